Background: an optimization exercise with open tools, aiming at small area, a short achievable clock period and few clock cycles. Do not read the settings as production practice. In this exercise RTL edits were held to simulation tests only and were not proved equivalent to the original. Order is by start time. A run may have started before the one above it ended, and the first run may already hold edits. Not every run is shown, and edits may drop behaviour that the tests do not exercise. Power is estimated from default activity; no workload was simulated.

==> flow/design.v <==
module mav_encoder (
    input  wire        clk,
    input  wire        rst,         
    input  wire        cmd_valid,
    output wire        cmd_ready,
    input  wire [79:0] cmd_data,
    output reg         rsp_valid,
    output reg  [31:0] rsp_data,
    output reg         out_valid,
    output reg  [7:0]  out_data,
    output reg         out_last
);
    localparam [3:0] OP_INIT    = 4'h1;
    localparam [3:0] OP_BEGIN   = 4'h2;
    localparam [3:0] OP_FIELD   = 4'h3;
    localparam [3:0] OP_END     = 4'h4;
    localparam [3:0] OP_CRCINIT = 4'h5;
    localparam [3:0] OP_CRCBYTE = 4'h6;
    localparam [3:0] OP_RDREG   = 4'h7;
    localparam [3:0] E_UNKNOWN_ID  = 4'd2;
    localparam [3:0] E_MISSING     = 4'd3;
    localparam [3:0] E_UNSUPPORTED = 4'd4;
    localparam [3:0] E_RANGE       = 4'd5;
    localparam [3:0] E_TOO_LARGE   = 4'd6;
    localparam [3:0] E_PROTOCOL    = 4'd14;
    localparam [3:0] E_ILLEGAL     = 4'd15;
    localparam [1:0] S_IDLE  = 2'd0;    
    localparam [1:0] S_FIELD = 2'd1;    
    localparam [1:0] S_CRC   = 2'd2;    
    localparam [1:0] S_EMIT  = 2'd3;    
    function [15:0] crc_step;
        input [15:0] r_in;
        input [7:0]  b;
        reg   [15:0] r;
        integer      i;
        begin
            r = r_in ^ {b, 8'h00};
            for (i = 0; i < 8; i = i + 1)
                r = r[15] ? ((r << 1) ^ 16'h1021) : (r << 1);
            crc_step = r;
        end
    endfunction
    function [7:0] crc_extra;
        input [23:0] id;
        begin
            case (id)
                24'd0:   crc_extra = 8'd50;
                24'd1:   crc_extra = 8'd124;
                24'd30:  crc_extra = 8'd39;
                24'd33:  crc_extra = 8'd104;
                24'd74:  crc_extra = 8'd142;
                24'd251: crc_extra = 8'd170;
                24'd253: crc_extra = 8'd83;
                default: crc_extra = (id >= 24'd50000) ? (id[7:0] ^ id[15:8]) : 8'd0;
            endcase
        end
    endfunction
    reg [7:0]  sysid;           
    reg [7:0]  compid;          
    reg [7:0]  seq;
    reg        configured;
    reg        phase;           
    reg [3:0]  lasterr;
    reg [23:0] msgid;
    reg        mode;            
    reg [8:0]  plen;            
    reg [15:0] crc;
    reg [7:0]  pbuf [0:254];    
    reg [1:0]  state;
    reg [63:0] fbytes;          
    reg [3:0]  fcnt;            
    reg [8:0]  pos;             
    reg [7:0]  seq_cap;         
    assign cmd_ready = (state == S_IDLE);
    wire accept = cmd_valid && cmd_ready;
    wire [3:0]  op      = cmd_data[79:76];
    wire [3:0]  f_wt    = cmd_data[75:72];
    wire        f_pres  = cmd_data[71];
    wire        f_empty = cmd_data[70];
    wire [64:0] f_val   = cmd_data[64:0];
    wire [3:0]  r_reg   = cmd_data[3:0];
    reg illegal;
    always @(*) begin
        case (op)
            OP_INIT:    illegal = |cmd_data[75:16];
            OP_BEGIN:   illegal = |cmd_data[75:26];
            OP_FIELD:   illegal = |cmd_data[69:65];
            OP_END:     illegal = |cmd_data[75:0];
            OP_CRCINIT: illegal = |cmd_data[75:0];
            OP_CRCBYTE: illegal = |cmd_data[75:8];
            OP_RDREG:   illegal = (|cmd_data[75:4]) || r_reg[3];
            default:    illegal = 1'b1;
        endcase
    end
    reg [3:0] f_width;
    reg       f_signed;
    always @(*) begin
        f_signed = 1'b0;
        case (f_wt)
            4'd0:  f_width = 4'd1;
            4'd1:  begin f_width = 4'd1; f_signed = 1'b1; end
            4'd2:  f_width = 4'd2;
            4'd3:  begin f_width = 4'd2; f_signed = 1'b1; end
            4'd4:  f_width = 4'd4;
            4'd5:  begin f_width = 4'd4; f_signed = 1'b1; end
            4'd6:  f_width = 4'd8;
            4'd7:  begin f_width = 4'd8; f_signed = 1'b1; end
            4'd8:  f_width = 4'd4;
            4'd9:  f_width = 4'd8;
            default: f_width = 4'd1;      
        endcase
    end
    reg f_in_range;
    always @(*) begin
        case ({f_signed, f_width})
            {1'b0, 4'd1}: f_in_range = ~|f_val[64:8];
            {1'b0, 4'd2}: f_in_range = ~|f_val[64:16];
            {1'b0, 4'd4}: f_in_range = ~|f_val[64:32];
            {1'b0, 4'd8}: f_in_range = ~f_val[64];
            {1'b1, 4'd1}: f_in_range = (&f_val[64:7])  || ~|f_val[64:7];
            {1'b1, 4'd2}: f_in_range = (&f_val[64:15]) || ~|f_val[64:15];
            {1'b1, 4'd4}: f_in_range = (&f_val[64:31]) || ~|f_val[64:31];
            default:      f_in_range = (&f_val[64:63]) || ~|f_val[64:63];
        endcase
    end
    wire [8:0] pidx = pos - 9'd11;    
    reg  [7:0] frame_byte;
    always @(*) begin
        case (pos)
            9'd0:  frame_byte = 8'hFD;
            9'd1:  frame_byte = plen[7:0];
            9'd2:  frame_byte = 8'h00;
            9'd3:  frame_byte = 8'h00;
            9'd4:  frame_byte = seq_cap;
            9'd5:  frame_byte = sysid;
            9'd6:  frame_byte = compid;
            9'd7:  frame_byte = msgid[7:0];
            9'd8:  frame_byte = msgid[15:8];
            9'd9:  frame_byte = msgid[23:16];
            9'd10: frame_byte = 8'h00;
            default: begin
                if (pos == plen + 9'd11)
                    frame_byte = crc[7:0];
                else if (pos == plen + 9'd12)
                    frame_byte = crc[15:8];
                else
                    frame_byte = pbuf[pidx[7:0]];
            end
        endcase
    end
    reg [23:0] rd_value;
    always @(*) begin
        case (r_reg[2:0])
            3'd0: rd_value = {16'd0, lasterr, 1'b0, mode, configured, phase};
            3'd1: rd_value = {20'd0, lasterr};
            3'd2: rd_value = {16'd0, seq};
            3'd3: rd_value = {16'd0, sysid};
            3'd4: rd_value = {16'd0, compid};
            3'd5: rd_value = msgid;
            3'd6: rd_value = {15'd0, plen};
            default: rd_value = {8'd0, crc};
        endcase
    end
    wire [15:0] crc_next_cmd = crc_step(crc, cmd_data[7:0]);
    wire [15:0] crc_next_pos = crc_step(crc, frame_byte);
    wire [8:0]  plen_inc     = (plen == 9'd256) ? 9'd256 : plen + 9'd1;
    always @(posedge clk) begin
        if (rst) begin
            seq        <= 8'd0;
            configured <= 1'b0;
            phase      <= 1'b0;
            lasterr    <= 4'd0;
            msgid      <= 24'd0;
            mode       <= 1'b0;
            plen       <= 9'd0;
            crc        <= 16'hFFFF;
            state      <= S_IDLE;
            fbytes     <= 64'd0;
            fcnt       <= 4'd0;
            pos        <= 9'd0;
            seq_cap    <= 8'd0;
            rsp_valid  <= 1'b0;
            rsp_data   <= 32'd0;
            out_valid  <= 1'b0;
            out_data   <= 8'd0;
            out_last   <= 1'b0;
        end else begin
            rsp_valid <= 1'b0;
            out_valid <= 1'b0;
            out_last  <= 1'b0;
            case (state)
            S_IDLE: if (accept) begin
                if (illegal) begin
                    lasterr   <= E_ILLEGAL;
                    rsp_valid <= 1'b1;
                    rsp_data  <= {1'b1, 3'b000, E_ILLEGAL, 24'd0};
                end else begin
                    case (op)
                    OP_INIT: begin
                        sysid      <= cmd_data[15:8];
                        compid     <= cmd_data[7:0];
                        seq        <= 8'd0;
                        configured <= 1'b1;
                        plen       <= 9'd0;
                        phase      <= 1'b0;
                        lasterr    <= 4'd0;
                        rsp_valid  <= 1'b1;
                        rsp_data   <= 32'd0;
                    end
                    OP_BEGIN: begin
                        rsp_valid <= 1'b1;
                        if (!configured || phase) begin
                            lasterr  <= E_PROTOCOL;
                            rsp_data <= {1'b1, 3'b000, E_PROTOCOL, 24'd0};
                        end else if (!cmd_data[25]) begin
                            lasterr  <= E_UNKNOWN_ID;
                            rsp_data <= {1'b1, 3'b000, E_UNKNOWN_ID, 24'd0};
                        end else begin
                            msgid    <= cmd_data[23:0];
                            mode     <= cmd_data[24];
                            plen     <= 9'd0;
                            lasterr  <= 4'd0;
                            phase    <= 1'b1;
                            rsp_data <= {24'd0, crc_extra(cmd_data[23:0])};
                        end
                    end
                    OP_FIELD: begin
                        if (!phase) begin
                            lasterr   <= E_PROTOCOL;
                            rsp_valid <= 1'b1;
                            rsp_data  <= {1'b1, 3'b000, E_PROTOCOL, 24'd0};
                        end else if (!f_pres || f_wt > 4'd10 ||
                                     (!(f_wt == 4'd10 && f_empty) && !f_in_range)) begin
                            phase     <= 1'b0;
                            plen      <= 9'd0;
                            rsp_valid <= 1'b1;
                            if (!f_pres) begin
                                lasterr  <= E_MISSING;
                                rsp_data <= {1'b1, 3'b000, E_MISSING, 24'd0};
                            end else if (f_wt > 4'd10) begin
                                lasterr  <= E_UNSUPPORTED;
                                rsp_data <= {1'b1, 3'b000, E_UNSUPPORTED, 24'd0};
                            end else begin
                                lasterr  <= E_RANGE;
                                rsp_data <= {1'b1, 3'b000, E_RANGE, 24'd0};
                            end
                        end else begin
                            fbytes <= (f_wt == 4'd10 && f_empty) ? 64'h41 : f_val[63:0];
                            fcnt   <= f_width;
                            state  <= S_FIELD;
                        end
                    end
                    OP_END: begin
                        if (!phase) begin
                            lasterr   <= E_PROTOCOL;
                            rsp_valid <= 1'b1;
                            rsp_data  <= {1'b1, 3'b000, E_PROTOCOL, 24'd0};
                        end else if (plen == 9'd256) begin
                            phase     <= 1'b0;
                            plen      <= 9'd0;
                            lasterr   <= E_TOO_LARGE;
                            rsp_valid <= 1'b1;
                            rsp_data  <= {1'b1, 3'b000, E_TOO_LARGE, 24'd0};
                        end else begin
                            seq_cap <= seq;
                            seq     <= seq + 8'd1;
                            crc     <= mode ? crc_step(16'hFFFF, crc_extra(msgid)) : 16'hFFFF;
                            pos     <= 9'd1;
                            state   <= S_CRC;
                        end
                    end
                    OP_CRCINIT: begin
                        crc       <= 16'hFFFF;
                        rsp_valid <= 1'b1;
                        rsp_data  <= 32'h0000FFFF;
                    end
                    OP_CRCBYTE: begin
                        crc       <= crc_next_cmd;
                        rsp_valid <= 1'b1;
                        rsp_data  <= {16'd0, crc_next_cmd};
                    end
                    default: begin  
                        rsp_valid <= 1'b1;
                        if ((r_reg == 4'd3 || r_reg == 4'd4) && !configured) begin
                            lasterr  <= E_PROTOCOL;
                            rsp_data <= {1'b1, 3'b000, E_PROTOCOL, 24'd0};
                        end else begin
                            rsp_data <= {8'd0, rd_value};
                        end
                    end
                    endcase
                end
            end
            S_FIELD: begin
                if (plen < 9'd255)
                    pbuf[plen[7:0]] <= fbytes[7:0];
                plen   <= plen_inc;
                fbytes <= fbytes >> 8;
                fcnt   <= fcnt - 4'd1;
                if (fcnt == 4'd1) begin
                    rsp_valid <= 1'b1;
                    rsp_data  <= {23'd0, plen_inc};
                    state     <= S_IDLE;
                end
            end
            S_CRC: begin
                crc <= crc_next_pos;
                if (pos == plen + 9'd10) begin
                    pos   <= 9'd0;
                    state <= S_EMIT;
                end else begin
                    pos <= pos + 9'd1;
                end
            end
            default: begin  
                out_valid <= 1'b1;
                out_data  <= frame_byte;
                pos       <= pos + 9'd1;
                if (pos == plen + 9'd12) begin
                    out_last  <= 1'b1;
                    rsp_valid <= 1'b1;
                    rsp_data  <= {23'd0, plen + 9'd13};
                    phase     <= 1'b0;
                    plen      <= 9'd0;
                    state     <= S_IDLE;
                end
            end
            endcase
        end
    end
endmodule
==> flow/run.sh <==
#!/bin/bash
# synth_recipe.tcl (not shown) runs the flow's synth.tcl, then flattens the netlist and writes it again
# the make line also repeats each setting of config.mk as NAME=value (left out here)
make -C /OpenROAD-flow-scripts/flow DESIGN_CONFIG=/design/flow/config.mk WORK_HOME=/design/flow/orfs CLKGATE_MAP_FILE= SYNTH_SCRIPT=/design/flow/synth_recipe.tcl finish
==> flow/config.mk <==
export PLATFORM = sky130hd
export DESIGN_NAME = mav_encoder
export DESIGN_NICKNAME = mav_encoder
export VERILOG_FILES = /design/flow/design.v
export SDC_FILE = /design/flow/constraint.sdc
export NUM_CORES = 4
export LEC_CHECK = 0
export CAP_MARGIN = 20
export CORE_MARGIN = 2
export CORE_UTILIZATION = 30
export PLACE_DENSITY = 0.5
export SLEW_MARGIN = 20
==> flow/constraint.sdc <==
create_clock -name core_clock -period 8.0 [get_ports {clk}]
set_input_delay 1.6000 -clock core_clock [delete_from_list [all_inputs] [get_ports {clk}]]
set_output_delay 1.6000 -clock core_clock [all_outputs]
set_load 0.01 [all_outputs]
==> results.yml, run 1 <==
run_status:
  outcome: "complete, no violations"
global_route:
  grt_pass1_wl_um: 407400
  grt_pass1_vias: 53756
  antenna_found_initial: 8
  grt_max_degree: 203
  grt_overflow: 0
  grt_use_total: 0.1766
setup_path:
  reg2reg_from: "pos[0]$_SDFFE_PP0P_"
  r2r-end: "crc[5]$_SDFFE_PP1P_"
  critPathRequiredTime_ns: 8.81
  crit_end: "crc[5]$_SDFFE_PP1P_"
  r2r_setup_slack_ns: 1.99
  end_kind: "register"
  crit_type: "register to register"
  startpoint: "pos[0]$_SDFFE_PP0P_"
  cp_cell_sequence: "inv_1 -> ha_4 -> buf_12 -> mux4_2 -> nand2_1 -> and3_1 -> a2111oi_0 -> a211oi_1 -> nor3b_1 -> nand4b_1 -> o21ba_2 -> xnor2_2 -> xor2_1 -> nor3_1 -> o41ai_2"
  slowest_delay_ns: 0.95
  arrival_ns: 6.82
  worst-path-buf-inv: 2
  crit_fanout: 78
  path_delay_family: "compound AO/OA/AOI/OAI gates"
  slowest_stage: "a2111oi_0"
  worstSetupPathDepth: 15
  start_kind: "register"
  r2r_cells: 15
floorplanning:
  core_sq_mm: 0.3116
  initial_utilization: 0.3014
  die_w_um: 563.6
  fp-row-count: 205
  ios: 127
  die_area_sq_mm: 0.3176
  die_h_um: 563.6
sta:
  setup_violations: 0
  maxSlewViolCount: 0
  worst_slew_pin_slew_ns: 1.236
  tns_ns: 0
  slew_headroom: 0.1707
  fin_worst_skew_ns: 0.06196
  final_hold_viol_count: 0
  period_needed_ns: 6.011
  rsz0062_at_grt: "false"
  finalCritPeriodShare: 0.7514
  fmax_ghz: 0.1664
routing:
  wl_per_cell_um: 27.97
  drtPass1Iterations: 7
  vias_per_cell: 5.300
  drt_iter0_drc: 6206
  num_vias: 54213
  drc: 0
  wl_um: 286100
  antenna_left: 0
clock_network:
  cts_post_setup_buffers_inserted: 0
  numClockSinks: 2247
  cts_root_buf: "clkbuf_16"
  cts_buffer_depth: 4
  insertion_delay_ns: 0.91
  cts-buffers-inserted: 235
  clk_pin_slew_ns: 0.06
  htree_levels: 4
  cts_resized: 0
  cts_hold_buffers: 0
  cts_tree: "done"
placed_design:
  port_buffers: 123
  dp_hpwl_um: 176400
  gp_congestion: 0.9044
  dpl.cell_count: 9796
run:
  maxCapViolCount: 0
layout:
  final_common_cell: "edfxtp_1"
  fillers: 29688
  syn2layout_area_growth_pct: 14.06
  finalNonFillerCells: 10229
  layout-drive-gt1-share: 0.1827
  layout.nets: 6005
  layout_common_cells: "edfxtp_1, nand2_1, mux4_2"
synth:
  yosysSeqAreaShare: 0.6980
  ys_ff_latch: 2247
  async_flop_share: 0
  ys_warn_count: 1
  synth_cells: 5798
  synth_edf_count: 2056
  synth-main-ff-cell: "edfxtp_1"
  yosys.cell_types.count: 102
  avgSynthCellArea_sq_um: 16.20
  syn_area_sq_mm: 0.09394
min_path:
  hp-class: "register to register"
[through the flow]
| stage | util | instance area (sq um) | hold slack, ns | worst slack (ns) |
|---|---|---|---|---|
| 2_1_floorplan | - | 93940 | 0.4315 | 3.514 |
| 3_3_place_gp | 0.3200 | 99720 | 0.4388 | 2.055 |
| 3_5_place_dp | 0.3200 | 99720 | 0.4420 | 2.034 |
| 4_1_cts | 0.3435 | 107100 | 0.4502 | 2.017 |
| 5_1_grt | 0.3438 | 107100 | 0.4692 | 1.724 |
| 6_report | 0.3438 | 107100 | 0.4487 | 1.989 |
[synthesized netlist by cell type (all sizes together) (17+ instances only)]
| master | instances | share of area |
|---|---|---|
| a22oi | 19 | 0.0015 |
| xor2 | 45 | 0.0046 |
| nor3 | 57 | 0.0031 |
| a21oi | 221 | 0.012 |
| clkbuf | 193 | 0.0077 |
| a32oi | 23 | 0.0021 |
| a31oi | 43 | 0.0030 |
| mux2i | 75 | 0.0080 |
| nand2 | 615 | 0.025 |
| inv | 43 | 0.0017 |
| nor2 | 488 | 0.020 |
| nand4 | 55 | 0.0037 |
| xnor2 | 62 | 0.0066 |
| buf | 210 | 0.014 |
| or3 | 17 | 0.0011 |
| nand3 | 212 | 0.011 |
| o21ai | 92 | 0.0051 |
| ha | 26 | 0.0035 |
| nor4 | 37 | 0.0027 |
| nand2b | 20 | 0.0013 |
| mux4 | 517 | 0.12 |
| a211oi | 82 | 0.0068 |
| and3 | 97 | 0.0065 |
| o211ai | 25 | 0.0020 |
| dfxtp | 191 | 0.041 |
| edfxtp | 2056 | 0.66 |
| a311oi | 27 | 0.0026 |
[sequential cells by signal (all words and copies together) (netlist names), 2 cells and up]
name / cells
state: 2
rsp_data: 29
crc: 16
lasterr: 4
fbytes: 64
pbuf: 2040
fcnt: 4
pos: 9
compid: 8
out_data: 8
sysid: 8
msgid: 24
seq: 8
plen: 9
seq_cap: 8
[logic make-up (layout without fill, tap and decap cells)]
family,count (synthesis),in the layout,synth area share
fa+ha+maj,26,26,0.003463
simple gates,1678,1678,0.08029
other cells,1,4,0.00003992
buf+inv,447,735,0.02384
flops,2247,2247,0.6980
xor+xnor,107,107,0.01114
compound gates,686,686,0.04966
mux,606,606,0.1336
[tightest hold or removal path: cells and delay by family, from the launching register on]
family / cells / cell delay (ns)
and+or+nand+nor: 2 / 0.10
DFF: 1 / 0.31
[routing by layer]
metal  up-vias  track usage  wire [um]
li1      23098            -          -
met1     28431       0.2492     124500
met2      2233       0.2750     131000
met3       447      0.02908      20130
met4         4      0.06274      10420
met5         -            0         27
[worst min-delay path by stage]
stage	endpoint	slack (ns)	from	cells past startpoint
6_report	rsp_data[20]$_SDFFE_PP0P_	0.45	rsp_data[20]$_SDFFE_PP0P_	2
2_1_floorplan	seq_cap[5]$_SDFFE_PP0P_	0.43	seq_cap[5]$_SDFFE_PP0P_	2
5_1_grt	fbytes[61]$_SDFFE_PP0P_	0.47	fbytes[61]$_SDFFE_PP0P_	2
4_1_cts	rsp_data[20]$_SDFFE_PP0P_	0.45	rsp_data[20]$_SDFFE_PP0P_	2
3_5_place_dp	rsp_data[20]$_SDFFE_PP0P_	0.44	rsp_data[20]$_SDFFE_PP0P_	2
3_3_place_gp	fbytes[57]$_SDFFE_PP0P_	0.44	fbytes[57]$_SDFFE_PP0P_	2
[area by class of cell]
cell class / instances / area [sq um] / area share
antenna: 1 / 2.502 / 0.00002336
clock buffer: 286 / 6197 / 0.05784
clock inverter: 143 / 1140 / 0.01064
inverter: 44 / 165.2 / 0.001541
multi-input combinational: 3106 / 26340 / 0.2458
sequential: 2247 / 65600 / 0.6122
tap: 4140 / 5180 / 0.04835
timing repair buffer: 262 / 2526 / 0.02358
Testbench counts, summed over its fixed seeds: cycles 24,970.
Power of run 1 is not shown: the default activity estimate is doubtful for this run.
==> run 2, diff against run 1 <==
==> flow/design.v (replaced) <==
module mav_encoder (
    input  wire        clk,
    input  wire        rst,         
    input  wire        cmd_valid,
    output wire        cmd_ready,
    input  wire [79:0] cmd_data,
    output reg         rsp_valid,
    output reg  [31:0] rsp_data,
    output reg         out_valid,
    output reg  [7:0]  out_data,
    output reg         out_last
);
    localparam [3:0] OP_INIT    = 4'h1;
    localparam [3:0] OP_BEGIN   = 4'h2;
    localparam [3:0] OP_FIELD   = 4'h3;
    localparam [3:0] OP_END     = 4'h4;
    localparam [3:0] OP_CRCINIT = 4'h5;
    localparam [3:0] OP_CRCBYTE = 4'h6;
    localparam [3:0] OP_RDREG   = 4'h7;
    localparam [3:0] E_UNKNOWN_ID  = 4'd2;
    localparam [3:0] E_MISSING     = 4'd3;
    localparam [3:0] E_UNSUPPORTED = 4'd4;
    localparam [3:0] E_RANGE       = 4'd5;
    localparam [3:0] E_TOO_LARGE   = 4'd6;
    localparam [3:0] E_PROTOCOL    = 4'd14;
    localparam [3:0] E_ILLEGAL     = 4'd15;
    localparam [1:0] M_HDR = 2'd0;      
    localparam [1:0] M_PAY = 2'd1;      
    localparam [1:0] M_CL  = 2'd2;      
    localparam [1:0] M_CH  = 2'd3;      
    function [15:0] crc_step;
        input [15:0] r_in;
        input [7:0]  b;
        reg   [15:0] r;
        integer      i;
        begin
            r = r_in ^ {b, 8'h00};
            for (i = 0; i < 8; i = i + 1)
                r = r[15] ? ((r << 1) ^ 16'h1021) : (r << 1);
            crc_step = r;
        end
    endfunction
    function [7:0] crc_extra;
        input [23:0] id;
        begin
            case (id)
                24'd0:   crc_extra = 8'd50;
                24'd1:   crc_extra = 8'd124;
                24'd30:  crc_extra = 8'd39;
                24'd33:  crc_extra = 8'd104;
                24'd74:  crc_extra = 8'd142;
                24'd251: crc_extra = 8'd170;
                24'd253: crc_extra = 8'd83;
                default: crc_extra = (id >= 24'd50000) ? (id[7:0] ^ id[15:8]) : 8'd0;
            endcase
        end
    endfunction
    reg [7:0]  sysid;           
    reg [7:0]  compid;          
    reg [7:0]  seq;
    reg        configured;
    reg        phase;           
    reg [3:0]  lasterr;
    reg [23:0] msgid;
    reg        mode;            
    reg [8:0]  plen;            
    reg [15:0] crc;
    reg [2047:0] pbuf;
    reg [7:0]  wbase;           
    reg [7:0]  wptr;            
    reg        v_r;
    reg [79:0] c_r;
    wire       stall;
    assign cmd_ready = ~(v_r & stall);
    always @(posedge clk) begin
        if (rst)
            v_r <= 1'b0;
        else if (cmd_ready)
            v_r <= cmd_valid;
    end
    always @(posedge clk) begin
        if (cmd_ready)
            c_r <= cmd_data;
    end
    reg        em_busy;
    reg [1:0]  em_st;
    reg [3:0]  hcnt;            
    reg [7:0]  rd_ptr;          
    reg [7:0]  unread;          
    reg [7:0]  pdata;           
    reg        absorb;          
    reg [7:0]  f_len;           
    reg [7:0]  f_seq;
    reg [23:0] f_msgid;
    reg        space_ok;        
    wire [3:0]  op      = c_r[79:76];
    wire [3:0]  f_wt    = c_r[75:72];
    wire        f_pres  = c_r[71];
    wire        f_empty = c_r[70];
    wire [64:0] f_val   = c_r[64:0];
    wire [3:0]  r_reg   = c_r[3:0];
    wire is_init  = (op == OP_INIT);
    wire is_field = (op == OP_FIELD);
    wire is_end   = (op == OP_END);
    wire is_wait  = (op == OP_INIT) || (op == OP_CRCINIT) ||
                    (op == OP_CRCBYTE) || (op == OP_RDREG);
    assign stall = (is_end & em_busy & (em_st != M_CH)) |
                   (is_wait & em_busy) |
                   (is_field & em_busy & ~space_ok);
    wire exec     = v_r & ~stall;
    wire fld_exec = v_r & is_field & (~em_busy | space_ok);
    reg illegal;
    always @(*) begin
        case (op)
            OP_INIT:    illegal = |c_r[75:16];
            OP_BEGIN:   illegal = |c_r[75:26];
            OP_FIELD:   illegal = |c_r[69:65];
            OP_END:     illegal = |c_r[75:0];
            OP_CRCINIT: illegal = |c_r[75:0];
            OP_CRCBYTE: illegal = |c_r[75:8];
            OP_RDREG:   illegal = (|c_r[75:4]) || r_reg[3];
            default:    illegal = 1'b1;
        endcase
    end
    reg [3:0] f_width;
    reg       f_signed;
    always @(*) begin
        f_signed = 1'b0;
        case (f_wt)
            4'd0:  f_width = 4'd1;
            4'd1:  begin f_width = 4'd1; f_signed = 1'b1; end
            4'd2:  f_width = 4'd2;
            4'd3:  begin f_width = 4'd2; f_signed = 1'b1; end
            4'd4:  f_width = 4'd4;
            4'd5:  begin f_width = 4'd4; f_signed = 1'b1; end
            4'd6:  f_width = 4'd8;
            4'd7:  begin f_width = 4'd8; f_signed = 1'b1; end
            4'd8:  f_width = 4'd4;
            4'd9:  f_width = 4'd8;
            default: f_width = 4'd1;      
        endcase
    end
    reg f_in_range;
    always @(*) begin
        case ({f_signed, f_width})
            {1'b0, 4'd1}: f_in_range = ~|f_val[64:8];
            {1'b0, 4'd2}: f_in_range = ~|f_val[64:16];
            {1'b0, 4'd4}: f_in_range = ~|f_val[64:32];
            {1'b0, 4'd8}: f_in_range = ~f_val[64];
            {1'b1, 4'd1}: f_in_range = (&f_val[64:7])  || ~|f_val[64:7];
            {1'b1, 4'd2}: f_in_range = (&f_val[64:15]) || ~|f_val[64:15];
            {1'b1, 4'd4}: f_in_range = (&f_val[64:31]) || ~|f_val[64:31];
            default:      f_in_range = (&f_val[64:63]) || ~|f_val[64:63];
        endcase
    end
    wire [9:0] plen_sum  = {1'b0, plen} + {6'd0, f_width};
    wire [8:0] plen_add  = (plen_sum > 10'd256) ? 9'd256 : plen_sum[8:0];
    wire [63:0] fbytes = {f_val[63:8], (f_wt == 4'd10 && f_empty) ? 8'h41 : f_val[7:0]};
    wire [2:0]  c0     = wptr[2:0];
    wire [63:0] rot    = {fbytes, fbytes} >> ((4'd8 - {1'b0, c0}) * 8);
    wire [31:0] rowsel = fld_exec ? (32'd1 << wptr[7:3]) : 32'd0;
    reg  [7:0]  kmask;
    integer     k;
    always @(*)
        for (k = 0; k < 8; k = k + 1)
            kmask[k] = (plen + k) <= 9'd255;
    wire [7:0]  cmask  = {kmask, kmask} >> (4'd8 - {1'b0, c0});
    wire [7:0]  colhi  = cmask & (8'hFF << c0);      
    wire [7:0]  collo  = cmask & ~(8'hFF << c0);     
    genvar gj;
    generate
        for (gj = 0; gj < 256; gj = gj + 1) begin : g_pbuf
            wire en = (rowsel[gj / 8] & colhi[gj % 8]) |
                      (rowsel[(gj / 8 + 31) % 32] & collo[gj % 8]);
            always @(posedge clk) begin
                if (en)
                    pbuf[gj*8 +: 8] <= rot[(gj % 8)*8 +: 8];
            end
        end
    endgenerate
    always @(posedge clk)
        pdata <= pbuf[rd_ptr*8 +: 8];
    reg [23:0] rd_value;
    always @(*) begin
        case (r_reg[2:0])
            3'd0: rd_value = {16'd0, lasterr, 1'b0, mode, configured, phase};
            3'd1: rd_value = {20'd0, lasterr};
            3'd2: rd_value = {16'd0, seq};
            3'd3: rd_value = {16'd0, sysid};
            3'd4: rd_value = {16'd0, compid};
            3'd5: rd_value = msgid;
            3'd6: rd_value = {15'd0, plen};
            default: rd_value = {8'd0, crc};
        endcase
    end
    wire [15:0] crc_nxt  = absorb ? crc_step(crc, out_data) : crc;
    wire [15:0] crc_cmd  = crc_step(crc, c_r[7:0]);
    wire [15:0] crc_seed = mode ? crc_step(16'hFFFF, crc_extra(msgid)) : 16'hFFFF;
    reg [7:0] hdr_byte;
    always @(*) begin
        case (hcnt)
            4'd0:  hdr_byte = 8'hFD;
            4'd1:  hdr_byte = f_len;
            4'd4:  hdr_byte = f_seq;
            4'd5:  hdr_byte = sysid;
            4'd6:  hdr_byte = compid;
            4'd7:  hdr_byte = f_msgid[7:0];
            4'd8:  hdr_byte = f_msgid[15:8];
            4'd9:  hdr_byte = f_msgid[23:16];
            default: hdr_byte = 8'h00;
        endcase
    end
    wire fetch = em_busy & ((em_st == M_HDR && hcnt == 4'd10) || em_st == M_PAY) &
                 (unread != 8'd0);
    always @(posedge clk) begin
        if (rst) begin
            seq        <= 8'd0;
            configured <= 1'b0;
            phase      <= 1'b0;
            lasterr    <= 4'd0;
            msgid      <= 24'd0;
            mode       <= 1'b0;
            plen       <= 9'd0;
            crc        <= 16'hFFFF;
            wbase      <= 8'd0;
            wptr       <= 8'd0;
            em_busy    <= 1'b0;
            em_st      <= M_HDR;
            hcnt       <= 4'd0;
            rd_ptr     <= 8'd0;
            unread     <= 8'd0;
            absorb     <= 1'b0;
            f_len      <= 8'd0;
            f_seq      <= 8'd0;
            f_msgid    <= 24'd0;
            space_ok   <= 1'b1;
            rsp_valid  <= 1'b0;
            rsp_data   <= 32'd0;
            out_valid  <= 1'b0;
            out_data   <= 8'd0;
            out_last   <= 1'b0;
        end else begin
            rsp_valid <= 1'b0;
            out_valid <= 1'b0;
            out_last  <= 1'b0;
            space_ok  <= ({1'b0, unread} + plen) <= 10'd240;
            if (em_busy) begin
                crc       <= crc_nxt;
                out_valid <= 1'b1;
                if (fetch) begin
                    rd_ptr <= rd_ptr + 8'd1;
                    unread <= unread - 8'd1;
                end
                case (em_st)
                M_HDR: begin
                    out_data <= hdr_byte;
                    absorb   <= (hcnt != 4'd0);
                    hcnt     <= hcnt + 4'd1;
                    if (hcnt == 4'd10)
                        em_st <= (unread != 8'd0) ? M_PAY : M_CL;
                end
                M_PAY: begin
                    out_data <= pdata;
                    absorb   <= 1'b1;
                    if (unread == 8'd0)
                        em_st <= M_CL;
                end
                M_CL: begin
                    out_data <= crc_nxt[7:0];
                    absorb   <= 1'b0;
                    em_st    <= M_CH;
                end
                default: begin  
                    out_data <= crc[15:8];
                    out_last <= 1'b1;
                    em_busy  <= 1'b0;
                end
                endcase
            end
            if (exec) begin
                rsp_valid <= 1'b1;
                if (illegal) begin
                    lasterr  <= E_ILLEGAL;
                    rsp_data <= {1'b1, 3'b000, E_ILLEGAL, 24'd0};
                end else begin
                    case (op)
                    OP_INIT: begin
                        sysid      <= c_r[15:8];
                        compid     <= c_r[7:0];
                        seq        <= 8'd0;
                        configured <= 1'b1;
                        plen       <= 9'd0;
                        wptr       <= wbase;
                        phase      <= 1'b0;
                        lasterr    <= 4'd0;
                        rsp_data   <= 32'd0;
                    end
                    OP_BEGIN: begin
                        if (!configured || phase) begin
                            lasterr  <= E_PROTOCOL;
                            rsp_data <= {1'b1, 3'b000, E_PROTOCOL, 24'd0};
                        end else if (!c_r[25]) begin
                            lasterr  <= E_UNKNOWN_ID;
                            rsp_data <= {1'b1, 3'b000, E_UNKNOWN_ID, 24'd0};
                        end else begin
                            msgid    <= c_r[23:0];
                            mode     <= c_r[24];
                            plen     <= 9'd0;
                            wptr     <= wbase;
                            lasterr  <= 4'd0;
                            phase    <= 1'b1;
                            rsp_data <= {24'd0, crc_extra(c_r[23:0])};
                        end
                    end
                    OP_FIELD: begin
                        if (!phase) begin
                            lasterr  <= E_PROTOCOL;
                            rsp_data <= {1'b1, 3'b000, E_PROTOCOL, 24'd0};
                        end else if (!f_pres || f_wt > 4'd10 ||
                                     (!(f_wt == 4'd10 && f_empty) && !f_in_range)) begin
                            phase <= 1'b0;
                            plen  <= 9'd0;
                            wptr  <= wbase;
                            if (!f_pres) begin
                                lasterr  <= E_MISSING;
                                rsp_data <= {1'b1, 3'b000, E_MISSING, 24'd0};
                            end else if (f_wt > 4'd10) begin
                                lasterr  <= E_UNSUPPORTED;
                                rsp_data <= {1'b1, 3'b000, E_UNSUPPORTED, 24'd0};
                            end else begin
                                lasterr  <= E_RANGE;
                                rsp_data <= {1'b1, 3'b000, E_RANGE, 24'd0};
                            end
                        end else begin
                            plen     <= plen_add;
                            wptr     <= wptr + {4'd0, f_width};
                            rsp_data <= {23'd0, plen_add};
                        end
                    end
                    OP_END: begin
                        if (!phase) begin
                            lasterr  <= E_PROTOCOL;
                            rsp_data <= {1'b1, 3'b000, E_PROTOCOL, 24'd0};
                        end else if (plen[8]) begin
                            phase    <= 1'b0;
                            plen     <= 9'd0;
                            wptr     <= wbase;
                            lasterr  <= E_TOO_LARGE;
                            rsp_data <= {1'b1, 3'b000, E_TOO_LARGE, 24'd0};
                        end else begin
                            seq      <= seq + 8'd1;
                            phase    <= 1'b0;
                            plen     <= 9'd0;
                            wbase    <= wptr;
                            rsp_data <= {23'd0, plen + 9'd13};
                            f_len    <= plen[7:0];
                            f_seq    <= seq;
                            f_msgid  <= msgid;
                            unread   <= plen[7:0];
                            crc      <= crc_seed;
                            em_busy  <= 1'b1;
                            em_st    <= M_HDR;
                            hcnt     <= 4'd0;
                            absorb   <= 1'b0;
                        end
                    end
                    OP_CRCINIT: begin
                        crc      <= 16'hFFFF;
                        rsp_data <= 32'h0000FFFF;
                    end
                    OP_CRCBYTE: begin
                        crc      <= crc_cmd;
                        rsp_data <= {16'd0, crc_cmd};
                    end
                    default: begin  
                        if ((r_reg == 4'd3 || r_reg == 4'd4) && !configured) begin
                            lasterr  <= E_PROTOCOL;
                            rsp_data <= {1'b1, 3'b000, E_PROTOCOL, 24'd0};
                        end else begin
                            rsp_data <= {8'd0, rd_value};
                        end
                    end
                    endcase
                end
            end
        end
    end
endmodule
==> run 2 against run 1 <==
Against the previous run:
- still clean
- final cell count grew 5.1%
- synthesized cell count grew 3.8%
- worst hold slack gained 0.0050 ns
- clock skew grew 0.040 ns
- fmax grew 9.8%
- synthesized area grew 6.0%
- first-iteration DRC count grew 86%
- register-to-register slack gained 0.93 ns
- critical endpoint is now cmd_ready
==> results.yml, run 2 <==
setup_path:
  arrival_ns: 3.87
  crit_type: "register to output pin"
  startpoint: "em_st[0]$_SDFF_PP0_"
  start_kind: "register"
  reg2reg_from: "c_r[78]$_DFFE_PN_"
  r2r_setup_slack_ns: 2.92
  crit_fanout: 24
  end_kind: "output pin"
  critPathRequiredTime_ns: 6.40
power_and_ir_drop:
  power_frac_comb: 0.034
  clock_power_share: 0.447
  p_leak_nw: 35.27
  p_sw_mw: 5.686
  swShare: 0.2194
  peakVddDrop_mv: 0.1941
  cellPowerDensity_mw_per_mm2: 225.0
  power_mw: 25.92
  p_seq_frac: 0.519
  intPower_mw: 20.24
sta:
  fin_worst_skew_ns: 0.1022
  maxSlewViolCount: 0
  tns_ns: 0
  final_hold_viol_count: 0
  setup_violations: 0
  finalCritPeriodShare: 0.6843
  period_needed_ns: 5.474
  slew_headroom: 0.1674
  rsz0062_at_grt: "false"
  worst_slew_pin_slew_ns: 1.249
  fmax_ghz: 0.1827
synth:
  ys_ff_latch: 2343
  synth_most_common_cell: "edfxtp_1"
  syn_area_sq_mm: 0.09953
  synth.cells.most_frequent: "edfxtp_1, mux4_2, nand2_1, nor2_1, a21oi_1"
  synth_edf_count: 2144
  ys_warn_count: 1
  avgSynthCellArea_sq_um: 16.53
  yosysTopAreaCellShare: 0.6468
  synth-main-ff-cell: "edfxtp_1"
  synth_cells: 6020
  yosysSeqAreaShare: 0.6869
  async_flop_share: 0
  synth_area_leaders: "edfxtp_1, mux4_2, dfxtp_1"
  synth_area_leader_cell: "edfxtp_1"
  yosys.cell_types.count: 83
floorplanning:
  core_sq_mm: 0.3303
  die_w_um: 580
  initial_utilization: 0.3014
  die_h_um: 580
  ios: 127
  fp-row-count: 211
  die_area_sq_mm: 0.3364
layout:
  syn2layout_area_growth_pct: 15.74
  finalNonFillerCells: 10752
  fillers: 31039
  layout-drive-gt1-share: 0.2123
  layout_common_cells: "edfxtp_1, mux4_2, nand2_1"
  final_common_cell: "edfxtp_1"
  largest_register_ffs: 2048
  layout.nets: 6292
  fin_area_sq_mm: 0.1152
routing:
  num_vias: 62653
  drtPass1Iterations: 6
  drt_iter0_drc: 11556
  antenna_left: 0
  drc: 0
  vias_per_cell: 5.827
  wl_um: 385300
  wl_per_cell_um: 35.84
global_route:
  grt_pass1_wl_um: 520100
  grt_use_total: 0.2229
  grt_overflow: 0
  grt_max_degree: 113
  top_usage_layer: "met2"
  use_met3: 0.04252
  grt_pass1_vias: 59870
  use_met2: 0.3451
  met1_usage: 0.3080
  antenna_found_initial: 69
placed_design:
  dpl-instance-area_sq_mm: 0.1071
  gp_congestion: 0.9221
  port_buffers: 123
  dp_hpwl_um: 227900
  dpl.cell_count: 10287
clock_network:
  cts_resized: 0
  cts_hold_buffers: 0
  cts_root_buf: "clkbuf_16"
  numClockSinks: 2343
  cts_buffer_depth: 4
  cts_tree: "done"
  insertion_delay_ns: 0.93
  cts_post_setup_buffers_inserted: 0
  htree_levels: 4
  clk_pin_slew_ns: 0.06
  cts-buffers-inserted: 246
run_status:
  outcome: "complete, no violations"
min_path:
  hp-class: "register to register"
  min-delay-start: "rsp_data[12]$_SDFFE_PP0P_"
run:
  maxCapViolCount: 0
-- run 2: cell count changes after synthesis, sizes merged, moves of 88 or more --
| cell | delta |
|---|---|
| nand2 | -120 |
| a21oi | +161 |
| nand3 | -156 |
| clkbuf | +134 |
| buf | -120 |
| mux4 | +126 |
| edfxtp | +88 |
-- run 2: final cells by class --
cell class                      count  area [sq um]  share of cell area
Multi-Input combinational cell   3209         30150              0.2617
Clock buffer                      298          6422             0.05575
Tap cell                         4366          5463             0.04742
Clock inverter                    146          1556             0.01351
Inverter                           53         200.2            0.001738
Sequential cell                  2343         68390              0.5937
Antenna cell                       21         52.55           0.0004562
Timing Repair Buffer              316          2964             0.02573
-- run 2: metal layers --
metal | part of all wire | wire length [um] | vias up
met2 | 0.46 | 176700 | 4911
met4 | 0.042 | 16190 | 2
li1 | - | - | 24280
met5 | 0.000021 | 8 | -
met1 | 0.38 | 147400 | 32654
met3 | 0.12 | 45040 | 806
-- run 2: worst paths after layout --
path | to | cells after the start
worst max-delay path | cmd_ready | 6
worst min register to register | rsp_data[12]$_SDFFE_PP0P_ | 2
worst min-delay path | rsp_data[12]$_SDFFE_PP0P_ | 2
worst max register to register | pbuf[728]$_DFFE_PP_ | 7
-- run 2: per-stage QoR --
stage               utilization  hold WS, ns  worst slack, ns
floorplan                     -       0.4244            3.410
global placement         0.3239       0.4427            3.075
detailed placement       0.3244       0.4482            2.979
CTS                      0.3486       0.4559            2.480
global route             0.3486       0.4714            2.264
finish                   0.3488       0.4538            2.526
-- run 2: cells by family after synthesis --
| group | Yosys count | share of synthesized area |
|---|---|---|
| AOI/OAI and AO/OA | 850 | 0.05281 |
| xor gates and xnor gates | 119 | 0.01047 |
| adders and majority gates | 40 | 0.005255 |
| buffers and inverters | 470 | 0.01810 |
| DFF | 2343 | 0.6869 |
| muxes | 844 | 0.1663 |
| other | 1 | 0.00003768 |
| and+or+nand+nor | 1353 | 0.06011 |
-- run 2: power by group through the flow --
stage	Sequential [mW]	Clock (mW)	Combinational [mW]
after CTS	13.5	11.7	0.872
after global routing	13.4	12.1	0.894
after detailed placement	13.7	0	0.870
after global placement	13.7	0	0.860
final	13.5	11.6	0.893
after floorplan	13.7	0	0.256
-- run 2: critical path, stage by stage (launching register included) --
cell and delay (ns):
dfxtp_1 0.79, nand2_1 0.56, o21ai_0 0.39, a21oi_1 0.14, o211a_1 0.42, clkinv_2 0.14
clkdlybuf4s50_1 0.54
Testbench counts for the RTL of run 2, summed over its fixed seeds: cycles 8,843.
==> run 3, diff against run 2 <==
--- a/flow/design.v
+++ b/flow/design.v
@@ -70,17 +70,29 @@
     reg [7:0]  wptr;            
     reg        v_r;
     reg [79:0] c_r;
-    wire       stall;
-    assign cmd_ready = ~(v_r & stall);
+    reg        ready_r;
+    reg        is_field;        
+    reg        is_end;
+    reg        is_wait;         
+    assign cmd_ready = ready_r;
+    wire [3:0] op_in    = cmd_data[79:76];
+    wire       field_in = (op_in == OP_FIELD) && ~|cmd_data[69:65];
+    wire       end_in   = (op_in == OP_END);
+    wire       wait_in  = (op_in == OP_INIT) || (op_in == OP_CRCINIT) ||
+                          (op_in == OP_CRCBYTE) || (op_in == OP_RDREG);
     always @(posedge clk) begin
         if (rst)
             v_r <= 1'b0;
-        else if (cmd_ready)
+        else if (ready_r)
             v_r <= cmd_valid;
     end
     always @(posedge clk) begin
-        if (cmd_ready)
-            c_r <= cmd_data;
+        if (ready_r) begin
+            c_r      <= cmd_data;
+            is_field <= field_in;
+            is_end   <= end_in;
+            is_wait  <= wait_in;
+        end
     end
     reg        em_busy;
     reg [1:0]  em_st;
@@ -88,27 +100,19 @@
     reg [7:0]  rd_ptr;          
     reg [7:0]  unread;          
     reg [7:0]  pdata;           
+    reg        unr0_d;          
     reg        absorb;          
     reg [7:0]  f_len;           
     reg [7:0]  f_seq;
     reg [23:0] f_msgid;
-    reg        space_ok;        
     wire [3:0]  op      = c_r[79:76];
     wire [3:0]  f_wt    = c_r[75:72];
     wire        f_pres  = c_r[71];
     wire        f_empty = c_r[70];
     wire [64:0] f_val   = c_r[64:0];
     wire [3:0]  r_reg   = c_r[3:0];
-    wire is_init  = (op == OP_INIT);
-    wire is_field = (op == OP_FIELD);
-    wire is_end   = (op == OP_END);
-    wire is_wait  = (op == OP_INIT) || (op == OP_CRCINIT) ||
-                    (op == OP_CRCBYTE) || (op == OP_RDREG);
-    assign stall = (is_end & em_busy & (em_st != M_CH)) |
-                   (is_wait & em_busy) |
-                   (is_field & em_busy & ~space_ok);
-    wire exec     = v_r & ~stall;
-    wire fld_exec = v_r & is_field & (~em_busy | space_ok);
+    wire exec     = v_r & ready_r;
+    wire fld_exec = exec & is_field;
     reg illegal;
     always @(*) begin
         case (op)
@@ -159,11 +163,8 @@
     wire [2:0]  c0     = wptr[2:0];
     wire [63:0] rot    = {fbytes, fbytes} >> ((4'd8 - {1'b0, c0}) * 8);
     wire [31:0] rowsel = fld_exec ? (32'd1 << wptr[7:3]) : 32'd0;
-    reg  [7:0]  kmask;
-    integer     k;
-    always @(*)
-        for (k = 0; k < 8; k = k + 1)
-            kmask[k] = (plen + k) <= 9'd255;
+    wire [7:0]  kmask  = {{4{f_width[3]}}, {2{f_width[3] | f_width[2]}},
+                          ~f_width[0], 1'b1};
     wire [7:0]  cmask  = {kmask, kmask} >> (4'd8 - {1'b0, c0});
     wire [7:0]  colhi  = cmask & (8'hFF << c0);      
     wire [7:0]  collo  = cmask & ~(8'hFF << c0);     
@@ -178,8 +179,22 @@
             end
         end
     endgenerate
-    always @(posedge clk)
-        pdata <= pbuf[rd_ptr*8 +: 8];
+    wire [31:0]  rd_row = 32'd1 << rd_ptr[7:3];
+    wire [7:0]   rd_col = 8'd1 << rd_ptr[2:0];
+    reg  [31:0]  rd_part;       
+    reg  [31:0]  rd_q;
+    integer      rb, rj;
+    always @(*) begin
+        rd_part = 32'd0;
+        for (rj = 0; rj < 256; rj = rj + 1)
+            for (rb = 0; rb < 8; rb = rb + 1)
+                rd_part[(rj / 64)*8 + rb] = rd_part[(rj / 64)*8 + rb] |
+                              (rd_row[rj / 8] & rd_col[rj % 8] & pbuf[rj*8 + rb]);
+    end
+    always @(posedge clk) begin
+        rd_q  <= rd_part;
+        pdata <= rd_q[7:0] | rd_q[15:8] | rd_q[23:16] | rd_q[31:24];
+    end
     reg [23:0] rd_value;
     always @(*) begin
         case (r_reg[2:0])
@@ -210,8 +225,24 @@
             default: hdr_byte = 8'h00;
         endcase
     end
-    wire fetch = em_busy & ((em_st == M_HDR && hcnt == 4'd10) || em_st == M_PAY) &
+    wire fetch = em_busy & ((em_st == M_HDR && hcnt >= 4'd9) || em_st == M_PAY) &
                  (unread != 8'd0);
+    wire space_nxt = ({1'b0, unread} + plen) <= 10'd240;    
+    wire busy_nxt  = (em_busy & (em_st != M_CH)) | (exec & is_end);
+    wire ch_nxt    = em_busy & (em_st == M_CL);
+    wire v_nxt     = ready_r ? cmd_valid : v_r;
+    wire field_nxt = ready_r ? field_in : is_field;
+    wire end_nxt   = ready_r ? end_in   : is_end;
+    wire wait_nxt  = ready_r ? wait_in  : is_wait;
+    wire stall_nxt = (end_nxt & busy_nxt & ~ch_nxt) |
+                     (wait_nxt & busy_nxt) |
+                     (field_nxt & busy_nxt & ~space_nxt);
+    always @(posedge clk) begin
+        if (rst)
+            ready_r <= 1'b1;
+        else
+            ready_r <= ~(v_nxt & stall_nxt);
+    end
     always @(posedge clk) begin
         if (rst) begin
             seq        <= 8'd0;
@@ -229,11 +260,11 @@
             hcnt       <= 4'd0;
             rd_ptr     <= 8'd0;
             unread     <= 8'd0;
+            unr0_d     <= 1'b1;
             absorb     <= 1'b0;
             f_len      <= 8'd0;
             f_seq      <= 8'd0;
             f_msgid    <= 24'd0;
-            space_ok   <= 1'b1;
             rsp_valid  <= 1'b0;
             rsp_data   <= 32'd0;
             out_valid  <= 1'b0;
@@ -242,8 +273,8 @@
         end else begin
             rsp_valid <= 1'b0;
             out_valid <= 1'b0;
+            unr0_d    <= (unread == 8'd0);
             out_last  <= 1'b0;
-            space_ok  <= ({1'b0, unread} + plen) <= 10'd240;
             if (em_busy) begin
                 crc       <= crc_nxt;
                 out_valid <= 1'b1;
@@ -257,12 +288,12 @@
                     absorb   <= (hcnt != 4'd0);
                     hcnt     <= hcnt + 4'd1;
                     if (hcnt == 4'd10)
-                        em_st <= (unread != 8'd0) ? M_PAY : M_CL;
+                        em_st <= (f_len != 8'd0) ? M_PAY : M_CL;
                 end
                 M_PAY: begin
                     out_data <= pdata;
                     absorb   <= 1'b1;
-                    if (unread == 8'd0)
+                    if (unr0_d)
                         em_st <= M_CL;
                 end
                 M_CL: begin
==> flow/config.mk (replaced) <==
export PLATFORM = sky130hd
export DESIGN_NAME = mav_encoder
export DESIGN_NICKNAME = mav_encoder
export VERILOG_FILES = /design/flow/design.v
export SDC_FILE = /design/flow/constraint.sdc
export NUM_CORES = 4
export LEC_CHECK = 0
export CAP_MARGIN = 40
export CORE_MARGIN = 2
export CORE_UTILIZATION = 32
export PLACE_DENSITY = 0.5
export SETUP_SLACK_MARGIN = 4.5
export SLEW_MARGIN = 40
==> run 3 against run 2 <==
Against the previous run:
- still clean on timing, DRC and antenna
- critical path depth is 4 higher
- final cell count is 6.5% higher
- die area is 10% lower
- synthesized area is 4.2% lower
- utilization is 5.0 points higher
- synthesized cell count is 10% higher
- global-route usage is 12 points higher
- via count is 24% higher
- largest cell class unchanged
- largest power group unchanged
==> results.yml, run 3 <==
layout:
  layout.nets: 7371
  syn2layout_area_growth_pct: 23.90
  largest_register_ffs: 2048
  fillers: 27356
  final_common_cell: "edfxtp_1"
  layout-drive-gt1-share: 0.2060
  layout_common_cells: "edfxtp_1, nor2_1, nand2_1"
  multiInputGateArea_sq_mm: 0.02887
  seq_area_sq_mm: 0.06912
  final_util: 0.3983
  fin_area_sq_mm: 0.1181
routing:
  drtPass1Iterations: 6
  wl_per_cell_um: 46.53
  num_vias: 77923
  vias_per_cell: 6.807
  drc: 0
  wl_um: 532700
  antenna_left: 0
  drt_iter0_drc: 17178
setup_path:
  end_kind: "register"
  crit_type: "register to register"
  arrival_ns: 4.35
  critPathRequiredTime_ns: 8.68
  crit_fanout: 17
  start_kind: "register"
clock_network:
  insertion_delay_ns: 0.92
  clk_pin_slew_ns: 0.06
  cts_root_buf: "clkbuf_16"
  cts_buffer_depth: 4
  htree_levels: 5
  numClockSinks: 2379
  cts_tree: "done"
  cts-buffers-inserted: 267
synth:
  yosysTopAreaCellShare: 0.6754
  avgSynthCellArea_sq_um: 14.35
  synthSimpleGateAreaFrac: 0.08393
  yosys.cell_types.count: 92
  synth_edf_count: 2144
  muxShareOfSynthArea: 0.01383
  ys_ff_latch: 2379
  yosys.area_share.xor_xnor: 0.01062
  synth-main-ff-cell: "edfxtp_1"
  synth.cells.most_frequent: "edfxtp_1, nor2_1, nand2_1, a221oi_1, a22o_1"
  synth_compound_area_frac: 0.1466
  synth_most_common_cell: "edfxtp_1"
  yosysSeqAreaShare: 0.7247
  syn_area_sq_mm: 0.09533
  ys_warn_count: 1
  synthAdderAreaFrac: 0.005486
  synth_cells: 6641
  synth_comb_area_leader: "compound AO/OA/AOI/OAI gates"
  async_flop_share: 0
  synth_area_leaders: "edfxtp_1, dfxtp_1, a221oi_1"
  synth_area_leader_cell: "edfxtp_1"
power_and_ir_drop:
  cellPowerDensity_mw_per_mm2: 228.7
  power_mw: 27.02
  peakVddDrop_mv: 0.1546
  p_leak_nw: 37.02
floorplanning:
  ios: 127
  die_w_um: 549.8
  core_sq_mm: 0.2965
  initial_utilization: 0.3215
  die_h_um: 549.8
  fp-row-count: 200
  die_area_sq_mm: 0.3023
global_route:
  grt_use_total: 0.3405
  grt_pass1_wl_um: 682500
  grt_pass1_vias: 69609
  grt_max_degree: 95
  antenna_found_initial: 77
  grt_overflow: 0
sta:
  finalCritPeriodShare: 0.4578
  worst_slew_pin_slew_ns: 1.031
  rsz0062_at_grt: "true"
  fmax_ghz: 0.2730
  maxSlewViolCount: 0
  tns_ns: 0
  setup_violations: 0
  final_hold_viol_count: 0
  fin_worst_skew_ns: 0.1153
  period_needed_ns: 3.662
  slew_headroom: 0.3128
placed_design:
  dpl-instance-area_sq_mm: 0.1055
  port_buffers: 123
  gp_congestion: 1.043
  dp_hpwl_um: 337300
min_path:
  hp-class: "register to register"
run_status:
  outcome: "complete, no violations"
run:
  maxCapViolCount: 0
[run 3: cell types whose count changed after synthesis, moves of 41 or more]
cell	previous run	this run
a21oi_1	381	340
a221oi_1	32	374
a22o_1	38	370
a22oi_1	55	289
clkbuf_1	327	233
mux2i_1	159	80
mux4_2	643	3
nand2_1	495	436
nand3_1	54	102
nand4_1	45	169
nor2_1	480	682
o22ai_1	46	158
[run 3: final timing paths]
kind,to,depth (start not counted),slack [ns],startpoint
setup / recovery,rd_q[30]$_DFF_P_,10,4.34,rd_ptr[0]$_SDFFE_PP0P_
hold / removal,f_msgid[7]$_SDFFE_PP0P_,2,0.45,f_msgid[7]$_SDFFE_PP0P_
setup reg to reg,rd_q[30]$_DFF_P_,10,4.34,rd_ptr[0]$_SDFFE_PP0P_
hold reg to reg,f_msgid[7]$_SDFFE_PP0P_,2,0.45,f_msgid[7]$_SDFFE_PP0P_
[run 3: kinds of logic after synthesis]
family	Yosys count
AO/OA/AOI/OAI	1895
multiplexers	123
buffers and inverters	359
XOR/XNOR	114
other	1
adder cells (fa/ha/maj)	40
AND/OR/NAND/NOR	1730
flip-flops	2379
[run 3: layout make-up]
type                    instances  area share
flip-flops and latches       2379      0.5852
multi-input cells            3910      0.2444
clock buffers                 347     0.06169
repair buffers                640     0.05448
well taps                    3939     0.04173
clock inverters               127    0.009545
inverters                      50    0.001801
diodes                         55    0.001165
[run 3: report_power, final]
group          internal [mW]  switching, mW
clock network           6.99           5.24
registers               13.6         0.0629
logic                  0.227          0.924
[run 3: what timing repair did]
item | in CTS | in global routing
gates resized for setup | 335 | 57
setup endpoints to repair | 3882 | 1200
gates cloned | 6 | 3
pin swaps | 47 | 26
setup buffers | 104 | 34
hold buffers | 0 | 0
[run 3: routing by layer]
layer / part of all wire / GRT usage / up-vias / routed length (um)
li1: - / - / 28247 / -
met1: 0.36 / 0.4428 / 39407 / 192700
met2: 0.41 / 0.4772 / 8437 / 218500
met3: 0.16 / 0.1347 / 1804 / 84130
met4: 0.070 / 0.1980 / 28 / 37130
met5: 0.00044 / 0 / - / 236
[run 3: worst max-delay path: stages, from the launching register on]
cell and delay, ns:
dfxtp_1 0.41, inv_1 0.11, ha_2 0.27, nand2_8 0.23, buf_8 0.31, nor2_1 0.23, buf_4 0.27, a22o_1 0.25
a221oi_1 0.40, nand4_1 0.22, or4_1 0.68
[run 3: per-stage QoR]
| step | std cells | worst slack (ns) | hold WS (ns) |
|---|---|---|---|
| after floorplan | 6643 | 4.093 | 0.3856 |
| after global placement | 10741 | 2.993 | 0.4384 |
| after detailed placement | 10769 | 3.337 | 0.4435 |
| after CTS | 11353 | 4.321 | 0.4512 |
| after global routing | 11401 | 4.457 | 0.4721 |
| final | 11447 | 4.338 | 0.4521 |
Testbench counts for the RTL of run 3, summed over its fixed seeds: cycles 8,843.
==> run 4, diff against run 3 <==
--- a/flow/design.v
+++ b/flow/design.v
@@ -97,7 +97,8 @@
     reg        em_busy;
     reg [1:0]  em_st;
     reg [3:0]  hcnt;            
-    reg [7:0]  rd_ptr;          
+    reg [31:0] rd_row;          
+    reg [7:0]  rd_col;          
     reg [7:0]  unread;          
     reg [7:0]  pdata;           
     reg        unr0_d;          
@@ -161,11 +162,13 @@
     wire [8:0] plen_add  = (plen_sum > 10'd256) ? 9'd256 : plen_sum[8:0];
     wire [63:0] fbytes = {f_val[63:8], (f_wt == 4'd10 && f_empty) ? 8'h41 : f_val[7:0]};
     wire [2:0]  c0     = wptr[2:0];
-    wire [63:0] rot    = {fbytes, fbytes} >> ((4'd8 - {1'b0, c0}) * 8);
+    wire [127:0] rot2  = {fbytes, fbytes} << {c0, 3'b000};
+    wire [63:0] rot    = rot2[127:64];       
     wire [31:0] rowsel = fld_exec ? (32'd1 << wptr[7:3]) : 32'd0;
     wire [7:0]  kmask  = {{4{f_width[3]}}, {2{f_width[3] | f_width[2]}},
                           ~f_width[0], 1'b1};
-    wire [7:0]  cmask  = {kmask, kmask} >> (4'd8 - {1'b0, c0});
+    wire [15:0] cmask2 = {kmask, kmask} << c0;
+    wire [7:0]  cmask  = cmask2[15:8];       
     wire [7:0]  colhi  = cmask & (8'hFF << c0);      
     wire [7:0]  collo  = cmask & ~(8'hFF << c0);     
     genvar gj;
@@ -179,8 +182,6 @@
             end
         end
     endgenerate
-    wire [31:0]  rd_row = 32'd1 << rd_ptr[7:3];
-    wire [7:0]   rd_col = 8'd1 << rd_ptr[2:0];
     reg  [31:0]  rd_part;       
     reg  [31:0]  rd_q;
     integer      rb, rj;
@@ -258,7 +259,8 @@
             em_busy    <= 1'b0;
             em_st      <= M_HDR;
             hcnt       <= 4'd0;
-            rd_ptr     <= 8'd0;
+            rd_row     <= 32'd1;
+            rd_col     <= 8'd1;
             unread     <= 8'd0;
             unr0_d     <= 1'b1;
             absorb     <= 1'b0;
@@ -279,7 +281,9 @@
                 crc       <= crc_nxt;
                 out_valid <= 1'b1;
                 if (fetch) begin
-                    rd_ptr <= rd_ptr + 8'd1;
+                    rd_col <= {rd_col[6:0], rd_col[7]};
+                    if (rd_col[7])
+                        rd_row <= {rd_row[30:0], rd_row[31]};
                     unread <= unread - 8'd1;
                 end
                 case (em_st)
==> run 4 against run 3 <==
Against the previous run:
- routed wire length is 7.8% lower
- clock power is 3% higher
- sequential share of layout area is 1.9 points higher
- global-route usage is 3.5 points lower
- total power is 2.0% higher
- synthesized cell count is 5.6% higher
- first-iteration DRC count is 5.4% higher
- critical path depth is 5 lower
- via count is 1.9% lower
- flip-flop and latch count is 32 higher
- non-clock buffer count is 259 lower
- register-to-register slack worse by 0.09 ns
==> results.yml, run 4 <==
clock_network:
  htree_levels: 5
  cts-buffers-inserted: 269
  numClockSinks: 2411
  cts_tree: "done"
  cts_buffer_depth: 4
  clk_pin_slew_ns: 0.06
  insertion_delay_ns: 0.95
  cts_root_buf: "clkbuf_16"
synth:
  synth_cells: 7010
  synth_edf_count: 2144
  ys_ff_latch: 2411
  synth_most_common_cell: "edfxtp_1"
  synth-main-ff-cell: "edfxtp_1"
  syn_area_sq_mm: 0.09802
  yosysTopAreaCellShare: 0.6568
  synth_area_leaders: "edfxtp_1, dfxtp_1, a22oi_1"
  synthSimpleGateAreaFrac: 0.08563
  synth_compound_area_frac: 0.1421
  muxShareOfSynthArea: 0.02085
  yosys.cell_types.count: 95
  synth.cells.most_frequent: "edfxtp_1, nand2_1, a22oi_1, nand3_1, clkbuf_1"
  synth_area_leader_cell: "edfxtp_1"
  synthAdderAreaFrac: 0.004187
  synth_comb_area_leader: "compound AO/OA/AOI/OAI gates"
  yosysSeqAreaShare: 0.7114
  yosys.area_share.xor_xnor: 0.009204
  async_flop_share: 0
  avgSynthCellArea_sq_um: 13.98
  ys_warn_count: 1
power_and_ir_drop:
  p_leak_nw: 35.05
  peakVddDrop_mv: 0.1572
  cellPowerDensity_mw_per_mm2: 238.5
sta:
  worst_slew_pin_slew_ns: 1.007
  tns_ns: 0
  maxSlewViolCount: 0
  finalCritPeriodShare: 0.4694
  final_hold_viol_count: 0
  setup_violations: 0
  period_needed_ns: 3.755
  rsz0062_at_grt: "true"
  fin_worst_skew_ns: 0.09074
  setup_ws_ns: 4.245
  fmax_ghz: 0.2663
  slew_headroom: 0.3287
routing:
  vias_per_cell: 6.680
  antenna_left: 0
  num_vias: 76405
  drtPass1Iterations: 8
  wl_per_cell_um: 42.93
  drc: 0
  drt_iter0_drc: 18112
  wl_um: 491000
floorplanning:
  core_sq_mm: 0.3053
  die_w_um: 557.5
  ios: 127
  die_area_sq_mm: 0.3108
  initial_utilization: 0.3211
  die_h_um: 557.5
  fp-row-count: 203
setup_path:
  end_kind: "register"
  start_kind: "register"
  critPathRequiredTime_ns: 8.73
  crit_fanout: 33
  arrival_ns: 4.48
  r2r_cells: 5
  crit_type: "register to register"
placed_design:
  dp_hpwl_um: 302100
  dpl.cell_count: 10870
  gp_congestion: 1.003
  dpl-instance-area_sq_mm: 0.1051
  port_buffers: 123
  dpl_worst_slack_ns: 3.479
layout:
  fillers: 28659
  final_common_cell: "edfxtp_1"
  layout.nets: 7190
  layout-drive-gt1-share: 0.1569
  finalNonFillerCells: 11438
  layout_common_cells: "edfxtp_1, a22oi_1, nand2_1"
  largest_register_ffs: 2048
  syn2layout_area_growth_pct: 17.85
  final_util: 0.3784
  fin_area_sq_mm: 0.1155
min_path:
  whs_path_depth: 2
  hp-class: "register to register"
global_route:
  grt_pass1_vias: 69651
  grt_overflow: 0
  grt_pass1_wl_um: 645400
  grt_max_degree: 117
  grt_use_total: 0.3058
  antenna_found_initial: 70
run_status:
  outcome: "complete, no violations"
run:
  maxCapViolCount: 0
-- run 4: cell types whose count changed in the layout (fill, tap and decap cells not counted), moves of 179 or more --
| cell | previous run | this run |
|---|---|---|
| nand3_1 | 98 | 444 |
| a22oi_1 | 285 | 464 |
| buf_4 | 354 | 172 |
| a22o_1 | 362 | 143 |
| a221oi_1 | 324 | 39 |
| nor2_1 | 488 | 195 |
-- run 4: per-layer routing --
layer	vias up	global-route usage	wire, um
li1	28379	-	-
met1	38496	0.4092	180500
met2	7918	0.4335	203000
met3	1586	0.1095	76240
met4	26	0.1564	31030
met5	-	0.001852	279
-- run 4: final timing paths --
path / to / from / slack (ns)
max reg2reg: rd_q[11]$_DFF_P_ / rd_col[4]$_SDFFE_PP0P_ / 4.25
max: rd_q[11]$_DFF_P_ / rd_col[4]$_SDFFE_PP0P_ / 4.25
min: rsp_data[9]$_SDFFE_PP0P_ / rsp_data[9]$_SDFFE_PP0P_ / 0.45
min reg2reg: rsp_data[9]$_SDFFE_PP0P_ / rsp_data[9]$_SDFFE_PP0P_ / 0.45
-- run 4: kinds of logic after synthesis --
family | Yosys count
other | 1
XOR/XNOR | 103
buffers and inverters | 671
flip-flops | 2411
multiplexers | 159
adder cells (fa/ha/maj) | 31
AO/OA/AOI/OAI | 1957
AND/OR/NAND/NOR | 1677
-- run 4: area by class of cell --
class                           instances  area [sq um]  share of cell area
Inverter                               83         314.1            0.002719
Clock buffer                          328          7202             0.06235
Antenna cell                           54         135.1            0.001170
Clock inverter                        151          1503             0.01301
Sequential cell                      2411         69810              0.6044
Multi-Input combinational cell       3930         27750              0.2402
Tap cell                             4100          5130             0.04441
Timing Repair Buffer                  381          3666             0.03174
-- run 4: what timing repair did --
action / 4_1_cts / 5_1_grt
resized for setup: 199 / 27
setup endpoints to repair: 2006 / 354
pin swaps: 5 / 2
hold buffers: 0 / 0
setup buffers: 18 / 7
-- run 4: stage by stage --
stage	total power, mW	hold slack, ns
finish	27.55	0.4500
global route	28.00	0.4754
CTS	27.47	0.4541
detailed placement	15.15	0.4449
global placement	15.11	0.4395
floorplan	14.39	0.3856
-- run 4: power breakdown --
group	leakage [nW]	internal (mW)	switching (mW)
Combinational	9.22	0.219	0.931
Sequential	21.6	13.8	0.0706
Clock	4.26	7.14	5.42
-- run 4: critical path, cell delays in order, from the launching register on --
cell and delay, ns:
dfxtp_4 0.53, inv_2 0.68, buf_4 0.56, o21ai_0 0.47, nor4_1 0.86, nand4_1 0.36
Testbench counts for the RTL of run 4, summed over its fixed seeds: cycles 8,843.
==> run 5, diff against run 4 <==
--- a/flow/design.v
+++ b/flow/design.v
@@ -97,8 +97,7 @@
     reg        em_busy;
     reg [1:0]  em_st;
     reg [3:0]  hcnt;            
-    reg [31:0] rd_row;          
-    reg [7:0]  rd_col;          
+    reg [7:0]  rd_ptr;          
     reg [7:0]  unread;          
     reg [7:0]  pdata;           
     reg        unr0_d;          
@@ -182,6 +181,8 @@
             end
         end
     endgenerate
+    wire [31:0]  rd_row = 32'd1 << rd_ptr[7:3];
+    wire [7:0]   rd_col = 8'd1 << rd_ptr[2:0];
     reg  [31:0]  rd_part;       
     reg  [31:0]  rd_q;
     integer      rb, rj;
@@ -259,8 +260,7 @@
             em_busy    <= 1'b0;
             em_st      <= M_HDR;
             hcnt       <= 4'd0;
-            rd_row     <= 32'd1;
-            rd_col     <= 8'd1;
+            rd_ptr     <= 8'd0;
             unread     <= 8'd0;
             unr0_d     <= 1'b1;
             absorb     <= 1'b0;
@@ -281,9 +281,7 @@
                 crc       <= crc_nxt;
                 out_valid <= 1'b1;
                 if (fetch) begin
-                    rd_col <= {rd_col[6:0], rd_col[7]};
-                    if (rd_col[7])
-                        rd_row <= {rd_row[30:0], rd_row[31]};
+                    rd_ptr <= rd_ptr + 8'd1;
                     unread <= unread - 8'd1;
                 end
                 case (em_st)
==> run 5 against run 4 <==
Against the previous run:
- now fails the layout checks on antenna violations
- synthesized cell count fell by 12%
- worst setup slack worse by 0.095 ns
- flip-flop and latch count down 32
- clock power about the same
- sequential share of layout area about the same
- routed wire length rose by 9.9%
- non-clock buffer count increased by 146
- sequential power about the same
- total power rose by 0.90%
- die area down 3.8%
- final cell count down 4.4%
- clock skew down 0.026 ns
==> results.yml, run 5 <==
run_status:
  outcome: "complete, but fails checks"
  violatedChecks: "antenna violations"
synth:
  yosysTopAreaCellShare: 0.6830
  async_flop_share: 0
  yosys.area_share.xor_xnor: 0.01031
  synth_compound_area_frac: 0.1457
  syn_area_sq_mm: 0.09427
  synth_comb_area_leader: "compound AO/OA/AOI/OAI gates"
  synth_most_common_cell: "edfxtp_1"
  synth-main-ff-cell: "edfxtp_1"
  yosys.cell_types.count: 85
  synth_cells: 6173
  synthSimpleGateAreaFrac: 0.06826
  synth_edf_count: 2144
  ys_warn_count: 1
  synthAdderAreaFrac: 0.005017
  muxShareOfSynthArea: 0.02446
  synth_area_leader_cell: "edfxtp_1"
  synth_area_leaders: "edfxtp_1, dfxtp_1, a221oi_1"
  avgSynthCellArea_sq_um: 15.27
  synth.cells.most_frequent: "edfxtp_1, nor2_1, a221oi_1, a22o_1, nand2_1"
  ys_ff_latch: 2379
  yosysSeqAreaShare: 0.7329
clock_network:
  cts-buffers-inserted: 273
  cts_root_buf: "clkbuf_16"
  cts_tree: "done"
  numClockSinks: 2379
  clk_pin_slew_ns: 0.06
  cts_buffer_depth: 4
  insertion_delay_ns: 0.91
  htree_levels: 5
setup_path:
  slowest_stage: "or4_1"
  path_delay_family: "simple AND/OR/NAND/NOR gates"
  worstSetupPathDepth: 7
  end_kind: "register"
  arrival_ns: 4.59
  cp_cell_sequence: "and2_0 -> nand2_1 -> nor2_2 -> a22o_1 -> a221oi_1 -> nand4_1 -> or4_1"
  start_kind: "register"
  worst-path-buf-inv: 0
  critPathRequiredTime_ns: 8.74
  slowest_delay_ns: 0.72
  crit_fanout: 9
  r2r_cells: 7
  r2r_setup_slack_ns: 4.15
  crit_type: "register to register"
layout:
  final_common_cell: "edfxtp_1"
  fillers: 27078
  largest_register_ffs: 2048
  layout.nets: 6814
  layout-drive-gt1-share: 0.1972
  layout_common_cells: "edfxtp_1, a22o_1, a221oi_1"
  syn2layout_area_growth_pct: 21.28
routing:
  num_vias: 76954
  vias_per_cell: 7.039
  drc: 0
  drt_iter0_drc: 16654
  met3_length_um: 84790
  highest_layer: "met5"
  antenna_left: 1
  drt-met1-wl_um: 192300
  drtPass1Iterations: 8
  wl_um: 539800
  wl_met2_um: 220800
  wl_per_cell_um: 49.37
sta:
  maxSlewViolCount: 0
  setup_violations: 0
  finalCritPeriodShare: 0.4812
  period_needed_ns: 3.850
  slew_headroom: 0.2957
  fin_worst_skew_ns: 0.06503
  final_hold_viol_count: 0
  fmax_ghz: 0.2597
  tns_ns: 0
  hold_slack_ns: 0.4540
  rsz0062_at_grt: "true"
  worst_slew_pin_slew_ns: 1.056
min_path:
  hp-class: "register to register"
  whs_path_depth: 2
floorplanning:
  initial_utilization: 0.3211
  die_h_um: 546.8
  die_area_sq_mm: 0.2989
  core_sq_mm: 0.2936
  fp-row-count: 199
  ios: 127
  die_w_um: 546.8
power_and_ir_drop:
  power_mw: 27.80
  p_leak_nw: 35.89
  peakVddDrop_mv: 0.1819
  cellPowerDensity_mw_per_mm2: 243.1
global_route:
  grt_use_total: 0.3483
  grt_pass1_vias: 68293
  grt_max_degree: 72
  grt_pass1_wl_um: 690500
  antenna_found_initial: 89
  grt_overflow: 0
run:
  maxCapViolCount: 0
placed_design:
  port_buffers: 123
  gp_congestion: 1.077
  dp_hpwl_um: 345700
run 5: cell types whose count changed after synthesis, sizes merged, moves of 142 or more:
cell,before,now
nor2,228,471
nand3,446,65
clkbuf,422,229
a221oi,39,457
a22oi,464,173
a22o,143,442
a21oi,342,200
run 5: per-layer routing:
metal	track usage	vias to the layer above
met4	0.2254	39
met2	0.4876	9050
met5	0.008389	-
met1	0.4439	38975
li1	-	26753
met3	0.1389	2137
run 5: final cells by class:
type / instances / area [sq um] / share of cell area
antenna: 107 / 267.8 / 0.002342
sequential: 2379 / 69110 / 0.6045
clock buffer: 340 / 7332 / 0.06413
clock inverter: 146 / 1474 / 0.01289
inverter: 46 / 185.2 / 0.001620
tap: 3919 / 4903 / 0.04289
timing repair buffer: 527 / 4703 / 0.04114
multi-input combinational: 3468 / 26350 / 0.2305
run 5: per-stage QoR:
| step | util | area [sq um] | setup WS, ns | instances |
|---|---|---|---|---|
| after global placement | 0.3484 | 102300 | 2.771 | 10260 |
| after floorplan | - | 94280 | 4.597 | 6175 |
| after global routing | 0.3887 | 114100 | 4.310 | 10841 |
| final | 0.3894 | 114300 | 4.150 | 10932 |
| after detailed placement | 0.3531 | 103700 | 3.468 | 10285 |
| after CTS | 0.3857 | 113200 | 4.373 | 10799 |
run 5: worst paths after layout:
path / start / endpoint
max: rd_ptr[3]$_SDFFE_PP0P_ / rd_q[22]$_DFF_P_
min: f_msgid[17]$_SDFFE_PP0P_ / f_msgid[17]$_SDFFE_PP0P_
max reg2reg: rd_ptr[3]$_SDFFE_PP0P_ / rd_q[22]$_DFF_P_
min reg2reg: f_msgid[17]$_SDFFE_PP0P_ / f_msgid[17]$_SDFFE_PP0P_
run 5: worst min-delay path, stage by stage, from the launching register on:
cell and delay (ns):
dfxtp_1 0.30, nand2_1 0.05, a21oi_1 0.05
run 5: what timing repair did:
action                                  4_1_cts  5_1_grt
resized for setup                           103       70
setup buffers                                28       14
pin swaps                                     6       10
endpoints found under the setup margin      926      411
gates cloned                                  0        0
hold buffers                                  0        0
run 5: where the power goes:
| group | total [mW] | internal, mW | switching (mW) |
|---|---|---|---|
| combinational | 1.32 | 0.222 | 1.09 |
| sequential | 13.7 | 13.6 | 0.0574 |
| clock | 12.8 | 7.37 | 5.43 |
| total | 27.8 | 21.2 | 6.59 |
run 5: logic make-up after synthesis:
group | count (synthesis)
AO/OA/AOI/OAI | 1802
XOR/XNOR | 111
adder cells (fa/ha/maj) | 36
buffers and inverters | 328
flip-flops | 2379
multiplexers | 182
other | 1
AND/OR/NAND/NOR | 1334
Testbench counts for the RTL of run 5, summed over its fixed seeds: cycles 8,843.
==> run 6, diff against run 5 <==
--- a/flow/config.mk
+++ b/flow/config.mk
@@ -7,7 +7,7 @@
 export LEC_CHECK = 0
 export CAP_MARGIN = 40
 export CORE_MARGIN = 2
-export CORE_UTILIZATION = 32
-export PLACE_DENSITY = 0.5
-export SETUP_SLACK_MARGIN = 4.5
+export CORE_UTILIZATION = 35
+export PLACE_DENSITY = 0.55
+export SETUP_SLACK_MARGIN = 4.8
 export SLEW_MARGIN = 40
==> run 6 against run 5 <==
Against the previous run:
- now clean on timing, DRC and antenna
- fmax increased by 13%
- global-route usage increased by 2.2 points
- final cell count decreased by 3.2%
- critical endpoint unchanged
- worst setup slack improved by 0.44 ns
- count of clock-buffer cells in the layout decreased by 4
- non-clock buffer count increased by 59
- worst hold slack got worse by 0.0015 ns
- design area increased by 1.8%
- utilization increased by 4.5 points
- clock power decreased by 5%
- synthesized area unchanged
- die area decreased by 8.5%
==> results.yml, run 6 <==
sta:
  tns_ns: 0
  maxSlewViolCount: 0
  finalCritPeriodShare: 0.4266
  fin_worst_skew_ns: 0.07340
  hold_slack_ns: 0.4525
  rsz0062_at_grt: "true"
  fmax_ghz: 0.2930
  final_hold_viol_count: 0
  period_needed_ns: 3.413
  worst_slew_pin_slew_ns: 1.039
  setup_violations: 0
  slew_headroom: 0.3071
min_path:
  hp-class: "register to register"
layout:
  layout_common_cells: "edfxtp_1, a22o_1, a221oi_1"
  final_util: 0.4345
  largest_register_ffs: 2048
  layout-drive-gt1-share: 0.2311
  layout.nets: 6867
  final_common_cell: "edfxtp_1"
  fin_area_sq_mm: 0.1164
  fillers: 23667
  syn2layout_area_growth_pct: 23.51
clock_network:
  cts_root_buf: "clkbuf_16"
  insertion_delay_ns: 0.92
  numClockSinks: 2379
  clk_pin_slew_ns: 0.06
  htree_levels: 5
  cts_buffer_depth: 4
  cts_tree: "done"
  cts-buffers-inserted: 266
  cts_hold_buffers: 0
global_route:
  antenna_found_initial: 72
  met1_usage: 0.4666
  top_usage_layer: "met2"
  use_met2: 0.5152
  grt_pass1_wl_um: 669100
  grt_use_total: 0.3701
  use_met3: 0.1582
  grt_pass1_vias: 67807
  grt_max_degree: 87
  grt_overflow: 0
floorplanning:
  ios: 127
  initial_utilization: 0.3518
  core_sq_mm: 0.2679
  die_h_um: 523.0
  fp-row-count: 190
  die_w_um: 523.0
  die_area_sq_mm: 0.2735
routing:
  vias_per_cell: 7.267
  num_vias: 76858
  antenna_left: 0
  drt_iter0_drc: 16280
  drc: 0
  drtPass1Iterations: 6
  wl_um: 523900
  wl_per_cell_um: 49.53
setup_path:
  cpMostUsedCell: "nor2_1"
  slowest_delay_ns: 0.61
  crit_type: "register to register"
  end_kind: "register"
  worst-path-buf-inv: 1
  cp_cell_sequence: "nor2_1 -> nand2_1 -> nor2_1 -> buf_4 -> a22o_1 -> a221oi_1 -> nand4_1 -> or4_1"
  slowest_stage: "or4_1"
  crit_fanout: 10
  arrival_ns: 4.17
  critPathRequiredTime_ns: 8.76
  path_delay_family: "simple AND/OR/NAND/NOR gates"
  start_kind: "register"
placed_design:
  dpl-instance-area_sq_mm: 0.1037
  gp_congestion: 1.077
  port_buffers: 123
  dp_hpwl_um: 329400
power_and_ir_drop:
  p_leak_nw: 36.61
  swShare: 0.2352
  power_mw: 27.13
  intPower_mw: 20.74
  p_sw_mw: 6.381
  cellPowerDensity_mw_per_mm2: 233.0
  power_frac_comb: 0.049
  peakVddDrop_mv: 0.1634
  p_seq_frac: 0.504
  clock_power_share: 0.447
synth:
  syn_area_sq_mm: 0.09427
  synth_area_leader_cell: "edfxtp_1"
  yosys.cell_types.count: 85
  yosysSeqAreaShare: 0.7329
  synth_area_leaders: "edfxtp_1, dfxtp_1, a221oi_1"
  yosysTopAreaCellShare: 0.6830
  synth_most_common_cell: "edfxtp_1"
  synth_edf_count: 2144
  synth_cells: 6173
  ys_ff_latch: 2379
  synth.cells.most_frequent: "edfxtp_1, nor2_1, a221oi_1, a22o_1, nand2_1"
  async_flop_share: 0
  synth-main-ff-cell: "edfxtp_1"
  ys_warn_count: 1
  avgSynthCellArea_sq_um: 15.27
run_status:
  outcome: "complete, no violations"
run:
  maxCapViolCount: 0
-- run 6: kinds of logic (layout without fill, tap and decap cells) --
group | count (synthesis) | count (layout) | synth area share
simple gates | 1334 | 1335 | 0.06826
xor+xnor | 111 | 111 | 0.01031
mux | 182 | 182 | 0.02446
fa+ha+maj | 36 | 36 | 0.005017
compound gates | 1802 | 1802 | 0.1457
other cells | 1 | 93 | 0.00003978
flops | 2379 | 2379 | 0.7329
buf+inv | 328 | 1087 | 0.01334
-- run 6: metrics by stage --
stage | std cells | setup WS, ns
2_1_floorplan | 6175 | 4.717
3_3_place_gp | 9853 | 3.097
3_5_place_dp | 9878 | 3.934
4_1_cts | 10403 | 4.657
5_1_grt | 10498 | 4.642
6_report | 10577 | 4.587
-- run 6: path summary, 6_finish.rpt --
path                            startpoint                        to  slack, ns  cells past startpoint
hold reg to reg   f_msgid[15]$_SDFFE_PP0P_  f_msgid[15]$_SDFFE_PP0P_       0.45                      2
setup / recovery    rd_ptr[6]$_SDFFE_PP0P_          rd_q[22]$_DFF_P_       4.59                      8
setup reg to reg    rd_ptr[6]$_SDFFE_PP0P_          rd_q[22]$_DFF_P_       4.59                      8
hold / removal    f_msgid[15]$_SDFFE_PP0P_  f_msgid[15]$_SDFFE_PP0P_       0.45                      2
-- run 6: area by class of cell --
| cell class | count | area, sq um | area share |
|---|---|---|---|
| Multi-Input combinational cell | 3469 | 28570 | 0.2454 |
| Tap cell | 3552 | 4444 | 0.03817 |
| Sequential cell | 2379 | 69130 | 0.5937 |
| Clock buffer | 336 | 7108 | 0.06105 |
| Antenna cell | 90 | 225.2 | 0.001934 |
| Timing Repair Buffer | 586 | 5653 | 0.04856 |
| Clock inverter | 119 | 1117 | 0.009597 |
| Inverter | 46 | 183.9 | 0.001580 |
-- run 6: routing by layer --
layer	wire (um)	part of all wire
met4	43290	0.083
met3	87310	0.17
met1	180600	0.34
met2	212200	0.40
met5	479	0.00091
-- run 6: timing repair --
| action | CTS | global route |
|---|---|---|
| pin swaps | 27 | 60 |
| gates resized for setup | 364 | 180 |
| cloned | 3 | 7 |
| setup buffers | 67 | 72 |
| setup endpoints to repair | 1818 | 1405 |
-- run 6: power groups by stage --
stage,sequential [mW],combinational (mW),clock (mW)
6_report,13.7,1.33,12.1
5_1_grt,13.7,1.28,12.5
4_1_cts,13.7,1.20,12.1
3_5_place_dp,13.9,1.14,0
3_3_place_gp,13.9,1.10,0
2_1_floorplan,13.9,0.361,0
-- run 6: worst register-to-register path: cells and delay by family (launching register included) --
kind	cells	cell delay, ns
buffers and inverters	1	0.21
and+or+nand+nor	5	1.82
AOI/OAI and AO/OA	2	0.75
DFF	1	0.52

what the ideal ports hide:
No port has a modelled driver above. Below, the same layouts with a new extraction and two added sets of constraints. Step 1 sets driving cells, clkbuf_16 on the clock port and buf_2 on the other inputs (assumed; they add their load-dependent delay and slew). Step 2, shift: input delay + t, output delay - t, t = (earliest + latest rising clock arrival at the registers) / 2. This alone moves slack from input paths to output paths. Slacks: ideal / step 1 / step 2; pairs: ideal / step 1.
run	t, ns	slack for setup (ns)	worst hold slack (ns)	clock arrival spread, ns	pins driven straight from the clock port
run 1	0.978	1.989 / 1.989 / 1.898	0.449 / 0.449 / 0.449	0.062 / 0.062	1
run 2	0.984	2.526 / 2.428 / 2.921	0.454 / 0.454 / 0.454	0.118 / 0.118	1
run 3	0.967	4.338 / 4.338 / 3.844	0.452 / 0.452 / 0.452	0.118 / 0.119	1
run 4	1.012	4.245 / 4.245 / 4.245	0.450 / 0.450 / 0.450	0.093 / 0.093	1
run 5	0.980	4.150 / 4.150 / 4.114	0.454 / 0.454 / 0.454	0.066 / 0.066	1
run 6	0.980	4.587 / 4.587 / 4.217	0.453 / 0.453 / 0.453	0.077 / 0.077	1
For run 3, which loses most, drivers alone change the setup slack by 0.000 ns; drivers and shift together by -0.494 ns.
